This design comes from an exercise in tuning for small area and few clock cycles per item on the open sky130 flow, not from production work. Function was checked by simulation only, so behaviour that the tests miss may differ from the original. Runs are listed by start time; runs that overlapped did not see each other's results, and the first one shown may already differ from the original design. Some runs may be left out. An edit can pass the tests and still lose a function that they never use.

$ cat flow/config.mk
export PLATFORM = sky130hd
export DESIGN_NAME = adpcm_codec
export DESIGN_NICKNAME = adpcm_codec
export VERILOG_FILES = /design/flow/design.v
export SDC_FILE = /design/flow/constraint.sdc
export NUM_CORES = 4
export LEC_CHECK = 0
export CAP_MARGIN = 20
export CORE_MARGIN = 2
export CORE_UTILIZATION = 40
export SLEW_MARGIN = 20
$ cat flow/constraint.sdc
create_clock -name core_clock -period 20.0 [get_ports {clk}]
set_input_delay 4.0000 -clock core_clock [delete_from_list [all_inputs] [get_ports {clk}]]
set_output_delay 4.0000 -clock core_clock [all_outputs]
set_load 0.01 [all_outputs]
$ cat flow/design.v
module adpcm_step_rom (
    input  wire [6:0]  idx,
    output reg  [14:0] step
);
    always @* begin
        case (idx)
            7'd0: step = 15'd7;
            7'd1: step = 15'd8;
            7'd2: step = 15'd9;
            7'd3: step = 15'd10;
            7'd4: step = 15'd11;
            7'd5: step = 15'd12;
            7'd6: step = 15'd13;
            7'd7: step = 15'd14;
            7'd8: step = 15'd16;
            7'd9: step = 15'd17;
            7'd10: step = 15'd19;
            7'd11: step = 15'd21;
            7'd12: step = 15'd23;
            7'd13: step = 15'd25;
            7'd14: step = 15'd28;
            7'd15: step = 15'd31;
            7'd16: step = 15'd34;
            7'd17: step = 15'd37;
            7'd18: step = 15'd41;
            7'd19: step = 15'd45;
            7'd20: step = 15'd50;
            7'd21: step = 15'd55;
            7'd22: step = 15'd60;
            7'd23: step = 15'd66;
            7'd24: step = 15'd73;
            7'd25: step = 15'd80;
            7'd26: step = 15'd88;
            7'd27: step = 15'd97;
            7'd28: step = 15'd107;
            7'd29: step = 15'd118;
            7'd30: step = 15'd130;
            7'd31: step = 15'd143;
            7'd32: step = 15'd157;
            7'd33: step = 15'd173;
            7'd34: step = 15'd190;
            7'd35: step = 15'd209;
            7'd36: step = 15'd230;
            7'd37: step = 15'd253;
            7'd38: step = 15'd279;
            7'd39: step = 15'd307;
            7'd40: step = 15'd337;
            7'd41: step = 15'd371;
            7'd42: step = 15'd408;
            7'd43: step = 15'd449;
            7'd44: step = 15'd494;
            7'd45: step = 15'd544;
            7'd46: step = 15'd598;
            7'd47: step = 15'd658;
            7'd48: step = 15'd724;
            7'd49: step = 15'd796;
            7'd50: step = 15'd876;
            7'd51: step = 15'd963;
            7'd52: step = 15'd1060;
            7'd53: step = 15'd1166;
            7'd54: step = 15'd1282;
            7'd55: step = 15'd1411;
            7'd56: step = 15'd1552;
            7'd57: step = 15'd1707;
            7'd58: step = 15'd1878;
            7'd59: step = 15'd2066;
            7'd60: step = 15'd2272;
            7'd61: step = 15'd2499;
            7'd62: step = 15'd2749;
            7'd63: step = 15'd3024;
            7'd64: step = 15'd3327;
            7'd65: step = 15'd3660;
            7'd66: step = 15'd4026;
            7'd67: step = 15'd4428;
            7'd68: step = 15'd4871;
            7'd69: step = 15'd5358;
            7'd70: step = 15'd5894;
            7'd71: step = 15'd6484;
            7'd72: step = 15'd7132;
            7'd73: step = 15'd7845;
            7'd74: step = 15'd8630;
            7'd75: step = 15'd9493;
            7'd76: step = 15'd10442;
            7'd77: step = 15'd11487;
            7'd78: step = 15'd12635;
            7'd79: step = 15'd13899;
            7'd80: step = 15'd15289;
            7'd81: step = 15'd16818;
            7'd82: step = 15'd18500;
            7'd83: step = 15'd20350;
            7'd84: step = 15'd22385;
            7'd85: step = 15'd24623;
            7'd86: step = 15'd27086;
            7'd87: step = 15'd29794;
            7'd88: step = 15'd32767;
            default: step = 15'd32767;
        endcase
    end
endmodule
module adpcm_quantize (
    input  wire signed [15:0] sample,
    input  wire signed [15:0] pred,
    input  wire        [14:0] step,
    output wire        [3:0]  code
);
    wire signed [16:0] diff = {sample[15], sample} - {pred[15], pred};
    wire               neg  = diff[16];
    wire        [16:0] mag  = neg ? (17'd0 - diff) : diff;
    wire [16:0] step2 = {2'b00, step};
    wire [16:0] step1 = {3'b000, step[14:1]};
    wire [16:0] step0 = {4'b0000, step[14:2]};
    wire        b2 = (mag >= step2);
    wire [16:0] r1 = b2 ? (mag - step2) : mag;
    wire        b1 = (r1 >= step1);
    wire [16:0] r0 = b1 ? (r1 - step1) : r1;
    wire        b0 = (r0 >= step0);
    assign code = {neg, b2, b1, b0};
endmodule
module adpcm_update (
    input  wire signed [15:0] pred,
    input  wire        [6:0]  idx,
    input  wire        [14:0] step,
    input  wire        [3:0]  code,
    output reg  signed [15:0] pred_next,
    output reg         [6:0]  idx_next
);
    wire [15:0] delta = {4'd0, step[14:3]}
                      + (code[2] ? {1'b0, step}        : 16'd0)
                      + (code[1] ? {2'b0, step[14:1]}  : 16'd0)
                      + (code[0] ? {3'b0, step[14:2]}  : 16'd0);
    wire signed [17:0] pred_ext  = {{2{pred[15]}}, pred};
    wire signed [17:0] delta_ext = {2'b00, delta};
    wire signed [17:0] sum       = code[3] ? (pred_ext - delta_ext) : (pred_ext + delta_ext);
    always @* begin
        if (sum > 18'sd32767)
            pred_next = 16'sh7fff;
        else if (sum < -18'sd32768)
            pred_next = 16'sh8000;
        else
            pred_next = sum[15:0];
    end
    reg signed [4:0] idx_delta;
    always @* begin
        case (code[2:0])
            3'd4:    idx_delta = 5'sd2;
            3'd5:    idx_delta = 5'sd4;
            3'd6:    idx_delta = 5'sd6;
            3'd7:    idx_delta = 5'sd8;
            default: idx_delta = -5'sd1;
        endcase
    end
    wire signed [8:0] idx_sum = $signed({2'b00, idx}) + {{4{idx_delta[4]}}, idx_delta};
    always @* begin
        if (idx_sum < 9'sd0)
            idx_next = 7'd0;
        else if (idx_sum > 9'sd88)
            idx_next = 7'd88;
        else
            idx_next = idx_sum[6:0];
    end
endmodule
module adpcm_codec (
    input  wire        clk,
    input  wire        rst,             
    input  wire        enc_in_valid,
    output wire        enc_in_ready,
    input  wire [15:0] enc_in_sample,
    output wire        enc_out_valid,
    input  wire        enc_out_ready,
    output wire [3:0]  enc_out_code,
    output wire [15:0] enc_out_pred,
    output wire [6:0]  enc_out_idx,
    input  wire        dec_in_valid,
    output wire        dec_in_ready,
    input  wire        dec_in_load,
    input  wire [15:0] dec_in_data,     
    input  wire [7:0]  dec_in_idx,      
    output wire        dec_out_valid,
    input  wire        dec_out_ready,
    output wire [15:0] dec_out_sample,
    output wire [6:0]  dec_out_idx,
    output wire        dec_out_err
);
    reg signed [15:0] enc_pred;
    reg        [6:0]  enc_idx;
    reg        [3:0]  enc_code_q;
    reg               enc_valid_q;
    wire [14:0]       enc_step;
    wire [3:0]        enc_code;
    wire signed [15:0] enc_pred_next;
    wire [6:0]        enc_idx_next;
    adpcm_step_rom u_enc_rom (
        .idx  (enc_idx),
        .step (enc_step)
    );
    adpcm_quantize u_enc_quant (
        .sample (enc_in_sample),
        .pred   (enc_pred),
        .step   (enc_step),
        .code   (enc_code)
    );
    adpcm_update u_enc_update (
        .pred      (enc_pred),
        .idx       (enc_idx),
        .step      (enc_step),
        .code      (enc_code),
        .pred_next (enc_pred_next),
        .idx_next  (enc_idx_next)
    );
    assign enc_in_ready = !enc_valid_q || enc_out_ready;
    wire   enc_accept   = enc_in_valid && enc_in_ready;
    always @(posedge clk) begin
        if (rst) begin
            enc_pred    <= 16'sd0;
            enc_idx     <= 7'd0;
            enc_valid_q <= 1'b0;
        end else if (enc_accept) begin
            enc_pred    <= enc_pred_next;
            enc_idx     <= enc_idx_next;
            enc_valid_q <= 1'b1;
        end else if (enc_out_ready) begin
            enc_valid_q <= 1'b0;
        end
    end
    always @(posedge clk) begin
        if (enc_accept)
            enc_code_q <= enc_code;
    end
    assign enc_out_valid = enc_valid_q;
    assign enc_out_code  = enc_code_q;
    assign enc_out_pred  = enc_pred;
    assign enc_out_idx   = enc_idx;
    reg signed [15:0] dec_pred;
    reg        [6:0]  dec_idx;
    reg               dec_err_q;
    reg               dec_valid_q;
    wire [14:0]        dec_step;
    wire signed [15:0] dec_pred_next;
    wire [6:0]         dec_idx_next;
    adpcm_step_rom u_dec_rom (
        .idx  (dec_idx),
        .step (dec_step)
    );
    adpcm_update u_dec_update (
        .pred      (dec_pred),
        .idx       (dec_idx),
        .step      (dec_step),
        .code      (dec_in_data[3:0]),
        .pred_next (dec_pred_next),
        .idx_next  (dec_idx_next)
    );
    assign dec_in_ready = !dec_valid_q || dec_out_ready;
    wire   dec_accept   = dec_in_valid && dec_in_ready;
    wire   dec_bad_load = dec_in_load && (dec_in_idx > 8'd88);
    always @(posedge clk) begin
        if (rst) begin
            dec_pred    <= 16'sd0;
            dec_idx     <= 7'd0;
            dec_valid_q <= 1'b0;
        end else if (dec_accept) begin
            if (dec_in_load) begin
                if (!dec_bad_load) begin
                    dec_pred <= dec_in_data;
                    dec_idx  <= dec_in_idx[6:0];
                end
            end else begin
                dec_pred <= dec_pred_next;
                dec_idx  <= dec_idx_next;
            end
            dec_valid_q <= 1'b1;
        end else if (dec_out_ready) begin
            dec_valid_q <= 1'b0;
        end
    end
    always @(posedge clk) begin
        if (dec_accept)
            dec_err_q <= dec_bad_load;
    end
    assign dec_out_valid  = dec_valid_q;
    assign dec_out_sample = dec_pred;
    assign dec_out_idx    = dec_idx;
    assign dec_out_err    = dec_err_q;
endmodule
$ cat flow/run.sh
#!/bin/bash
# synth_recipe.tcl (not shown) runs the flow's synth.tcl, then flattens the netlist and writes it again
# the make line also repeats each setting of config.mk as NAME=value (left out here)
make -C /OpenROAD-flow-scripts/flow DESIGN_CONFIG=/design/flow/config.mk WORK_HOME=/design/flow/orfs CLKGATE_MAP_FILE= SYNTH_SCRIPT=/design/flow/synth_recipe.tcl finish
==> results of run 1 <==
==> cell families after synthesis <==
family          count (synthesis)  share of synthesized area (%)
simple gates                  727                           21.6
xor+xnor                      136                           7.87
flops                          83                           11.2
buf+inv                       287                           7.34
compound gates                656                           28.8
mux                            19                           1.36
fa+ha+maj                     231                           21.8
==> layer usage <==
| layer | wire length, um | global-route usage (%) |
|---|---|---|
| met4 | 1610 | 9.09 |
| met1 | 23400 | 34.9 |
| met5 | 0 | 0 |
| met3 | 3520 | 3.38 |
| met2 | 25300 | 44.6 |
==> metrics by stage <==
step	util, %	setup TNS [ps]	area [um^2]	cells	setup slack [ps]
after floorplan	-	0	15200	2139	122
after detailed placement	47.7	-8440	17900	2841	-596
final	49.8	0	18700	2872	914
after global placement	47.7	-2700	17900	2841	-192
after global routing	49.8	-832	18700	2872	-73.8
after CTS	48.6	0	18300	2858	20.1
==> path summary, 6_finish.rpt <==
path | startpoint | endpoint | slack, ps | depth (start not counted)
hold / removal | dec_pred[3] | dec_pred[3] | 460 | 2
setup / recovery | enc_in_sample[0] | enc_pred[5] | 910 | 88
setup reg to reg | enc_pred[0] | enc_pred[5] | 4540 | 86
hold reg to reg | dec_pred[3] | dec_pred[3] | 460 | 2
==> Yosys cell counts, types with 35 or more instances <==
cell type / n
fa_1: 57
ha_1: 174
o21ai_0: 118
xnor2_1: 77
nor3_1: 44
a211oi_1: 39
dfxtp_1: 78
nand3_1: 38
nand2_1: 276
a21o_1: 35
inv_1: 170
nor2_1: 211
clkbuf_1: 77
xor2_1: 58
a21oi_1: 168
==> flip-flops by register name (all words and copies together) (netlist names) <==
signal and cells:
enc_code_q 4, dec_valid_q 1, dec_idx 7, enc_pred 16, u_enc_quant.step 15, enc_idx 7
dec_pred 16, u_dec_update.step 15, dec_err_q 1, enc_valid_q 1
==> worst register-to-register path: cells and delay by family, from the launching register on <==
family | cells | cell delay [ps]
buffers and inverters | 11 | 1420
multiplexers | 1 | 320
AO/OA/AOI/OAI | 38 | 6100
flip-flops | 1 | 440
XOR/XNOR | 4 | 710
AND/OR/NAND/NOR | 22 | 3380
adder cells (fa/ha/maj) | 10 | 3050
==> final cells by class <==
cell class	instances	area [um^2]	area share, %
timing repair buffer	315	2630	14.0
clock buffer	10	229	1.22
tap	511	639	3.41
sequential	83	1710	9.14
inverter	177	664	3.55
multi-input combinational	1770	12800	68.4
clock inverter	6	47.5	0.254
==> what timing repair did <==
item,CTS,global route
pin swaps,2,56
resized for setup,5,92
gates cloned,0,2
setup buffers,1,12
setup endpoints to repair,15,28
==> summary.txt, run 1 <==
Cells and area
  • Commonest non-fill, non-tap cells in the layout: nand2_1, buf_4, nor2_1
  • ANT cells: 0
  • Fraction of layout cells with a size suffix above 1: roughly 14%
  • Most common cell after layout, fill and taps aside: nand2_1
  • Synthesis-to-finish area growth: 23.0%
  • Final net count: ~2600
  • # fillers: around 3700

Critical path
  • Critical Path Sink Type: flop
  • Max stage delay cell, worst path: fa_1
  • CP max FO: 7
  • CP peak stage delay: around 550 ps
  • CP Launch Type: input port
  • CP bufs+invs: 13
  • Arrival time worst endpoint: 19370 ps
  • WP data required: 20290 ps
  • Top cell by count, worst path: buf_4
  • Critical path class: input port to flop
  • Delay-heaviest family, CP: compound AO/OA/AOI/OAI gates

Yosys
  • Yosys cell types: 93
  • Most used DFF post-synth: dfxtp_1
  • Synth top area cells: ha_1, dfxtp_1, fa_1
  • Mapped Area: between 15000 and 20000 um^2
  • Seq cells post-synth: 83
  • Total number of yosys warnings: 3
  • Post-Synthesis Cells: 2139
  • Leading area contributor after synthesis: ha_1
  • Mapped Avg Cell Area: 7.12 um^2
  • Seq/Total Area, Yosys: about 11%
  • Async SR Flop Fraction: 0%
  • Synth top area share: 14.3%
  • Number of flops mapped to enable cells by yosys: 5

Drt
  • Via count of the routed design: between 15000 and 20000
  • Final WL: approximately 54000 um
  • Iteration-0 DRC Markers: 1556
  • Routed Antenna Nets: 0
  • Via/cell ratio: between 5 and 6
  • Initial DRT Pass Iterations: 7
  • Wire per inst: between 15 and 20 um
  • Residual DRC: 0

Timing
  • Worst Skew: ~12 ps
  • Fin crit share: a little over nine tenths
  • Hold slack: roughly 460 ps
  • Relative max-transition margin: 32.3%
  • Slew at the pin with the worst max-slew slack: approximately 1000 ps
  • Min Clock Period, post-route: about 19000 ps
  • Fmax: between 50 and 60 MHz
  • Final hold violation count: 0
  • Final setup violation count: 0
  • Slew Limit Fails: 0

Floorplan
  • DIE WIDTH: about 200 um
  • Die Y: 199 um
  • Core box area: roughly 38000 um^2
  • I/O pin cnt: approximately 100
  • Initial Util: approximately two fifths
  • Placement row count: 71
  • Die ar.: ~40000 um^2

Clocking
  • CTS Buf Count: 9
  • CTS tree: built
  • Clk root buf: clkbuf_16
  • Longest Clk Path Bufs: 2
  • Sink Count: 83
  • H-tree depth: 3
  • Clk Latency, worst-skew pair: approximately 370 ps
  • Hold buffers post-CTS: 0
  • Clk pin slew, worst setup/hold paths: about 80 ps

Hold path
  • HP Class: flop to flop

Place
  • Routability cong.: a little under 1
  • Placed wire-length estimate: 41500 um
  • Port Buffers: just over 100

Global route
  • Vias in the first global route: between 15000 and 20000
  • First-pass GRT wire length: around 84000 um
  • Initial antenna violation count: 0
  • Largest net degree at the start of global routing: 37
  • Grt ovf: 0
  • GRT Util Overall: between 20% and 30%

Run status
  • Status: no timing/DRC/antenna violations

Flow run
  • Maxcap violations: 0
Testbench counts, summed over its fixed seeds: cycles 11,432, items 22,752.
Power of run 1 is left out: the tool's default activity adds up to more than one toggle a clock period on the data nets, which glitch-free logic cannot reach.
==> run 2, diff against run 1 <==
==> flow/design.v (replaced) <==
module adpcm_step_rom (
    input wire [6:0] idx,
    output wire [14:0] step
);
    wire new_n100, new_n101, new_n102, new_n103, new_n104, new_n105, new_n106, new_n107, new_n108, new_n109;
    wire new_n110, new_n111, new_n112, new_n113, new_n115, new_n116, new_n117, new_n118, new_n119, new_n120;
    wire new_n121, new_n122, new_n123, new_n124, new_n125, new_n126, new_n127, new_n128, new_n129, new_n131;
    wire new_n132, new_n133, new_n134, new_n135, new_n136, new_n137, new_n138, new_n139, new_n140, new_n141;
    wire new_n142, new_n143, new_n144, new_n145, new_n146, new_n147, new_n148, new_n149, new_n150, new_n152;
    wire new_n153, new_n154, new_n155, new_n156, new_n157, new_n158, new_n159, new_n160, new_n161, new_n162;
    wire new_n163, new_n164, new_n165, new_n166, new_n167, new_n168, new_n169, new_n170, new_n172, new_n173;
    wire new_n174, new_n175, new_n176, new_n177, new_n178, new_n179, new_n180, new_n181, new_n182, new_n183;
    wire new_n185, new_n186, new_n187, new_n188, new_n189, new_n190, new_n191, new_n192, new_n193, new_n194;
    wire new_n195, new_n197, new_n198, new_n199, new_n200, new_n201, new_n202, new_n203, new_n205, new_n206;
    wire new_n207, new_n208, new_n209, new_n210, new_n211, new_n212, new_n213, new_n214, new_n216, new_n217;
    wire new_n218, new_n219, new_n221, new_n222, new_n223, new_n224, new_n225, new_n226, new_n227, new_n229;
    wire new_n23, new_n230, new_n231, new_n233, new_n234, new_n236, new_n24, new_n25, new_n26, new_n27;
    wire new_n28, new_n29, new_n30, new_n31, new_n32, new_n33, new_n34, new_n35, new_n36, new_n37;
    wire new_n38, new_n39, new_n40, new_n41, new_n42, new_n43, new_n44, new_n45, new_n46, new_n47;
    wire new_n48, new_n49, new_n50, new_n51, new_n52, new_n53, new_n54, new_n55, new_n56, new_n57;
    wire new_n58, new_n59, new_n60, new_n61, new_n62, new_n63, new_n64, new_n65, new_n66, new_n67;
    wire new_n68, new_n69, new_n70, new_n71, new_n72, new_n73, new_n74, new_n75, new_n76, new_n77;
    wire new_n78, new_n79, new_n80, new_n81, new_n82, new_n84, new_n85, new_n86, new_n87, new_n88;
    wire new_n89, new_n90, new_n91, new_n92, new_n93, new_n94, new_n95, new_n96, new_n97, new_n98;
    wire new_n99;
    adpcm_c_inv g000(.A (idx[4]), .Y(new_n23));
    adpcm_c_nor2 g001(.A (idx[5]), .B(new_n23), .Y(new_n24));
    adpcm_c_inv g002(.A (new_n24), .Y(new_n25));
    adpcm_c_inv g003(.A (idx[2]), .Y(new_n26));
    adpcm_c_inv g004(.A (idx[0]), .Y(new_n27));
    adpcm_c_nor2 g005(.A (idx[1]), .B(idx[2]), .Y(new_n28));
    adpcm_c_nor2 g006(.A (idx[3]), .B(new_n28), .Y(new_n29));
    adpcm_c_inv g007(.A (new_n29), .Y(new_n30));
    adpcm_c_o21ai g008(.A1 (new_n27), .A2(idx[3]), .B1(new_n30), .Y(new_n31));
    adpcm_c_o21ai g009(.A1 (idx[1]), .A2(new_n26), .B1(new_n31), .Y(new_n32));
    adpcm_c_nor2 g010(.A (new_n25), .B(new_n32), .Y(new_n33));
    adpcm_c_nor2 g011(.A (idx[0]), .B(idx[3]), .Y(new_n34));
    adpcm_c_inv g012(.A (new_n34), .Y(new_n35));
    adpcm_c_inv g013(.A (idx[5]), .Y(new_n36));
    adpcm_c_o21ai g014(.A1 (idx[1]), .A2(new_n35), .B1(new_n36), .Y(new_n37));
    adpcm_c_inv g015(.A (idx[3]), .Y(new_n38));
    adpcm_c_inv g016(.A (idx[1]), .Y(new_n39));
    adpcm_c_nor2 g017(.A (new_n39), .B(new_n26), .Y(new_n40));
    adpcm_c_inv g018(.A (new_n40), .Y(new_n41));
    adpcm_c_nor2 g019(.A (new_n38), .B(new_n41), .Y(new_n42));
    adpcm_c_inv g020(.A (new_n42), .Y(new_n43));
    adpcm_c_nor2 g021(.A (new_n27), .B(new_n38), .Y(new_n44));
    adpcm_c_inv g022(.A (new_n44), .Y(new_n45));
    adpcm_c_nand3 g023(.A (new_n43), .B(new_n23), .C(new_n45), .Y(new_n46));
    adpcm_c_o21ai g024(.A1 (new_n37), .A2(new_n46), .B1(idx[6]), .Y(new_n47));
    adpcm_c_nor2 g025(.A (new_n27), .B(new_n39), .Y(new_n48));
    adpcm_c_nor2 g026(.A (idx[3]), .B(new_n48), .Y(new_n49));
    adpcm_c_nor2 g027(.A (new_n23), .B(new_n36), .Y(new_n50));
    adpcm_c_nor2 g028(.A (idx[0]), .B(idx[1]), .Y(new_n51));
    adpcm_c_inv g029(.A (new_n51), .Y(new_n52));
    adpcm_c_nand2 g030(.A (new_n50), .B(new_n52), .Y(new_n53));
    adpcm_c_nor2 g031(.A (new_n38), .B(new_n28), .Y(new_n54));
    adpcm_c_inv g032(.A (new_n54), .Y(new_n55));
    adpcm_c_nor2 g033(.A (new_n26), .B(new_n51), .Y(new_n56));
    adpcm_c_inv g034(.A (new_n56), .Y(new_n57));
    adpcm_c_nor2 g035(.A (new_n48), .B(new_n57), .Y(new_n58));
    adpcm_c_nor2 g036(.A (new_n55), .B(new_n58), .Y(new_n59));
    adpcm_c_or3 g037(.A (new_n49), .B(new_n53), .C(new_n59), .X(new_n60));
    adpcm_c_nor2 g038(.A (new_n51), .B(new_n48), .Y(new_n61));
    adpcm_c_nor2 g039(.A (idx[2]), .B(new_n39), .Y(new_n62));
    adpcm_c_nor2 g040(.A (idx[3]), .B(new_n62), .Y(new_n63));
    adpcm_c_nor2 g041(.A (idx[3]), .B(new_n40), .Y(new_n64));
    adpcm_c_nand2 g042(.A (new_n61), .B(new_n64), .Y(new_n65));
    adpcm_c_o21ai g043(.A1 (new_n61), .A2(new_n63), .B1(new_n65), .Y(new_n66));
    adpcm_c_nand2 g044(.A (new_n66), .B(new_n24), .Y(new_n67));
    adpcm_c_nor2 g045(.A (new_n28), .B(new_n40), .Y(new_n68));
    adpcm_c_nor2 g046(.A (new_n38), .B(new_n68), .Y(new_n69));
    adpcm_c_inv g047(.A (new_n69), .Y(new_n70));
    adpcm_c_nor2 g048(.A (idx[3]), .B(new_n27), .Y(new_n71));
    adpcm_c_nor2 g049(.A (idx[4]), .B(idx[5]), .Y(new_n72));
    adpcm_c_inv g050(.A (new_n72), .Y(new_n73));
    adpcm_c_nor2 g051(.A (new_n71), .B(new_n73), .Y(new_n74));
    adpcm_c_o21ai g052(.A1 (idx[0]), .A2(new_n70), .B1(new_n74), .Y(new_n75));
    adpcm_c_nor2 g053(.A (idx[2]), .B(new_n27), .Y(new_n76));
    adpcm_c_nor2 g054(.A (new_n76), .B(new_n55), .Y(new_n77));
    adpcm_c_inv g055(.A (new_n77), .Y(new_n78));
    adpcm_c_nand2 g056(.A (new_n68), .B(new_n34), .Y(new_n79));
    adpcm_c_nor2 g057(.A (idx[4]), .B(new_n36), .Y(new_n80));
    adpcm_c_nand3 g058(.A (new_n78), .B(new_n79), .C(new_n80), .Y(new_n81));
    adpcm_c_and4 g059(.A (new_n60), .B(new_n67), .C(new_n75), .D(new_n81), .X(new_n82));
    adpcm_c_o22ai g060(.A1 (new_n33), .A2(new_n47), .B1(idx[6]), .B2(new_n82), .Y(step[0]));
    adpcm_c_nand3 g061(.A (new_n41), .B(new_n24), .C(new_n34), .Y(new_n84));
    adpcm_c_nand2 g062(.A (new_n38), .B(idx[2]), .Y(new_n85));
    adpcm_c_nand2 g063(.A (new_n35), .B(new_n85), .Y(new_n86));
    adpcm_c_nand2 g064(.A (new_n40), .B(idx[0]), .Y(new_n87));
    adpcm_c_nand2 g065(.A (new_n86), .B(new_n87), .Y(new_n88));
    adpcm_c_inv g066(.A (idx[6]), .Y(new_n89));
    adpcm_c_a31oi g067(.A1 (new_n78), .A2(new_n72), .A3(new_n88), .B1(new_n89), .Y(new_n90));
    adpcm_c_inv g068(.A (new_n62), .Y(new_n91));
    adpcm_c_nand2 g069(.A (new_n27), .B(new_n26), .Y(new_n92));
    adpcm_c_nand2 g070(.A (new_n91), .B(new_n92), .Y(new_n93));
    adpcm_c_nor2 g071(.A (new_n38), .B(new_n93), .Y(new_n94));
    adpcm_c_inv g072(.A (new_n94), .Y(new_n95));
    adpcm_c_nor2 g073(.A (idx[0]), .B(new_n26), .Y(new_n96));
    adpcm_c_nor2 g074(.A (new_n96), .B(new_n78), .Y(new_n97));
    adpcm_c_nor2 g075(.A (new_n95), .B(new_n97), .Y(new_n98));
    adpcm_c_inv g076(.A (new_n98), .Y(new_n99));
    adpcm_c_nand3 g077(.A (new_n99), .B(new_n41), .C(new_n79), .Y(new_n100));
    adpcm_c_nand2 g078(.A (new_n100), .B(new_n80), .Y(new_n101));
    adpcm_c_nand2 g079(.A (new_n70), .B(new_n45), .Y(new_n102));
    adpcm_c_a221o g080(.A1 (new_n52), .A2(new_n49), .B1(new_n102), .B2(new_n87), .C1(new_n73), .X(new_n103));
    adpcm_c_nor2 g081(.A (new_n38), .B(new_n40), .Y(new_n104));
    adpcm_c_inv g082(.A (new_n104), .Y(new_n105));
    adpcm_c_nand2 g083(.A (new_n29), .B(new_n92), .Y(new_n106));
    adpcm_c_nand2 g084(.A (new_n105), .B(new_n106), .Y(new_n107));
    adpcm_c_nand2 g085(.A (new_n35), .B(new_n26), .Y(new_n108));
    adpcm_c_nand2 g086(.A (new_n27), .B(idx[1]), .Y(new_n109));
    adpcm_c_nor2 g087(.A (idx[3]), .B(new_n109), .Y(new_n110));
    adpcm_c_nor2 g088(.A (new_n25), .B(new_n110), .Y(new_n111));
    adpcm_c_a32oi g089(.A1 (new_n107), .A2(new_n52), .A3(new_n50), .B1(new_n108), .B2(new_n111), .Y(new_n112));
    adpcm_c_nand3 g090(.A (new_n101), .B(new_n103), .C(new_n112), .Y(new_n113));
    adpcm_c_a22o g091(.A1 (new_n84), .A2(new_n90), .B1(new_n113), .B2(new_n89), .X(step[1]));
    adpcm_c_inv g092(.A (new_n76), .Y(new_n115));
    adpcm_c_o22ai g093(.A1 (idx[3]), .A2(new_n115), .B1(new_n58), .B2(new_n95), .Y(new_n116));
    adpcm_c_nor2 g094(.A (new_n25), .B(new_n98), .Y(new_n117));
    adpcm_c_o21ai g095(.A1 (new_n58), .A2(new_n116), .B1(new_n117), .Y(new_n118));
    adpcm_c_nand2 g096(.A (new_n31), .B(new_n57), .Y(new_n119));
    adpcm_c_o31a g097(.A1 (new_n38), .A2(new_n96), .A3(new_n48), .B1(new_n72), .X(new_n120));
    adpcm_c_nand2 g098(.A (new_n119), .B(new_n120), .Y(new_n121));
    adpcm_c_nand3 g099(.A (new_n29), .B(idx[1]), .C(new_n92), .Y(new_n122));
    adpcm_c_nand2 g100(.A (new_n109), .B(idx[3]), .Y(new_n123));
    adpcm_c_o21ai g101(.A1 (new_n96), .A2(new_n49), .B1(new_n80), .Y(new_n124));
    adpcm_c_nand2 g102(.A (new_n124), .B(new_n89), .Y(new_n125));
    adpcm_c_a31oi g103(.A1 (new_n50), .A2(new_n122), .A3(new_n123), .B1(new_n125), .Y(new_n126));
    adpcm_c_nor2 g104(.A (new_n76), .B(new_n63), .Y(new_n127));
    adpcm_c_nor2 g105(.A (new_n25), .B(new_n58), .Y(new_n128));
    adpcm_c_a22o g106(.A1 (new_n120), .A2(new_n127), .B1(new_n128), .B2(new_n63), .X(new_n129));
    adpcm_c_a32oi g107(.A1 (new_n118), .A2(new_n121), .A3(new_n126), .B1(new_n129), .B2(idx[6]), .Y(step[2]));
    adpcm_c_o21ai g108(.A1 (idx[1]), .A2(new_n26), .B1(new_n98), .Y(new_n131));
    adpcm_c_nand3 g109(.A (new_n131), .B(new_n65), .C(new_n50), .Y(new_n132));
    adpcm_c_nor2 g110(.A (new_n96), .B(new_n48), .Y(new_n133));
    adpcm_c_nor2 g111(.A (idx[3]), .B(new_n133), .Y(new_n134));
    adpcm_c_o21ai g112(.A1 (new_n134), .A2(new_n102), .B1(new_n80), .Y(new_n135));
    adpcm_c_nand2 g113(.A (new_n87), .B(new_n38), .Y(new_n136));
    adpcm_c_inv g114(.A (new_n136), .Y(new_n137));
    adpcm_c_nand2 g115(.A (new_n137), .B(idx[1]), .Y(new_n138));
    adpcm_c_o311ai g116(.A1 (new_n38), .A2(new_n76), .A3(new_n58), .B1(new_n24), .C1(new_n138), .Y(new_n139));
    adpcm_c_nor2 g117(.A (new_n38), .B(new_n57), .Y(new_n140));
    adpcm_c_o31a g118(.A1 (new_n73), .A2(new_n140), .A3(new_n31), .B1(new_n89), .X(new_n141));
    adpcm_c_nand4 g119(.A (new_n132), .B(new_n135), .C(new_n139), .D(new_n141), .Y(new_n142));
    adpcm_c_nor2 g120(.A (idx[3]), .B(new_n93), .Y(new_n143));
    adpcm_c_nor2 g121(.A (new_n110), .B(new_n143), .Y(new_n144));
    adpcm_c_inv g122(.A (new_n96), .Y(new_n145));
    adpcm_c_nand2 g123(.A (new_n145), .B(new_n38), .Y(new_n146));
    adpcm_c_nor2 g124(.A (new_n40), .B(new_n146), .Y(new_n147));
    adpcm_c_a31oi g125(.A1 (idx[3]), .A2(new_n91), .A3(new_n115), .B1(new_n147), .Y(new_n148));
    adpcm_c_nand2 g126(.A (new_n148), .B(new_n72), .Y(new_n149));
    adpcm_c_o311ai g127(.A1 (new_n25), .A2(new_n58), .A3(new_n144), .B1(idx[6]), .C1(new_n149), .Y(new_n150));
    adpcm_c_nand2 g128(.A (new_n142), .B(new_n150), .Y(step[3]));
    adpcm_c_nor2 g129(.A (idx[4]), .B(new_n116), .Y(new_n152));
    adpcm_c_nor2 g130(.A (new_n85), .B(new_n48), .Y(new_n153));
    adpcm_c_inv g131(.A (new_n153), .Y(new_n154));
    adpcm_c_nand2 g132(.A (new_n152), .B(new_n154), .Y(new_n155));
    adpcm_c_nor2 g133(.A (idx[5]), .B(new_n89), .Y(new_n156));
    adpcm_c_nand2 g134(.A (new_n86), .B(new_n52), .Y(new_n157));
    adpcm_c_nand2 g135(.A (new_n157), .B(idx[4]), .Y(new_n158));
    adpcm_c_nand2 g136(.A (new_n143), .B(new_n57), .Y(new_n159));
    adpcm_c_inv g137(.A (new_n28), .Y(new_n160));
    adpcm_c_nand2 g138(.A (new_n160), .B(new_n92), .Y(new_n161));
    adpcm_c_inv g139(.A (new_n161), .Y(new_n162));
    adpcm_c_nand2 g140(.A (new_n162), .B(new_n104), .Y(new_n163));
    adpcm_c_nand3 g141(.A (new_n159), .B(new_n80), .C(new_n163), .Y(new_n164));
    adpcm_c_nand2 g142(.A (new_n61), .B(new_n104), .Y(new_n165));
    adpcm_c_o21ai g143(.A1 (new_n38), .A2(idx[4]), .B1(new_n165), .Y(new_n166));
    adpcm_c_nand2 g144(.A (new_n166), .B(new_n36), .Y(new_n167));
    adpcm_c_nand3 g145(.A (new_n92), .B(new_n39), .C(idx[3]), .Y(new_n168));
    adpcm_c_a31oi g146(.A1 (new_n30), .A2(new_n50), .A3(new_n168), .B1(idx[6]), .Y(new_n169));
    adpcm_c_o2111a g147(.A1 (new_n25), .A2(new_n154), .B1(new_n164), .C1(new_n167), .D1(new_n169), .X(new_n170));
    adpcm_c_a31oi g148(.A1 (new_n155), .A2(new_n156), .A3(new_n158), .B1(new_n170), .Y(step[4]));
    adpcm_c_nand3 g149(.A (new_n99), .B(idx[4]), .C(new_n79), .Y(new_n172));
    adpcm_c_nor2 g150(.A (new_n39), .B(new_n86), .Y(new_n173));
    adpcm_c_nor2 g151(.A (idx[0]), .B(new_n68), .Y(new_n174));
    adpcm_c_o21ai g152(.A1 (new_n173), .A2(new_n174), .B1(new_n23), .Y(new_n175));
    adpcm_c_nand3 g153(.A (new_n172), .B(new_n175), .C(idx[5]), .Y(new_n176));
    adpcm_c_nor2 g154(.A (new_n40), .B(new_n161), .Y(new_n177));
    adpcm_c_o21ai g155(.A1 (new_n49), .A2(new_n177), .B1(new_n24), .Y(new_n178));
    adpcm_c_nand2 g156(.A (new_n152), .B(new_n147), .Y(new_n179));
    adpcm_c_nor2 g157(.A (new_n51), .B(new_n162), .Y(new_n180));
    adpcm_c_inv g158(.A (new_n111), .Y(new_n181));
    adpcm_c_nand2 g159(.A (new_n181), .B(new_n156), .Y(new_n182));
    adpcm_c_a31oi g160(.A1 (idx[3]), .A2(new_n23), .A3(new_n180), .B1(new_n182), .Y(new_n183));
    adpcm_c_a32oi g161(.A1 (new_n176), .A2(new_n89), .A3(new_n178), .B1(new_n179), .B2(new_n183), .Y(step[5]));
    adpcm_c_nand2 g162(.A (new_n93), .B(new_n123), .Y(new_n185));
    adpcm_c_o21ai g163(.A1 (new_n26), .A2(new_n123), .B1(new_n185), .Y(new_n186));
    adpcm_c_nand2 g164(.A (new_n186), .B(new_n50), .Y(new_n187));
    adpcm_c_inv g165(.A (new_n97), .Y(new_n188));
    adpcm_c_o21ai g166(.A1 (new_n40), .A2(new_n161), .B1(new_n38), .Y(new_n189));
    adpcm_c_nand3 g167(.A (new_n188), .B(new_n80), .C(new_n189), .Y(new_n190));
    adpcm_c_o311a g168(.A1 (new_n25), .A2(new_n42), .A3(new_n137), .B1(new_n187), .C1(new_n190), .X(new_n191));
    adpcm_c_o21ai g169(.A1 (new_n29), .A2(new_n148), .B1(new_n74), .Y(new_n192));
    adpcm_c_nor2 g170(.A (idx[1]), .B(new_n146), .Y(new_n193));
    adpcm_c_nand2 g171(.A (new_n193), .B(new_n24), .Y(new_n194));
    adpcm_c_nand3 g172(.A (new_n192), .B(idx[6]), .C(new_n194), .Y(new_n195));
    adpcm_c_o21ai g173(.A1 (idx[6]), .A2(new_n191), .B1(new_n195), .Y(step[6]));
    adpcm_c_nor2 g174(.A (new_n30), .B(new_n174), .Y(new_n197));
    adpcm_c_o22ai g175(.A1 (new_n48), .A2(new_n105), .B1(new_n23), .B2(new_n197), .Y(new_n198));
    adpcm_c_nand2b g176(.A_N (new_n198), .B(new_n179), .Y(new_n199));
    adpcm_c_nor2 g177(.A (new_n146), .B(new_n180), .Y(new_n200));
    adpcm_c_o21ai g178(.A1 (new_n94), .A2(new_n200), .B1(idx[4]), .Y(new_n201));
    adpcm_c_o21ai g179(.A1 (new_n64), .A2(new_n59), .B1(new_n23), .Y(new_n202));
    adpcm_c_a31oi g180(.A1 (new_n201), .A2(new_n89), .A3(new_n202), .B1(new_n36), .Y(new_n203));
    adpcm_c_a221o g181(.A1 (new_n24), .A2(new_n42), .B1(new_n199), .B2(idx[6]), .C1(new_n203), .X(step[7]));
    adpcm_c_nand2 g182(.A (new_n188), .B(new_n32), .Y(new_n205));
    adpcm_c_nand2 g183(.A (new_n205), .B(new_n50), .Y(new_n206));
    adpcm_c_nor2 g184(.A (new_n123), .B(new_n93), .Y(new_n207));
    adpcm_c_o21ai g185(.A1 (new_n193), .A2(new_n207), .B1(new_n72), .Y(new_n208));
    adpcm_c_nand2 g186(.A (new_n208), .B(idx[6]), .Y(new_n209));
    adpcm_c_nor2 g187(.A (new_n64), .B(new_n140), .Y(new_n210));
    adpcm_c_nand2 g188(.A (new_n210), .B(new_n80), .Y(new_n211));
    adpcm_c_nor2 g189(.A (new_n51), .B(new_n25), .Y(new_n212));
    adpcm_c_inv g190(.A (new_n212), .Y(new_n213));
    adpcm_c_nor2 g191(.A (new_n76), .B(new_n213), .Y(new_n214));
    adpcm_c_a32oi g192(.A1 (new_n206), .A2(new_n209), .A3(new_n211), .B1(new_n197), .B2(new_n214), .Y(step[8]));
    adpcm_c_nand3 g193(.A (new_n163), .B(new_n85), .C(new_n50), .Y(new_n216));
    adpcm_c_nand2 g194(.A (new_n140), .B(new_n80), .Y(new_n217));
    adpcm_c_a31oi g195(.A1 (idx[3]), .A2(new_n160), .A3(new_n87), .B1(new_n200), .Y(new_n218));
    adpcm_c_o22ai g196(.A1 (new_n144), .A2(new_n213), .B1(new_n73), .B2(new_n218), .Y(new_n219));
    adpcm_c_a31oi g197(.A1 (new_n89), .A2(new_n216), .A3(new_n217), .B1(new_n219), .Y(step[9]));
    adpcm_c_nand2 g198(.A (new_n45), .B(new_n23), .Y(new_n221));
    adpcm_c_o21ai g199(.A1 (new_n110), .A2(new_n193), .B1(idx[4]), .Y(new_n222));
    adpcm_c_o311ai g200(.A1 (new_n221), .A2(new_n110), .A3(new_n193), .B1(idx[6]), .C1(new_n222), .Y(new_n223));
    adpcm_c_o21ai g201(.A1 (idx[2]), .A2(idx[3]), .B1(idx[4]), .Y(new_n224));
    adpcm_c_nor2 g202(.A (new_n38), .B(new_n161), .Y(new_n225));
    adpcm_c_o21ai g203(.A1 (new_n224), .A2(new_n225), .B1(new_n89), .Y(new_n226));
    adpcm_c_nand2 g204(.A (new_n226), .B(idx[5]), .Y(new_n227));
    adpcm_c_nand2 g205(.A (new_n223), .B(new_n227), .Y(step[10]));
    adpcm_c_o21ai g206(.A1 (new_n153), .A2(new_n173), .B1(new_n72), .Y(new_n229));
    adpcm_c_nand2 g207(.A (new_n225), .B(new_n50), .Y(new_n230));
    adpcm_c_nand2 g208(.A (new_n230), .B(new_n89), .Y(new_n231));
    adpcm_c_o311a g209(.A1 (idx[3]), .A2(new_n93), .A3(new_n181), .B1(new_n229), .C1(new_n231), .X(step[11]));
    adpcm_c_nand2 g210(.A (new_n137), .B(new_n212), .Y(new_n233));
    adpcm_c_nand2 g211(.A (new_n233), .B(idx[6]), .Y(new_n234));
    adpcm_c_a31oi g212(.A1 (new_n72), .A2(new_n70), .A3(new_n106), .B1(new_n234), .Y(step[12]));
    adpcm_c_o21ai g213(.A1 (new_n73), .A2(new_n54), .B1(idx[6]), .Y(new_n236));
    adpcm_c_a31oi g214(.A1 (new_n31), .A2(new_n24), .A3(new_n57), .B1(new_n236), .Y(step[13]));
    adpcm_c_a31oi g215(.A1 (new_n233), .A2(new_n36), .A3(new_n224), .B1(new_n89), .Y(step[14]));
endmodule
module adpcm_c_a221o (input wire A1, input wire A2, input wire B1, input wire B2, input wire C1, output wire X);
    assign X = (B1&B2) | (A1&A2) | (C1);
endmodule
module adpcm_c_a222oi (input wire A1, input wire A2, input wire B1, input wire B2, input wire C1, input wire C2, output wire Y);
    assign Y = (~A1&~B1&~C1) | (~A1&~B1&~C2) | (~A1&~B2&~C1) | (~A2&~B1&~C1) | (~A1&~B2&~C2) | (~A2&~B1&~C2) | (~A2&~B2&~C1) | (~A2&~B2&~C2);
endmodule
module adpcm_c_a22o (input wire A1, input wire A2, input wire B1, input wire B2, output wire X);
    assign X = (B1&B2) | (A1&A2);
endmodule
module adpcm_c_a31oi (input wire A1, input wire A2, input wire A3, input wire B1, output wire Y);
    assign Y = (~A1&~B1) | (~A2&~B1) | (~A3&~B1);
endmodule
module adpcm_c_a32oi (input wire A1, input wire A2, input wire A3, input wire B1, input wire B2, output wire Y);
    assign Y = (~A1&~B1) | (~A1&~B2) | (~A2&~B1) | (~A3&~B1) | (~A2&~B2) | (~A3&~B2);
endmodule
module adpcm_c_and2 (input wire A, input wire B, output wire X);
    assign X = (A&B);
endmodule
module adpcm_c_and3 (input wire A, input wire B, input wire C, output wire X);
    assign X = (A&B&C);
endmodule
module adpcm_c_and4 (input wire A, input wire B, input wire C, input wire D, output wire X);
    assign X = (A&B&C&D);
endmodule
module adpcm_c_inv (input wire A, output wire Y);
    assign Y = (~A);
endmodule
module adpcm_c_mux2i (input wire A0, input wire A1, input wire S, output wire Y);
    assign Y = (~A0&~S) | (~A1&S);
endmodule
module adpcm_c_nand2 (input wire A, input wire B, output wire Y);
    assign Y = (~A) | (~B);
endmodule
module adpcm_c_nand2b (input wire A_N, input wire B, output wire Y);
    assign Y = (A_N) | (~B);
endmodule
module adpcm_c_nand3 (input wire A, input wire B, input wire C, output wire Y);
    assign Y = (~A) | (~B) | (~C);
endmodule
module adpcm_c_nand4 (input wire A, input wire B, input wire C, input wire D, output wire Y);
    assign Y = (~A) | (~B) | (~C) | (~D);
endmodule
module adpcm_c_nor2 (input wire A, input wire B, output wire Y);
    assign Y = (~A&~B);
endmodule
module adpcm_c_o2111a (input wire A1, input wire A2, input wire B1, input wire C1, input wire D1, output wire X);
    assign X = (A1&B1&C1&D1) | (A2&B1&C1&D1);
endmodule
module adpcm_c_o21a (input wire A1, input wire A2, input wire B1, output wire X);
    assign X = (A1&B1) | (A2&B1);
endmodule
module adpcm_c_o21ai (input wire A1, input wire A2, input wire B1, output wire Y);
    assign Y = (~A1&~A2) | (~B1);
endmodule
module adpcm_c_o22ai (input wire A1, input wire A2, input wire B1, input wire B2, output wire Y);
    assign Y = (~B1&~B2) | (~A1&~A2);
endmodule
module adpcm_c_o311a (input wire A1, input wire A2, input wire A3, input wire B1, input wire C1, output wire X);
    assign X = (A1&B1&C1) | (A2&B1&C1) | (A3&B1&C1);
endmodule
module adpcm_c_o311ai (input wire A1, input wire A2, input wire A3, input wire B1, input wire C1, output wire Y);
    assign Y = (~A1&~A2&~A3) | (~B1) | (~C1);
endmodule
module adpcm_c_o31a (input wire A1, input wire A2, input wire A3, input wire B1, output wire X);
    assign X = (A1&B1) | (A2&B1) | (A3&B1);
endmodule
module adpcm_c_or3 (input wire A, input wire B, input wire C, output wire X);
    assign X = (A) | (B) | (C);
endmodule
module adpcm_c_xor2 (input wire A, input wire B, output wire X);
    assign X = (A&~B) | (~A&B);
endmodule
module adpcm_quantize (
    input  wire signed [15:0] sample,
    input  wire signed [15:0] pred,
    input  wire        [14:0] step,
    output wire        [3:0]  code
);
    wire [16:0] da = {sample[15], sample};
    wire [16:0] db = ~{pred[15], pred};
    wire [17:0] dc;
    adpcm_cy17 u_cd (.g(da & db), .p(da ^ db), .ci(1'b1), .c(dc));
    wire [16:0] diff = da ^ db ^ dc[16:0];
    wire        neg  = diff[16];
    wire [15:0] d    = diff[15:0] ^ {16{neg}};
    wire [16:0] xa = {1'b0, d};
    wire [16:0] xb = ~{2'b00, step};
    wire [17:0] xc;
    adpcm_cy17 u_c1 (.g(xa & xb), .p(xa ^ xb), .ci(1'b1), .c(xc));
    wire [16:0] t1 = xa ^ xb ^ xc[16:0];
    wire        b2 = ~t1[16] | (neg & (&t1));
    wire [16:0] ya = t1;
    wire [16:0] yb = {3'b000, step[14:1]} ^ {17{b2}};
    wire [17:0] yc;
    adpcm_cy17 u_c0 (.g(ya & yb), .p(ya ^ yb), .ci(b2 | step[0]), .c(yc));
    wire [16:0] t0 = ya ^ yb ^ yc[16:0];
    wire        b1 = ~t0[16] | (neg & (&t0));
    wire [16:0] za = t0;
    wire [16:0] zb = {4'b0000, step[14:2]} ^ {17{b1}};
    wire [17:0] zc;
    adpcm_cy17 u_cz (.g(za & zb), .p(za ^ zb), .ci(b1 | step[1]), .c(zc));
    wire [16:0] t  = za ^ zb ^ zc[16:0];
    wire        b0 = ~t[16] | (neg & (&t));
    assign code = {neg, b2, b1, b0};
endmodule
module adpcm_fa (input wire a, input wire b, input wire c, output wire s, output wire co);
    assign s  = a ^ b ^ c;
    assign co = (a & b) | (a & c) | (b & c);
endmodule
module adpcm_ha (input wire a, input wire b, output wire s, output wire co);
    assign s  = a ^ b;
    assign co = a & b;
endmodule
module adpcm_cy17 (input wire [16:0] g, input wire [16:0] p, input wire ci, output wire [17:0] c);
    assign c[0] = ci;
    genvar k;
    generate
        for (k = 0; k < 17; k = k + 1) begin : g_c
            assign c[k+1] = g[k] | (p[k] & c[k]);
        end
    endgenerate
endmodule
module adpcm_update_dec (
    input  wire [15:0] pred,
    input  wire [14:0] step,
    input  wire [3:0]  code,
    output wire [15:0] pred_next
);
    wire u1, u2, u3, u4, u5, u6, u7, u8, u9, u10, u11, u12;
    wire u13, u14, u15, u16, g17, g18, g19, g20, g21, g22, g23, g24;
    wire g25, g26, g27, g28, g29, g30, g31, g32, g33, g34, g35, g36;
    wire g37, g38, g39, g40, g41, g42, g43, g44, g45, g46, g47, g48;
    wire g49, g50, g51, g52, g53, g54, g55, g56, g57, g58, s59, c60;
    wire s61, c62, s63, c64, s65, c66, s67, c68, s69, c70, s71, c72;
    wire s73, c74, s75, c76, s77, c78, s79, c80, s81, c82, s83, c84;
    wire s85, c86, s87, c88, s89, c90, s91, c92, s93, c94, s95, c96;
    wire s97, c98, s99, c100, s101, c102, s103, c104, s105, c106, s107, c108;
    wire s109, c110, s111, c112, s113, c114, s115, c116, s117, c118, s119, c120;
    wire s121, c122, s123, c124, s125, c126, s127, c128, s129, c130, s131, c132;
    wire s133, c134, s135, c136, s137, c138, s139, c140, s141, c142, s143, c144;
    wire s145, c146, s147, c148, s149, c150, s151, c152, s153, c154, s155, c156;
    wire s157, c158, s159, c160, s161, c162, s163, c164, s165, c166, s167, c168;
    wire s169, c170, s171, c172, s173, c174, s175, c176, s177, c178, s179, c180;
    assign u1 = ~(pred[15] ^ code[3]);
    assign u2 = pred[0] ^ code[3];
    assign u3 = pred[1] ^ code[3];
    assign u4 = pred[2] ^ code[3];
    assign u5 = pred[3] ^ code[3];
    assign u6 = pred[4] ^ code[3];
    assign u7 = pred[5] ^ code[3];
    assign u8 = pred[6] ^ code[3];
    assign u9 = pred[7] ^ code[3];
    assign u10 = pred[8] ^ code[3];
    assign u11 = pred[9] ^ code[3];
    assign u12 = pred[10] ^ code[3];
    assign u13 = pred[11] ^ code[3];
    assign u14 = pred[12] ^ code[3];
    assign u15 = pred[13] ^ code[3];
    assign u16 = pred[14] ^ code[3];
    assign g17 = code[2] & step[0];
    assign g18 = code[2] & step[1];
    assign g19 = code[2] & step[2];
    assign g20 = code[2] & step[3];
    assign g21 = code[2] & step[4];
    assign g22 = code[2] & step[5];
    assign g23 = code[2] & step[6];
    assign g24 = code[2] & step[7];
    assign g25 = code[2] & step[8];
    assign g26 = code[2] & step[9];
    assign g27 = code[2] & step[10];
    assign g28 = code[2] & step[11];
    assign g29 = code[2] & step[12];
    assign g30 = code[2] & step[13];
    assign g31 = code[2] & step[14];
    assign g32 = code[1] & step[1];
    assign g33 = code[1] & step[2];
    assign g34 = code[1] & step[3];
    assign g35 = code[1] & step[4];
    assign g36 = code[1] & step[5];
    assign g37 = code[1] & step[6];
    assign g38 = code[1] & step[7];
    assign g39 = code[1] & step[8];
    assign g40 = code[1] & step[9];
    assign g41 = code[1] & step[10];
    assign g42 = code[1] & step[11];
    assign g43 = code[1] & step[12];
    assign g44 = code[1] & step[13];
    assign g45 = code[1] & step[14];
    assign g46 = code[0] & step[2];
    assign g47 = code[0] & step[3];
    assign g48 = code[0] & step[4];
    assign g49 = code[0] & step[5];
    assign g50 = code[0] & step[6];
    assign g51 = code[0] & step[7];
    assign g52 = code[0] & step[8];
    assign g53 = code[0] & step[9];
    assign g54 = code[0] & step[10];
    assign g55 = code[0] & step[11];
    assign g56 = code[0] & step[12];
    assign g57 = code[0] & step[13];
    assign g58 = code[0] & step[14];
    adpcm_fa u_s59 (.a(g17), .b(g32), .c(g46), .s(s59), .co(c60));
    adpcm_fa u_s61 (.a(g18), .b(g33), .c(g47), .s(s61), .co(c62));
    adpcm_fa u_s63 (.a(g19), .b(g34), .c(g48), .s(s63), .co(c64));
    adpcm_fa u_s65 (.a(g20), .b(g35), .c(g49), .s(s65), .co(c66));
    adpcm_fa u_s67 (.a(g21), .b(g36), .c(g50), .s(s67), .co(c68));
    adpcm_fa u_s69 (.a(g22), .b(g37), .c(g51), .s(s69), .co(c70));
    adpcm_fa u_s71 (.a(g23), .b(g38), .c(g52), .s(s71), .co(c72));
    adpcm_fa u_s73 (.a(g24), .b(g39), .c(g53), .s(s73), .co(c74));
    adpcm_fa u_s75 (.a(g25), .b(g40), .c(g54), .s(s75), .co(c76));
    adpcm_fa u_s77 (.a(g26), .b(g41), .c(g55), .s(s77), .co(c78));
    adpcm_fa u_s79 (.a(g27), .b(g42), .c(g56), .s(s79), .co(c80));
    adpcm_fa u_s81 (.a(g28), .b(g43), .c(g57), .s(s81), .co(c82));
    adpcm_fa u_s83 (.a(g29), .b(g44), .c(g58), .s(s83), .co(c84));
    adpcm_ha u_s85 (.a(g30), .b(g45), .s(s85), .co(c86));
    adpcm_ha u_s87 (.a(s59), .b(step[3]), .s(s87), .co(c88));
    adpcm_fa u_s89 (.a(s61), .b(c60), .c(step[4]), .s(s89), .co(c90));
    adpcm_fa u_s91 (.a(s63), .b(c62), .c(step[5]), .s(s91), .co(c92));
    adpcm_fa u_s93 (.a(s65), .b(c64), .c(step[6]), .s(s93), .co(c94));
    adpcm_fa u_s95 (.a(s67), .b(c66), .c(step[7]), .s(s95), .co(c96));
    adpcm_fa u_s97 (.a(s69), .b(c68), .c(step[8]), .s(s97), .co(c98));
    adpcm_fa u_s99 (.a(s71), .b(c70), .c(step[9]), .s(s99), .co(c100));
    adpcm_fa u_s101 (.a(s73), .b(c72), .c(step[10]), .s(s101), .co(c102));
    adpcm_fa u_s103 (.a(s75), .b(c74), .c(step[11]), .s(s103), .co(c104));
    adpcm_fa u_s105 (.a(s77), .b(c76), .c(step[12]), .s(s105), .co(c106));
    adpcm_fa u_s107 (.a(s79), .b(c78), .c(step[13]), .s(s107), .co(c108));
    adpcm_fa u_s109 (.a(s81), .b(c80), .c(step[14]), .s(s109), .co(c110));
    adpcm_ha u_s111 (.a(s83), .b(c82), .s(s111), .co(c112));
    adpcm_ha u_s113 (.a(s85), .b(c84), .s(s113), .co(c114));
    adpcm_ha u_s115 (.a(g31), .b(c86), .s(s115), .co(c116));
    adpcm_ha u_s117 (.a(s87), .b(u2), .s(s117), .co(c118));
    adpcm_fa u_s119 (.a(s89), .b(c88), .c(u3), .s(s119), .co(c120));
    adpcm_fa u_s121 (.a(s91), .b(c90), .c(u4), .s(s121), .co(c122));
    adpcm_fa u_s123 (.a(s93), .b(c92), .c(u5), .s(s123), .co(c124));
    adpcm_fa u_s125 (.a(s95), .b(c94), .c(u6), .s(s125), .co(c126));
    adpcm_fa u_s127 (.a(s97), .b(c96), .c(u7), .s(s127), .co(c128));
    adpcm_fa u_s129 (.a(s99), .b(c98), .c(u8), .s(s129), .co(c130));
    adpcm_fa u_s131 (.a(s101), .b(c100), .c(u9), .s(s131), .co(c132));
    adpcm_fa u_s133 (.a(s103), .b(c102), .c(u10), .s(s133), .co(c134));
    adpcm_fa u_s135 (.a(s105), .b(c104), .c(u11), .s(s135), .co(c136));
    adpcm_fa u_s137 (.a(s107), .b(c106), .c(u12), .s(s137), .co(c138));
    adpcm_fa u_s139 (.a(s109), .b(c108), .c(u13), .s(s139), .co(c140));
    adpcm_fa u_s141 (.a(s111), .b(c110), .c(u14), .s(s141), .co(c142));
    adpcm_fa u_s143 (.a(s113), .b(c112), .c(u15), .s(s143), .co(c144));
    adpcm_fa u_s145 (.a(s115), .b(c114), .c(u16), .s(s145), .co(c146));
    adpcm_ha u_s147 (.a(c116), .b(u1), .s(s147), .co(c148));
    adpcm_ha u_s149 (.a(s119), .b(c118), .s(s149), .co(c150));
    adpcm_fa u_s151 (.a(s121), .b(c120), .c(c150), .s(s151), .co(c152));
    adpcm_fa u_s153 (.a(s123), .b(c122), .c(c152), .s(s153), .co(c154));
    adpcm_fa u_s155 (.a(s125), .b(c124), .c(c154), .s(s155), .co(c156));
    adpcm_fa u_s157 (.a(s127), .b(c126), .c(c156), .s(s157), .co(c158));
    adpcm_fa u_s159 (.a(s129), .b(c128), .c(c158), .s(s159), .co(c160));
    adpcm_fa u_s161 (.a(s131), .b(c130), .c(c160), .s(s161), .co(c162));
    adpcm_fa u_s163 (.a(s133), .b(c132), .c(c162), .s(s163), .co(c164));
    adpcm_fa u_s165 (.a(s135), .b(c134), .c(c164), .s(s165), .co(c166));
    adpcm_fa u_s167 (.a(s137), .b(c136), .c(c166), .s(s167), .co(c168));
    adpcm_fa u_s169 (.a(s139), .b(c138), .c(c168), .s(s169), .co(c170));
    adpcm_fa u_s171 (.a(s141), .b(c140), .c(c170), .s(s171), .co(c172));
    adpcm_fa u_s173 (.a(s143), .b(c142), .c(c172), .s(s173), .co(c174));
    adpcm_fa u_s175 (.a(s145), .b(c144), .c(c174), .s(s175), .co(c176));
    adpcm_fa u_s177 (.a(s147), .b(c146), .c(c176), .s(s177), .co(c178));
    adpcm_ha u_s179 (.a(c148), .b(c178), .s(s179), .co(c180));
    assign pred_next[0] = (s117 | s179) ^ code[3];
    assign pred_next[1] = (s149 | s179) ^ code[3];
    assign pred_next[2] = (s151 | s179) ^ code[3];
    assign pred_next[3] = (s153 | s179) ^ code[3];
    assign pred_next[4] = (s155 | s179) ^ code[3];
    assign pred_next[5] = (s157 | s179) ^ code[3];
    assign pred_next[6] = (s159 | s179) ^ code[3];
    assign pred_next[7] = (s161 | s179) ^ code[3];
    assign pred_next[8] = (s163 | s179) ^ code[3];
    assign pred_next[9] = (s165 | s179) ^ code[3];
    assign pred_next[10] = (s167 | s179) ^ code[3];
    assign pred_next[11] = (s169 | s179) ^ code[3];
    assign pred_next[12] = (s171 | s179) ^ code[3];
    assign pred_next[13] = (s173 | s179) ^ code[3];
    assign pred_next[14] = (s175 | s179) ^ code[3];
    assign pred_next[15] = ~(s177 | s179) ^ code[3];
endmodule
module adpcm_update_enc (
    input  wire [15:0] pred,
    input  wire [14:0] step,
    input  wire [3:0]  code,
    output wire [15:0] pred_next
);
    wire u1, u2, u3, u4, u5, u6, u7, u8, u9, u10, u11, u12;
    wire u13, u14, u15, u16, g17, g18, g19, g20, g21, g22, g23, g24;
    wire g25, g26, g27, g28, g29, g30, g31, g32, g33, g34, g35, g36;
    wire g37, g38, g39, g40, g41, g42, g43, g44, g45, g46, g47, g48;
    wire g49, g50, g51, g52, g53, g54, g55, g56, g57, g58, s59, c60;
    wire s61, c62, s63, c64, s65, c66, s67, c68, s69, c70, s71, c72;
    wire s73, c74, s75, c76, s77, c78, s79, c80, s81, c82, s83, c84;
    wire s85, c86, s87, c88, s89, c90, s91, c92, s93, c94, s95, c96;
    wire s97, c98, s99, c100, s101, c102, s103, c104, s105, c106, s107, c108;
    wire s109, c110, s111, c112, s113, c114, s115, c116, s117, c118, s119, c120;
    wire s121, c122, s123, c124, s125, c126, s127, c128, s129, c130, s131, c132;
    wire s133, c134, s135, c136, s137, c138, s139, c140, s141, c142, s143, c144;
    wire s145, c146, s147, c148, s149, c150, s151, c152;
    assign u1 = ~(pred[15] ^ code[3]);
    assign u2 = pred[0] ^ code[3];
    assign u3 = pred[1] ^ code[3];
    assign u4 = pred[2] ^ code[3];
    assign u5 = pred[3] ^ code[3];
    assign u6 = pred[4] ^ code[3];
    assign u7 = pred[5] ^ code[3];
    assign u8 = pred[6] ^ code[3];
    assign u9 = pred[7] ^ code[3];
    assign u10 = pred[8] ^ code[3];
    assign u11 = pred[9] ^ code[3];
    assign u12 = pred[10] ^ code[3];
    assign u13 = pred[11] ^ code[3];
    assign u14 = pred[12] ^ code[3];
    assign u15 = pred[13] ^ code[3];
    assign u16 = pred[14] ^ code[3];
    assign g17 = code[2] & step[0];
    assign g18 = code[2] & step[1];
    assign g19 = code[2] & step[2];
    assign g20 = code[2] & step[3];
    assign g21 = code[2] & step[4];
    assign g22 = code[2] & step[5];
    assign g23 = code[2] & step[6];
    assign g24 = code[2] & step[7];
    assign g25 = code[2] & step[8];
    assign g26 = code[2] & step[9];
    assign g27 = code[2] & step[10];
    assign g28 = code[2] & step[11];
    assign g29 = code[2] & step[12];
    assign g30 = code[2] & step[13];
    assign g31 = code[2] & step[14];
    assign g32 = code[1] & step[1];
    assign g33 = code[1] & step[2];
    assign g34 = code[1] & step[3];
    assign g35 = code[1] & step[4];
    assign g36 = code[1] & step[5];
    assign g37 = code[1] & step[6];
    assign g38 = code[1] & step[7];
    assign g39 = code[1] & step[8];
    assign g40 = code[1] & step[9];
    assign g41 = code[1] & step[10];
    assign g42 = code[1] & step[11];
    assign g43 = code[1] & step[12];
    assign g44 = code[1] & step[13];
    assign g45 = code[1] & step[14];
    assign g46 = code[0] & step[2];
    assign g47 = code[0] & step[3];
    assign g48 = code[0] & step[4];
    assign g49 = code[0] & step[5];
    assign g50 = code[0] & step[6];
    assign g51 = code[0] & step[7];
    assign g52 = code[0] & step[8];
    assign g53 = code[0] & step[9];
    assign g54 = code[0] & step[10];
    assign g55 = code[0] & step[11];
    assign g56 = code[0] & step[12];
    assign g57 = code[0] & step[13];
    assign g58 = code[0] & step[14];
    adpcm_fa u_s59 (.a(u2), .b(step[3]), .c(g17), .s(s59), .co(c60));
    adpcm_fa u_s61 (.a(u3), .b(step[4]), .c(g18), .s(s61), .co(c62));
    adpcm_fa u_s63 (.a(u4), .b(step[5]), .c(g19), .s(s63), .co(c64));
    adpcm_fa u_s65 (.a(u5), .b(step[6]), .c(g20), .s(s65), .co(c66));
    adpcm_fa u_s67 (.a(u6), .b(step[7]), .c(g21), .s(s67), .co(c68));
    adpcm_fa u_s69 (.a(u7), .b(step[8]), .c(g22), .s(s69), .co(c70));
    adpcm_fa u_s71 (.a(u8), .b(step[9]), .c(g23), .s(s71), .co(c72));
    adpcm_fa u_s73 (.a(u9), .b(step[10]), .c(g24), .s(s73), .co(c74));
    adpcm_fa u_s75 (.a(u10), .b(step[11]), .c(g25), .s(s75), .co(c76));
    adpcm_fa u_s77 (.a(u11), .b(step[12]), .c(g26), .s(s77), .co(c78));
    adpcm_fa u_s79 (.a(u12), .b(step[13]), .c(g27), .s(s79), .co(c80));
    adpcm_fa u_s81 (.a(u13), .b(step[14]), .c(g28), .s(s81), .co(c82));
    adpcm_ha u_s83 (.a(u14), .b(g29), .s(s83), .co(c84));
    adpcm_ha u_s85 (.a(u15), .b(g30), .s(s85), .co(c86));
    adpcm_ha u_s87 (.a(u16), .b(g31), .s(s87), .co(c88));
    adpcm_ha u_s89 (.a(s59), .b(g32), .s(s89), .co(c90));
    adpcm_fa u_s91 (.a(s61), .b(c60), .c(g33), .s(s91), .co(c92));
    adpcm_fa u_s93 (.a(s63), .b(c62), .c(g34), .s(s93), .co(c94));
    adpcm_fa u_s95 (.a(s65), .b(c64), .c(g35), .s(s95), .co(c96));
    adpcm_fa u_s97 (.a(s67), .b(c66), .c(g36), .s(s97), .co(c98));
    adpcm_fa u_s99 (.a(s69), .b(c68), .c(g37), .s(s99), .co(c100));
    adpcm_fa u_s101 (.a(s71), .b(c70), .c(g38), .s(s101), .co(c102));
    adpcm_fa u_s103 (.a(s73), .b(c72), .c(g39), .s(s103), .co(c104));
    adpcm_fa u_s105 (.a(s75), .b(c74), .c(g40), .s(s105), .co(c106));
    adpcm_fa u_s107 (.a(s77), .b(c76), .c(g41), .s(s107), .co(c108));
    adpcm_fa u_s109 (.a(s79), .b(c78), .c(g42), .s(s109), .co(c110));
    adpcm_fa u_s111 (.a(s81), .b(c80), .c(g43), .s(s111), .co(c112));
    adpcm_fa u_s113 (.a(s83), .b(c82), .c(g44), .s(s113), .co(c114));
    adpcm_fa u_s115 (.a(s85), .b(c84), .c(g45), .s(s115), .co(c116));
    adpcm_ha u_s117 (.a(s87), .b(c86), .s(s117), .co(c118));
    adpcm_ha u_s119 (.a(u1), .b(c88), .s(s119), .co(c120));
    adpcm_ha u_s121 (.a(s89), .b(g46), .s(s121), .co(c122));
    adpcm_fa u_s123 (.a(s91), .b(c90), .c(g47), .s(s123), .co(c124));
    adpcm_fa u_s125 (.a(s93), .b(c92), .c(g48), .s(s125), .co(c126));
    adpcm_fa u_s127 (.a(s95), .b(c94), .c(g49), .s(s127), .co(c128));
    adpcm_fa u_s129 (.a(s97), .b(c96), .c(g50), .s(s129), .co(c130));
    adpcm_fa u_s131 (.a(s99), .b(c98), .c(g51), .s(s131), .co(c132));
    adpcm_fa u_s133 (.a(s101), .b(c100), .c(g52), .s(s133), .co(c134));
    adpcm_fa u_s135 (.a(s103), .b(c102), .c(g53), .s(s135), .co(c136));
    adpcm_fa u_s137 (.a(s105), .b(c104), .c(g54), .s(s137), .co(c138));
    adpcm_fa u_s139 (.a(s107), .b(c106), .c(g55), .s(s139), .co(c140));
    adpcm_fa u_s141 (.a(s109), .b(c108), .c(g56), .s(s141), .co(c142));
    adpcm_fa u_s143 (.a(s111), .b(c110), .c(g57), .s(s143), .co(c144));
    adpcm_fa u_s145 (.a(s113), .b(c112), .c(g58), .s(s145), .co(c146));
    adpcm_ha u_s147 (.a(s115), .b(c114), .s(s147), .co(c148));
    adpcm_ha u_s149 (.a(s117), .b(c116), .s(s149), .co(c150));
    adpcm_ha u_s151 (.a(s119), .b(c118), .s(s151), .co(c152));
    wire [16:0] fa_a = {c120, s151, s149, s147, s145, s143, s141, s139, s137, s135, s133, s131, s129, s127, s125, s123, s121};
    wire [16:0] fa_b = {c152, c150, c148, c146, c144, c142, c140, c138, c136, c134, c132, c130, c128, c126, c124, c122, 1'b0};
    wire [17:0] fa_c;
    adpcm_cy17 u_cy (.g(fa_a & fa_b), .p(fa_a ^ fa_b), .ci(1'b0), .c(fa_c));
    wire [16:0] fa_s = fa_a ^ fa_b ^ fa_c[16:0];
    assign pred_next[0] = (fa_s[0] | fa_s[16]) ^ code[3];
    assign pred_next[1] = (fa_s[1] | fa_s[16]) ^ code[3];
    assign pred_next[2] = (fa_s[2] | fa_s[16]) ^ code[3];
    assign pred_next[3] = (fa_s[3] | fa_s[16]) ^ code[3];
    assign pred_next[4] = (fa_s[4] | fa_s[16]) ^ code[3];
    assign pred_next[5] = (fa_s[5] | fa_s[16]) ^ code[3];
    assign pred_next[6] = (fa_s[6] | fa_s[16]) ^ code[3];
    assign pred_next[7] = (fa_s[7] | fa_s[16]) ^ code[3];
    assign pred_next[8] = (fa_s[8] | fa_s[16]) ^ code[3];
    assign pred_next[9] = (fa_s[9] | fa_s[16]) ^ code[3];
    assign pred_next[10] = (fa_s[10] | fa_s[16]) ^ code[3];
    assign pred_next[11] = (fa_s[11] | fa_s[16]) ^ code[3];
    assign pred_next[12] = (fa_s[12] | fa_s[16]) ^ code[3];
    assign pred_next[13] = (fa_s[13] | fa_s[16]) ^ code[3];
    assign pred_next[14] = (fa_s[14] | fa_s[16]) ^ code[3];
    assign pred_next[15] = ~(fa_s[15] | fa_s[16]) ^ code[3];
endmodule
module adpcm_next_idx (
    input wire [6:0] idx,
    input wire [2:0] code,
    output wire [6:0] idx_next
);
    wire new_n18, new_n19, new_n20, new_n21, new_n22, new_n23, new_n24, new_n25, new_n26, new_n27;
    wire new_n28, new_n29, new_n30, new_n31, new_n32, new_n33, new_n34, new_n35, new_n36, new_n37;
    wire new_n39, new_n40, new_n42, new_n43, new_n44, new_n46, new_n47, new_n48, new_n50, new_n51;
    wire new_n52, new_n53, new_n54, new_n55, new_n57, new_n58, new_n59, new_n60, new_n61;
    adpcm_c_xor2 g00(.A (idx[0]), .B(code[2]), .X(new_n18));
    adpcm_c_inv g01(.A (idx[3]), .Y(new_n19));
    adpcm_c_nor2 g02(.A (idx[0]), .B(code[2]), .Y(new_n20));
    adpcm_c_inv g03(.A (idx[1]), .Y(new_n21));
    adpcm_c_nand2 g04(.A (new_n20), .B(new_n21), .Y(new_n22));
    adpcm_c_nor2 g05(.A (idx[2]), .B(new_n22), .Y(new_n23));
    adpcm_c_o31a g06(.A1 (idx[1]), .A2(code[0]), .A3(code[1]), .B1(code[2]), .X(new_n24));
    adpcm_c_o21ai g07(.A1 (idx[1]), .A2(code[0]), .B1(code[1]), .Y(new_n25));
    adpcm_c_inv g08(.A (idx[2]), .Y(new_n26));
    adpcm_c_nand2 g09(.A (new_n25), .B(new_n26), .Y(new_n27));
    adpcm_c_nand2 g10(.A (new_n24), .B(new_n27), .Y(new_n28));
    adpcm_c_o21ai g11(.A1 (new_n19), .A2(new_n23), .B1(new_n28), .Y(new_n29));
    adpcm_c_inv g12(.A (idx[5]), .Y(new_n30));
    adpcm_c_inv g13(.A (idx[6]), .Y(new_n31));
    adpcm_c_nor2 g14(.A (new_n30), .B(new_n31), .Y(new_n32));
    adpcm_c_a31oi g15(.A1 (new_n29), .A2(idx[4]), .A3(idx[6]), .B1(new_n32), .Y(new_n33));
    adpcm_c_nand2 g16(.A (new_n23), .B(new_n19), .Y(new_n34));
    adpcm_c_nor2 g17(.A (idx[4]), .B(new_n34), .Y(new_n35));
    adpcm_c_nand3 g18(.A (new_n35), .B(new_n30), .C(new_n31), .Y(new_n36));
    adpcm_c_nand2 g19(.A (new_n33), .B(new_n36), .Y(new_n37));
    adpcm_c_nor2 g20(.A (new_n18), .B(new_n37), .Y(idx_next[0]));
    adpcm_c_mux2i g21(.A0 (idx[0]), .A1(code[0]), .S(code[2]), .Y(new_n39));
    adpcm_c_xor2 g22(.A (new_n21), .B(new_n39), .X(new_n40));
    adpcm_c_nor2 g23(.A (new_n40), .B(new_n37), .Y(idx_next[1]));
    adpcm_c_nand2 g24(.A (new_n24), .B(new_n25), .Y(new_n42));
    adpcm_c_nand2 g25(.A (new_n42), .B(new_n22), .Y(new_n43));
    adpcm_c_xor2 g26(.A (new_n26), .B(new_n43), .X(new_n44));
    adpcm_c_nor2 g27(.A (new_n44), .B(new_n37), .Y(idx_next[2]));
    adpcm_c_inv g28(.A (new_n34), .Y(new_n46));
    adpcm_c_nand2 g29(.A (new_n36), .B(new_n46), .Y(new_n47));
    adpcm_c_o21ai g30(.A1 (new_n19), .A2(new_n28), .B1(new_n29), .Y(new_n48));
    adpcm_c_nand3 g31(.A (new_n47), .B(new_n33), .C(new_n48), .Y(idx_next[3]));
    adpcm_c_nor2 g32(.A (new_n19), .B(new_n28), .Y(new_n50));
    adpcm_c_nor2 g33(.A (idx[4]), .B(new_n50), .Y(new_n51));
    adpcm_c_nand2 g34(.A (new_n50), .B(idx[4]), .Y(new_n52));
    adpcm_c_nor2 g35(.A (idx[6]), .B(new_n52), .Y(new_n53));
    adpcm_c_inv g36(.A (new_n32), .Y(new_n54));
    adpcm_c_o21ai g37(.A1 (idx[5]), .A2(idx[6]), .B1(new_n35), .Y(new_n55));
    adpcm_c_o311ai g38(.A1 (new_n46), .A2(new_n51), .A3(new_n53), .B1(new_n54), .C1(new_n55), .Y(idx_next[4]));
    adpcm_c_nor2 g39(.A (new_n30), .B(new_n35), .Y(new_n57));
    adpcm_c_nand2 g40(.A (new_n52), .B(new_n31), .Y(new_n58));
    adpcm_c_nor2 g41(.A (new_n57), .B(new_n58), .Y(new_n59));
    adpcm_c_o21ai g42(.A1 (new_n31), .A2(new_n35), .B1(new_n30), .Y(new_n60));
    adpcm_c_nand2 g43(.A (new_n60), .B(new_n58), .Y(new_n61));
    adpcm_c_inv g44(.A (new_n61), .Y(idx_next[6]));
    adpcm_c_nor2 g45(.A (new_n59), .B(idx_next[6]), .Y(idx_next[5]));
endmodule
module adpcm_codec (
    input  wire        clk,
    input  wire        rst,             
    input  wire        enc_in_valid,
    output wire        enc_in_ready,
    input  wire [15:0] enc_in_sample,
    output wire        enc_out_valid,
    input  wire        enc_out_ready,
    output wire [3:0]  enc_out_code,
    output wire [15:0] enc_out_pred,
    output wire [6:0]  enc_out_idx,
    input  wire        dec_in_valid,
    output wire        dec_in_ready,
    input  wire        dec_in_load,
    input  wire [15:0] dec_in_data,     
    input  wire [7:0]  dec_in_idx,      
    output wire        dec_out_valid,
    input  wire        dec_out_ready,
    output wire [15:0] dec_out_sample,
    output wire [6:0]  dec_out_idx,
    output wire        dec_out_err
);
    reg        [15:0] enc_pred;
    reg        [6:0]  enc_idx;
    reg        [3:0]  enc_code_q;
    reg               enc_valid_q;
    wire [14:0]       enc_step;
    wire [3:0]        enc_code;
    wire [15:0]       enc_pred_next;
    wire [6:0]        enc_idx_next;
    wire [15:0]       enc_pred_d;
    wire [6:0]        enc_idx_d;
    wire [3:0]        enc_code_d;
    adpcm_step_rom u_enc_rom (
        .idx  (enc_idx),
        .step (enc_step)
    );
    adpcm_quantize u_enc_quant (
        .sample (enc_in_sample),
        .pred   (enc_pred),
        .step   (enc_step),
        .code   (enc_code)
    );
    adpcm_update_enc u_enc_update (
        .pred      (enc_pred),
        .step      (enc_step),
        .code      (enc_code),
        .pred_next (enc_pred_next)
    );
    adpcm_next_idx u_enc_idx (
        .idx      (enc_idx),
        .code     (enc_code[2:0]),
        .idx_next (enc_idx_next)
    );
    assign enc_in_ready = !enc_valid_q || enc_out_ready;
    wire   enc_accept   = enc_in_valid && enc_in_ready;
    adpcm_enc_next u_enc_next (
        .rst    (rst),
        .acc    (enc_accept),
        .pred_q (enc_pred),
        .idx_q  (enc_idx),
        .code_q (enc_code_q),
        .pred_n (enc_pred_next),
        .idx_n  (enc_idx_next),
        .code_n (enc_code),
        .pred_d (enc_pred_d),
        .idx_d  (enc_idx_d),
        .code_d (enc_code_d)
    );
    always @(posedge clk) begin
        enc_pred   <= enc_pred_d;
        enc_idx    <= enc_idx_d;
        enc_code_q <= enc_code_d;
    end
    always @(posedge clk) begin
        if (rst)
            enc_valid_q <= 1'b0;
        else if (enc_accept)
            enc_valid_q <= 1'b1;
        else if (enc_out_ready)
            enc_valid_q <= 1'b0;
    end
    assign enc_out_valid = enc_valid_q;
    assign enc_out_code  = enc_code_q;
    assign enc_out_pred  = enc_pred;
    assign enc_out_idx   = enc_idx;
    reg        [15:0] dec_pred;
    reg        [6:0]  dec_idx;
    reg               dec_err_q;
    reg               dec_valid_q;
    wire [14:0]        dec_step;
    wire [15:0]        dec_pred_next;
    wire [6:0]         dec_idx_next;
    wire [15:0]        dec_pred_d;
    wire [6:0]         dec_idx_d;
    wire               dec_err_d;
    adpcm_step_rom u_dec_rom (
        .idx  (dec_idx),
        .step (dec_step)
    );
    adpcm_update_dec u_dec_update (
        .pred      (dec_pred),
        .step      (dec_step),
        .code      (dec_in_data[3:0]),
        .pred_next (dec_pred_next)
    );
    adpcm_next_idx u_dec_idx (
        .idx      (dec_idx),
        .code     (dec_in_data[2:0]),
        .idx_next (dec_idx_next)
    );
    assign dec_in_ready = !dec_valid_q || dec_out_ready;
    wire   dec_accept   = dec_in_valid && dec_in_ready;
    wire   dec_bad_load = dec_in_load && (dec_in_idx > 8'd88);
    adpcm_dec_next u_dec_next (
        .rst    (rst),
        .acc    (dec_accept),
        .load   (dec_in_load),
        .bad    (dec_bad_load),
        .data   (dec_in_data),
        .ldidx  (dec_in_idx[6:0]),
        .pred_q (dec_pred),
        .idx_q  (dec_idx),
        .err_q  (dec_err_q),
        .pred_n (dec_pred_next),
        .idx_n  (dec_idx_next),
        .pred_d (dec_pred_d),
        .idx_d  (dec_idx_d),
        .err_d  (dec_err_d)
    );
    always @(posedge clk) begin
        dec_pred  <= dec_pred_d;
        dec_idx   <= dec_idx_d;
        dec_err_q <= dec_err_d;
    end
    always @(posedge clk) begin
        if (rst)
            dec_valid_q <= 1'b0;
        else if (dec_accept)
            dec_valid_q <= 1'b1;
        else if (dec_out_ready)
            dec_valid_q <= 1'b0;
    end
    assign dec_out_valid  = dec_valid_q;
    assign dec_out_sample = dec_pred;
    assign dec_out_idx    = dec_idx;
    assign dec_out_err    = dec_err_q;
endmodule
module adpcm_enc_next (
    input  wire        rst,
    input  wire        acc,
    input  wire [15:0] pred_q,
    input  wire [6:0]  idx_q,
    input  wire [3:0]  code_q,
    input  wire [15:0] pred_n,
    input  wire [6:0]  idx_n,
    input  wire [3:0]  code_n,
    output wire [15:0] pred_d,
    output wire [6:0]  idx_d,
    output wire [3:0]  code_d
);
    wire take, keep, nacc, nrst;
    adpcm_c_inv u_nrst (.A(rst), .Y(nrst));
    adpcm_c_inv u_nacc (.A(acc), .Y(nacc));
    adpcm_c_and2 u_take (.A(acc), .B(nrst), .X(take));
    adpcm_c_and2 u_keep (.A(nacc), .B(nrst), .X(keep));
    adpcm_c_a22o u_p0 (.A1(take), .A2(pred_n[0]), .B1(keep), .B2(pred_q[0]), .X(pred_d[0]));
    adpcm_c_a22o u_p1 (.A1(take), .A2(pred_n[1]), .B1(keep), .B2(pred_q[1]), .X(pred_d[1]));
    adpcm_c_a22o u_p2 (.A1(take), .A2(pred_n[2]), .B1(keep), .B2(pred_q[2]), .X(pred_d[2]));
    adpcm_c_a22o u_p3 (.A1(take), .A2(pred_n[3]), .B1(keep), .B2(pred_q[3]), .X(pred_d[3]));
    adpcm_c_a22o u_p4 (.A1(take), .A2(pred_n[4]), .B1(keep), .B2(pred_q[4]), .X(pred_d[4]));
    adpcm_c_a22o u_p5 (.A1(take), .A2(pred_n[5]), .B1(keep), .B2(pred_q[5]), .X(pred_d[5]));
    adpcm_c_a22o u_p6 (.A1(take), .A2(pred_n[6]), .B1(keep), .B2(pred_q[6]), .X(pred_d[6]));
    adpcm_c_a22o u_p7 (.A1(take), .A2(pred_n[7]), .B1(keep), .B2(pred_q[7]), .X(pred_d[7]));
    adpcm_c_a22o u_p8 (.A1(take), .A2(pred_n[8]), .B1(keep), .B2(pred_q[8]), .X(pred_d[8]));
    adpcm_c_a22o u_p9 (.A1(take), .A2(pred_n[9]), .B1(keep), .B2(pred_q[9]), .X(pred_d[9]));
    adpcm_c_a22o u_p10 (.A1(take), .A2(pred_n[10]), .B1(keep), .B2(pred_q[10]), .X(pred_d[10]));
    adpcm_c_a22o u_p11 (.A1(take), .A2(pred_n[11]), .B1(keep), .B2(pred_q[11]), .X(pred_d[11]));
    adpcm_c_a22o u_p12 (.A1(take), .A2(pred_n[12]), .B1(keep), .B2(pred_q[12]), .X(pred_d[12]));
    adpcm_c_a22o u_p13 (.A1(take), .A2(pred_n[13]), .B1(keep), .B2(pred_q[13]), .X(pred_d[13]));
    adpcm_c_a22o u_p14 (.A1(take), .A2(pred_n[14]), .B1(keep), .B2(pred_q[14]), .X(pred_d[14]));
    adpcm_c_a22o u_p15 (.A1(take), .A2(pred_n[15]), .B1(keep), .B2(pred_q[15]), .X(pred_d[15]));
    adpcm_c_a22o u_i0 (.A1(take), .A2(idx_n[0]), .B1(keep), .B2(idx_q[0]), .X(idx_d[0]));
    adpcm_c_a22o u_i1 (.A1(take), .A2(idx_n[1]), .B1(keep), .B2(idx_q[1]), .X(idx_d[1]));
    adpcm_c_a22o u_i2 (.A1(take), .A2(idx_n[2]), .B1(keep), .B2(idx_q[2]), .X(idx_d[2]));
    adpcm_c_a22o u_i3 (.A1(take), .A2(idx_n[3]), .B1(keep), .B2(idx_q[3]), .X(idx_d[3]));
    adpcm_c_a22o u_i4 (.A1(take), .A2(idx_n[4]), .B1(keep), .B2(idx_q[4]), .X(idx_d[4]));
    adpcm_c_a22o u_i5 (.A1(take), .A2(idx_n[5]), .B1(keep), .B2(idx_q[5]), .X(idx_d[5]));
    adpcm_c_a22o u_i6 (.A1(take), .A2(idx_n[6]), .B1(keep), .B2(idx_q[6]), .X(idx_d[6]));
    adpcm_c_a22o u_c0 (.A1(acc), .A2(code_n[0]), .B1(nacc), .B2(code_q[0]), .X(code_d[0]));
    adpcm_c_a22o u_c1 (.A1(acc), .A2(code_n[1]), .B1(nacc), .B2(code_q[1]), .X(code_d[1]));
    adpcm_c_a22o u_c2 (.A1(acc), .A2(code_n[2]), .B1(nacc), .B2(code_q[2]), .X(code_d[2]));
    adpcm_c_a22o u_c3 (.A1(acc), .A2(code_n[3]), .B1(nacc), .B2(code_q[3]), .X(code_d[3]));
endmodule
module adpcm_dec_next (
    input  wire        rst,
    input  wire        acc,
    input  wire        load,
    input  wire        bad,
    input  wire [15:0] data,
    input  wire [6:0]  ldidx,
    input  wire [15:0] pred_q,
    input  wire [6:0]  idx_q,
    input  wire        err_q,
    input  wire [15:0] pred_n,
    input  wire [6:0]  idx_n,
    output wire [15:0] pred_d,
    output wire [6:0]  idx_d,
    output wire        err_d
);
    wire nrst, nacc, nload, sl, sc, sh, hold;
    adpcm_c_inv u_nrst (.A(rst), .Y(nrst));
    adpcm_c_inv u_nacc (.A(acc), .Y(nacc));
    adpcm_c_inv u_nload (.A(load), .Y(nload));
    wire nbad;
    adpcm_c_inv u_nbad (.A(bad), .Y(nbad));
    adpcm_c_and4 u_sl (.A(acc), .B(load), .C(nbad), .D(nrst), .X(sl));
    adpcm_c_and3 u_sc (.A(acc), .B(nload), .C(nrst), .X(sc));
    adpcm_c_o21a u_sh (.A1(nacc), .A2(bad), .B1(nrst), .X(sh));
    wire pd0_n;
    adpcm_c_a222oi u_p0 (.A1(sl), .A2(data[0]), .B1(sc), .B2(pred_n[0]), .C1(sh), .C2(pred_q[0]), .Y(pd0_n));
    adpcm_c_inv u_pi0 (.A(pd0_n), .Y(pred_d[0]));
    wire pd1_n;
    adpcm_c_a222oi u_p1 (.A1(sl), .A2(data[1]), .B1(sc), .B2(pred_n[1]), .C1(sh), .C2(pred_q[1]), .Y(pd1_n));
    adpcm_c_inv u_pi1 (.A(pd1_n), .Y(pred_d[1]));
    wire pd2_n;
    adpcm_c_a222oi u_p2 (.A1(sl), .A2(data[2]), .B1(sc), .B2(pred_n[2]), .C1(sh), .C2(pred_q[2]), .Y(pd2_n));
    adpcm_c_inv u_pi2 (.A(pd2_n), .Y(pred_d[2]));
    wire pd3_n;
    adpcm_c_a222oi u_p3 (.A1(sl), .A2(data[3]), .B1(sc), .B2(pred_n[3]), .C1(sh), .C2(pred_q[3]), .Y(pd3_n));
    adpcm_c_inv u_pi3 (.A(pd3_n), .Y(pred_d[3]));
    wire pd4_n;
    adpcm_c_a222oi u_p4 (.A1(sl), .A2(data[4]), .B1(sc), .B2(pred_n[4]), .C1(sh), .C2(pred_q[4]), .Y(pd4_n));
    adpcm_c_inv u_pi4 (.A(pd4_n), .Y(pred_d[4]));
    wire pd5_n;
    adpcm_c_a222oi u_p5 (.A1(sl), .A2(data[5]), .B1(sc), .B2(pred_n[5]), .C1(sh), .C2(pred_q[5]), .Y(pd5_n));
    adpcm_c_inv u_pi5 (.A(pd5_n), .Y(pred_d[5]));
    wire pd6_n;
    adpcm_c_a222oi u_p6 (.A1(sl), .A2(data[6]), .B1(sc), .B2(pred_n[6]), .C1(sh), .C2(pred_q[6]), .Y(pd6_n));
    adpcm_c_inv u_pi6 (.A(pd6_n), .Y(pred_d[6]));
    wire pd7_n;
    adpcm_c_a222oi u_p7 (.A1(sl), .A2(data[7]), .B1(sc), .B2(pred_n[7]), .C1(sh), .C2(pred_q[7]), .Y(pd7_n));
    adpcm_c_inv u_pi7 (.A(pd7_n), .Y(pred_d[7]));
    wire pd8_n;
    adpcm_c_a222oi u_p8 (.A1(sl), .A2(data[8]), .B1(sc), .B2(pred_n[8]), .C1(sh), .C2(pred_q[8]), .Y(pd8_n));
    adpcm_c_inv u_pi8 (.A(pd8_n), .Y(pred_d[8]));
    wire pd9_n;
    adpcm_c_a222oi u_p9 (.A1(sl), .A2(data[9]), .B1(sc), .B2(pred_n[9]), .C1(sh), .C2(pred_q[9]), .Y(pd9_n));
    adpcm_c_inv u_pi9 (.A(pd9_n), .Y(pred_d[9]));
    wire pd10_n;
    adpcm_c_a222oi u_p10 (.A1(sl), .A2(data[10]), .B1(sc), .B2(pred_n[10]), .C1(sh), .C2(pred_q[10]), .Y(pd10_n));
    adpcm_c_inv u_pi10 (.A(pd10_n), .Y(pred_d[10]));
    wire pd11_n;
    adpcm_c_a222oi u_p11 (.A1(sl), .A2(data[11]), .B1(sc), .B2(pred_n[11]), .C1(sh), .C2(pred_q[11]), .Y(pd11_n));
    adpcm_c_inv u_pi11 (.A(pd11_n), .Y(pred_d[11]));
    wire pd12_n;
    adpcm_c_a222oi u_p12 (.A1(sl), .A2(data[12]), .B1(sc), .B2(pred_n[12]), .C1(sh), .C2(pred_q[12]), .Y(pd12_n));
    adpcm_c_inv u_pi12 (.A(pd12_n), .Y(pred_d[12]));
    wire pd13_n;
    adpcm_c_a222oi u_p13 (.A1(sl), .A2(data[13]), .B1(sc), .B2(pred_n[13]), .C1(sh), .C2(pred_q[13]), .Y(pd13_n));
    adpcm_c_inv u_pi13 (.A(pd13_n), .Y(pred_d[13]));
    wire pd14_n;
    adpcm_c_a222oi u_p14 (.A1(sl), .A2(data[14]), .B1(sc), .B2(pred_n[14]), .C1(sh), .C2(pred_q[14]), .Y(pd14_n));
    adpcm_c_inv u_pi14 (.A(pd14_n), .Y(pred_d[14]));
    wire pd15_n;
    adpcm_c_a222oi u_p15 (.A1(sl), .A2(data[15]), .B1(sc), .B2(pred_n[15]), .C1(sh), .C2(pred_q[15]), .Y(pd15_n));
    adpcm_c_inv u_pi15 (.A(pd15_n), .Y(pred_d[15]));
    wire id0_n;
    adpcm_c_a222oi u_i0 (.A1(sl), .A2(ldidx[0]), .B1(sc), .B2(idx_n[0]), .C1(sh), .C2(idx_q[0]), .Y(id0_n));
    adpcm_c_inv u_ii0 (.A(id0_n), .Y(idx_d[0]));
    wire id1_n;
    adpcm_c_a222oi u_i1 (.A1(sl), .A2(ldidx[1]), .B1(sc), .B2(idx_n[1]), .C1(sh), .C2(idx_q[1]), .Y(id1_n));
    adpcm_c_inv u_ii1 (.A(id1_n), .Y(idx_d[1]));
    wire id2_n;
    adpcm_c_a222oi u_i2 (.A1(sl), .A2(ldidx[2]), .B1(sc), .B2(idx_n[2]), .C1(sh), .C2(idx_q[2]), .Y(id2_n));
    adpcm_c_inv u_ii2 (.A(id2_n), .Y(idx_d[2]));
    wire id3_n;
    adpcm_c_a222oi u_i3 (.A1(sl), .A2(ldidx[3]), .B1(sc), .B2(idx_n[3]), .C1(sh), .C2(idx_q[3]), .Y(id3_n));
    adpcm_c_inv u_ii3 (.A(id3_n), .Y(idx_d[3]));
    wire id4_n;
    adpcm_c_a222oi u_i4 (.A1(sl), .A2(ldidx[4]), .B1(sc), .B2(idx_n[4]), .C1(sh), .C2(idx_q[4]), .Y(id4_n));
    adpcm_c_inv u_ii4 (.A(id4_n), .Y(idx_d[4]));
    wire id5_n;
    adpcm_c_a222oi u_i5 (.A1(sl), .A2(ldidx[5]), .B1(sc), .B2(idx_n[5]), .C1(sh), .C2(idx_q[5]), .Y(id5_n));
    adpcm_c_inv u_ii5 (.A(id5_n), .Y(idx_d[5]));
    wire id6_n;
    adpcm_c_a222oi u_i6 (.A1(sl), .A2(ldidx[6]), .B1(sc), .B2(idx_n[6]), .C1(sh), .C2(idx_q[6]), .Y(id6_n));
    adpcm_c_inv u_ii6 (.A(id6_n), .Y(idx_d[6]));
    adpcm_c_a22o u_e (.A1(acc), .A2(bad), .B1(nacc), .B2(err_q), .X(err_d));
endmodule
--- a/flow/config.mk
+++ b/flow/config.mk
@@ -9,3 +9,4 @@
 export CORE_MARGIN = 2
 export CORE_UTILIZATION = 40
 export SLEW_MARGIN = 20
+export SYNTH_HIERARCHICAL = 1
==> run 2 against run 1 <==
  * Still clean
  * Utilization down 3.9 points
  * Sequential cell count down 30
  * Cell area down 30%
  * Wire length down 34%
  * Maximum frequency up 7.4%
  * Worst setup slack better by 1300 ps
  * Cell count down 32%
  * Via count down 35%
  * Count of clock-buffer cells in the layout down 3
  * Die area down 24%
  * Critical path depth down 33
  * Highest routed layer unchanged
==> summary.txt, run 2 <==
Run status
  • Status: no timing/DRC/antenna violations

Timing
  • Fin crit share: 88.8% (-6.6 points)
  • Relative max-transition margin: 28.3% (-4.0 points)
  • Slew at the pin with the worst max-slew slack: 1080 ps (+63.1 ps)
  • Slew Limit Fails: 0 (unchanged)
  • Final hold violation count: 0 (unchanged)
  • Final setup violation count: 0 (unchanged)
  • Fmax: 56.3 MHz (+7.4%)
  • Worst Skew: 10.7 ps (-1.28 ps)
  • Sum Neg Setup Slack: 0 ps (unchanged)
  • Min Clock Period, post-route: 17760 ps (-1320 ps)
  • RSZ-0062 raised after global routing: false

Drt
  • Wire per inst: 18.2 um (-3.1%)
  • Initial DRT Pass Iterations: 8 (+1)
  • Via/cell ratio: 5.64 (-3.5%)
  • Routed Antenna Nets: 0 (unchanged)
  • Residual DRC: 0 (unchanged)
  • Iteration-0 DRC Markers: 998 (-36%)
  • Via count of the routed design: 11000 (-35%)
  • Final WL: 35300 um (-34%)

Yosys
  • Total number of yosys warnings: 7 (+4)
  • Mapped Avg Cell Area: 7.92 um^2 (+11%)
  • Mapped Area: 11600 um^2 (-24%)
  • Post-Synthesis Cells: 1459 (-32%)

Critical path
  • CP peak stage delay: 680 ps (+130 ps)
  • CP max FO: 39 (+32)
  • Critical path class: input port to flop
  • Critical Path Sink Type: flop
  • R2R Setup Slk: 5460 ps (+920 ps)
  • Top cell by count, worst path: ha_1
  • R2R depth: 54 (-37%)
  • CP Launch Type: input port
  • Max stage delay cell, worst path: or2_2
  • Arrival time worst endpoint: 17960 ps (-1410 ps)
  • Worst flop-to-flop path startpoint: enc_idx[4]
  • WP data required: 20200 ps (-90 ps)
  • R2R Path End: enc_pred[2]

Floorplan
  • Die Y: 174 um (-13%)
  • Initial Util: 40.5% (-0.046 points)
  • Die ar.: 30300 um^2 (-24%)
  • I/O pin cnt: 102 (unchanged)
  • Core box area: 28500 um^2 (-24%)
  • Placement row count: 62 (-13%)
  • DIE WIDTH: 174 um (-13%)

Clocking
  • Post-CTS sizing: 0 (-5)
  • Clk pin slew, worst setup/hold paths: 80 ps (about the same)
  • CTS tree: built
  • H-tree depth: 2 (-1)
  • Clk Latency, worst-skew pair: 310 ps (-60 ps)
  • Hold buffers post-CTS: 0 (unchanged)
  • Clk root buf: clkbuf_16
  • Sink Count: 53 (-36%)
  • Longest Clk Path Bufs: 2 (unchanged)
  • CTS Buf Count: 5 (-4)
  • Setup bufs post-CTS: 0 (-1)

Place
  • Port Buffers: 101 (unchanged)
  • Routability cong.: 0.963 (-2.8%)
  • Placed wire-length estimate: 28100 um (-32%)

Cells and area
  • Regs by FF count: dec_pred (16), enc_pred (16)
  • Commonest non-fill, non-tap cells in the layout: nor2_1, inv_1, nand2_1
  • Most common cell after layout, fill and taps aside: nor2_1
  • Final net count: 1796 (-32%)
  • ANT cells: 0 (unchanged)
  • Synthesis-to-finish area growth: 13.4%
  • # fillers: 2954 (-21%)
  • Fraction of layout cells with a size suffix above 1: 4.80% (-9.6 points)

Global route
  • Grt ovf: 0 (unchanged)
  • GRT Util Overall: 23.5% (-3.1 points)
  • Largest net degree at the start of global routing: 40 (+8.1%)
  • Initial antenna violation count: 0 (unchanged)
  • Vias in the first global route: 11100 (-30%)
  • First-pass GRT wire length: 58000 um (-31%)

Hold path
  • Hold Path Stages: 1 (-1)
  • Worst hold start: dec_err_q
  • HP Class: flop to flop
  • Hold EP: dec_err_q

Flow run
  • Maxcap violations: 0 (unchanged)
==> run 2: worst max path at each step <==
stage                           from           end  slack (ps)  cells past startpoint
floorplan           enc_in_sample[0]   enc_pred[1]        3770                     62
global placement    enc_in_sample[0]  enc_pred[15]        2230                     57
detailed placement  enc_in_sample[0]   enc_pred[2]        1880                     57
CTS                 enc_in_sample[0]   enc_pred[2]        2170                     57
global route        enc_in_sample[0]   enc_pred[6]        1000                     57
finish              enc_in_sample[0]   enc_pred[2]        2240                     55
==> run 2: critical path, delay by kind of cell <==
family / cells / cell delay [ps]
fa+ha+maj: 6 / 2220
simple gates: 15 / 3380
xor+xnor: 9 / 2430
buf+inv: 3 / 1320
compound gates: 22 / 4590
==> run 2: metal layers <==
metal,part of all wire (%),routed length [um],track usage (%),up-vias
li1,-,-,-,5222
met1,43,15100,30.4,5209
met5,0,0,0,-
met4,3.7,1320,7.91,0
met3,6.0,2130,2.89,99
met2,48,16800,40.5,456
==> run 2: final cells by class <==
cell class | instances | area [um^2] | share of cell area, %
Tap cell | 384 | 480 | 3.67
Timing Repair Buffer | 116 | 1120 | 8.53
Sequential cell | 53 | 1060 | 8.10
Clock inverter | 1 | 7.51 | 0.0573
Multi-Input combinational cell | 1236 | 9740 | 74.3
Inverter | 150 | 563 | 4.30
Clock buffer | 7 | 133 | 1.01
==> run 2: through the flow <==
stage          setup slack (ps)  std cells  hold WS, ps  instance area [um^2]  util, %
2_1_floorplan              3770       1468          522                 11600        -
3_3_place_gp               2230       1939          471                 13000     45.4
3_5_place_dp               1880       1939          463                 13000     45.4
4_1_cts                    2170       1947          485                 13100     45.9
5_1_grt                    1000       1947          496                 13100     45.9
6_report                   2240       1947          481                 13100     45.9
Testbench counts for the RTL of run 2, summed over its fixed seeds: cycles 11,432, items 22,752.
Power of run 2 is left out for the same reason.
==> run 3, diff against run 2 <==
--- a/flow/design.v
+++ b/flow/design.v
@@ -316,7 +316,8 @@
     input  wire signed [15:0] sample,
     input  wire signed [15:0] pred,
     input  wire        [14:0] step,
-    output wire        [3:0]  code
+    output wire        [3:0]  code,
+    output wire        [16:0] tn        
 );
     wire [16:0] da = {sample[15], sample};
     wire [16:0] db = ~{pred[15], pred};
@@ -341,8 +342,8 @@
     wire [16:0] zb = {4'b0000, step[14:2]} ^ {17{b1}};
     wire [17:0] zc;
     adpcm_cy17 u_cz (.g(za & zb), .p(za ^ zb), .ci(b1 | step[1]), .c(zc));
-    wire [16:0] t  = za ^ zb ^ zc[16:0];
-    wire        b0 = ~t[16] | (neg & (&t));
+    assign      tn = ~(za ^ zb ^ zc[16:0]);
+    wire        b0 = tn[16] | (neg & ~(|tn));
     assign code = {neg, b2, b1, b0};
 endmodule
 module adpcm_fa (input wire a, input wire b, input wire c, output wire s, output wire co);
@@ -520,131 +521,89 @@
     assign pred_next[15] = ~(s177 | s179) ^ code[3];
 endmodule
 module adpcm_update_enc (
-    input  wire [15:0] pred,
+    input  wire [15:0] sample,
     input  wire [14:0] step,
     input  wire [3:0]  code,
+    input  wire [16:0] tn,
     output wire [15:0] pred_next
 );
     wire u1, u2, u3, u4, u5, u6, u7, u8, u9, u10, u11, u12;
-    wire u13, u14, u15, u16, g17, g18, g19, g20, g21, g22, g23, g24;
-    wire g25, g26, g27, g28, g29, g30, g31, g32, g33, g34, g35, g36;
-    wire g37, g38, g39, g40, g41, g42, g43, g44, g45, g46, g47, g48;
-    wire g49, g50, g51, g52, g53, g54, g55, g56, g57, g58, s59, c60;
-    wire s61, c62, s63, c64, s65, c66, s67, c68, s69, c70, s71, c72;
+    wire u13, u14, u15, u16, s17, c18, s19, c20, s21, c22, s23, c24;
+    wire s25, c26, s27, c28, s29, c30, s31, c32, s33, c34, s35, c36;
+    wire s37, c38, s39, c40, s41, c42, s43, c44, s45, c46, s47, c48;
+    wire nn49, v50, v51, v52, v53, v54, v55, v56, v57, v58, v59, v60;
+    wire v61, v62, s63, c64, s65, c66, s67, c68, s69, c70, s71, c72;
     wire s73, c74, s75, c76, s77, c78, s79, c80, s81, c82, s83, c84;
     wire s85, c86, s87, c88, s89, c90, s91, c92, s93, c94, s95, c96;
-    wire s97, c98, s99, c100, s101, c102, s103, c104, s105, c106, s107, c108;
-    wire s109, c110, s111, c112, s113, c114, s115, c116, s117, c118, s119, c120;
-    wire s121, c122, s123, c124, s125, c126, s127, c128, s129, c130, s131, c132;
-    wire s133, c134, s135, c136, s137, c138, s139, c140, s141, c142, s143, c144;
-    wire s145, c146, s147, c148, s149, c150, s151, c152;
-    assign u1 = ~(pred[15] ^ code[3]);
-    assign u2 = pred[0] ^ code[3];
-    assign u3 = pred[1] ^ code[3];
-    assign u4 = pred[2] ^ code[3];
-    assign u5 = pred[3] ^ code[3];
-    assign u6 = pred[4] ^ code[3];
-    assign u7 = pred[5] ^ code[3];
-    assign u8 = pred[6] ^ code[3];
-    assign u9 = pred[7] ^ code[3];
-    assign u10 = pred[8] ^ code[3];
-    assign u11 = pred[9] ^ code[3];
-    assign u12 = pred[10] ^ code[3];
-    assign u13 = pred[11] ^ code[3];
-    assign u14 = pred[12] ^ code[3];
-    assign u15 = pred[13] ^ code[3];
-    assign u16 = pred[14] ^ code[3];
-    assign g17 = code[2] & step[0];
-    assign g18 = code[2] & step[1];
-    assign g19 = code[2] & step[2];
-    assign g20 = code[2] & step[3];
-    assign g21 = code[2] & step[4];
-    assign g22 = code[2] & step[5];
-    assign g23 = code[2] & step[6];
-    assign g24 = code[2] & step[7];
-    assign g25 = code[2] & step[8];
-    assign g26 = code[2] & step[9];
-    assign g27 = code[2] & step[10];
-    assign g28 = code[2] & step[11];
-    assign g29 = code[2] & step[12];
-    assign g30 = code[2] & step[13];
-    assign g31 = code[2] & step[14];
-    assign g32 = code[1] & step[1];
-    assign g33 = code[1] & step[2];
-    assign g34 = code[1] & step[3];
-    assign g35 = code[1] & step[4];
-    assign g36 = code[1] & step[5];
-    assign g37 = code[1] & step[6];
-    assign g38 = code[1] & step[7];
-    assign g39 = code[1] & step[8];
-    assign g40 = code[1] & step[9];
-    assign g41 = code[1] & step[10];
-    assign g42 = code[1] & step[11];
-    assign g43 = code[1] & step[12];
-    assign g44 = code[1] & step[13];
-    assign g45 = code[1] & step[14];
-    assign g46 = code[0] & step[2];
-    assign g47 = code[0] & step[3];
-    assign g48 = code[0] & step[4];
-    assign g49 = code[0] & step[5];
-    assign g50 = code[0] & step[6];
-    assign g51 = code[0] & step[7];
-    assign g52 = code[0] & step[8];
-    assign g53 = code[0] & step[9];
-    assign g54 = code[0] & step[10];
-    assign g55 = code[0] & step[11];
-    assign g56 = code[0] & step[12];
-    assign g57 = code[0] & step[13];
-    assign g58 = code[0] & step[14];
-    adpcm_fa u_s59 (.a(u2), .b(step[3]), .c(g17), .s(s59), .co(c60));
-    adpcm_fa u_s61 (.a(u3), .b(step[4]), .c(g18), .s(s61), .co(c62));
-    adpcm_fa u_s63 (.a(u4), .b(step[5]), .c(g19), .s(s63), .co(c64));
-    adpcm_fa u_s65 (.a(u5), .b(step[6]), .c(g20), .s(s65), .co(c66));
-    adpcm_fa u_s67 (.a(u6), .b(step[7]), .c(g21), .s(s67), .co(c68));
-    adpcm_fa u_s69 (.a(u7), .b(step[8]), .c(g22), .s(s69), .co(c70));
-    adpcm_fa u_s71 (.a(u8), .b(step[9]), .c(g23), .s(s71), .co(c72));
-    adpcm_fa u_s73 (.a(u9), .b(step[10]), .c(g24), .s(s73), .co(c74));
-    adpcm_fa u_s75 (.a(u10), .b(step[11]), .c(g25), .s(s75), .co(c76));
-    adpcm_fa u_s77 (.a(u11), .b(step[12]), .c(g26), .s(s77), .co(c78));
-    adpcm_fa u_s79 (.a(u12), .b(step[13]), .c(g27), .s(s79), .co(c80));
-    adpcm_fa u_s81 (.a(u13), .b(step[14]), .c(g28), .s(s81), .co(c82));
-    adpcm_ha u_s83 (.a(u14), .b(g29), .s(s83), .co(c84));
-    adpcm_ha u_s85 (.a(u15), .b(g30), .s(s85), .co(c86));
-    adpcm_ha u_s87 (.a(u16), .b(g31), .s(s87), .co(c88));
-    adpcm_ha u_s89 (.a(s59), .b(g32), .s(s89), .co(c90));
-    adpcm_fa u_s91 (.a(s61), .b(c60), .c(g33), .s(s91), .co(c92));
-    adpcm_fa u_s93 (.a(s63), .b(c62), .c(g34), .s(s93), .co(c94));
-    adpcm_fa u_s95 (.a(s65), .b(c64), .c(g35), .s(s95), .co(c96));
-    adpcm_fa u_s97 (.a(s67), .b(c66), .c(g36), .s(s97), .co(c98));
-    adpcm_fa u_s99 (.a(s69), .b(c68), .c(g37), .s(s99), .co(c100));
-    adpcm_fa u_s101 (.a(s71), .b(c70), .c(g38), .s(s101), .co(c102));
-    adpcm_fa u_s103 (.a(s73), .b(c72), .c(g39), .s(s103), .co(c104));
-    adpcm_fa u_s105 (.a(s75), .b(c74), .c(g40), .s(s105), .co(c106));
-    adpcm_fa u_s107 (.a(s77), .b(c76), .c(g41), .s(s107), .co(c108));
-    adpcm_fa u_s109 (.a(s79), .b(c78), .c(g42), .s(s109), .co(c110));
-    adpcm_fa u_s111 (.a(s81), .b(c80), .c(g43), .s(s111), .co(c112));
-    adpcm_fa u_s113 (.a(s83), .b(c82), .c(g44), .s(s113), .co(c114));
-    adpcm_fa u_s115 (.a(s85), .b(c84), .c(g45), .s(s115), .co(c116));
-    adpcm_ha u_s117 (.a(s87), .b(c86), .s(s117), .co(c118));
-    adpcm_ha u_s119 (.a(u1), .b(c88), .s(s119), .co(c120));
-    adpcm_ha u_s121 (.a(s89), .b(g46), .s(s121), .co(c122));
-    adpcm_fa u_s123 (.a(s91), .b(c90), .c(g47), .s(s123), .co(c124));
-    adpcm_fa u_s125 (.a(s93), .b(c92), .c(g48), .s(s125), .co(c126));
-    adpcm_fa u_s127 (.a(s95), .b(c94), .c(g49), .s(s127), .co(c128));
-    adpcm_fa u_s129 (.a(s97), .b(c96), .c(g50), .s(s129), .co(c130));
-    adpcm_fa u_s131 (.a(s99), .b(c98), .c(g51), .s(s131), .co(c132));
-    adpcm_fa u_s133 (.a(s101), .b(c100), .c(g52), .s(s133), .co(c134));
-    adpcm_fa u_s135 (.a(s103), .b(c102), .c(g53), .s(s135), .co(c136));
-    adpcm_fa u_s137 (.a(s105), .b(c104), .c(g54), .s(s137), .co(c138));
-    adpcm_fa u_s139 (.a(s107), .b(c106), .c(g55), .s(s139), .co(c140));
-    adpcm_fa u_s141 (.a(s109), .b(c108), .c(g56), .s(s141), .co(c142));
-    adpcm_fa u_s143 (.a(s111), .b(c110), .c(g57), .s(s143), .co(c144));
-    adpcm_fa u_s145 (.a(s113), .b(c112), .c(g58), .s(s145), .co(c146));
-    adpcm_ha u_s147 (.a(s115), .b(c114), .s(s147), .co(c148));
-    adpcm_ha u_s149 (.a(s117), .b(c116), .s(s149), .co(c150));
-    adpcm_ha u_s151 (.a(s119), .b(c118), .s(s151), .co(c152));
-    wire [16:0] fa_a = {c120, s151, s149, s147, s145, s143, s141, s139, s137, s135, s133, s131, s129, s127, s125, s123, s121};
-    wire [16:0] fa_b = {c152, c150, c148, c146, c144, c142, c140, c138, c136, c134, c132, c130, c128, c126, c124, c122, 1'b0};
+    assign u1 = ~(sample[15] ^ code[3]);
+    assign u2 = sample[0] ^ code[3];
+    assign u3 = sample[1] ^ code[3];
+    assign u4 = sample[2] ^ code[3];
+    assign u5 = sample[3] ^ code[3];
+    assign u6 = sample[4] ^ code[3];
+    assign u7 = sample[5] ^ code[3];
+    assign u8 = sample[6] ^ code[3];
+    assign u9 = sample[7] ^ code[3];
+    assign u10 = sample[8] ^ code[3];
+    assign u11 = sample[9] ^ code[3];
+    assign u12 = sample[10] ^ code[3];
+    assign u13 = sample[11] ^ code[3];
+    assign u14 = sample[12] ^ code[3];
+    assign u15 = sample[13] ^ code[3];
+    assign u16 = sample[14] ^ code[3];
+    adpcm_fa u_s17 (.a(u2), .b(step[3]), .c(tn[0]), .s(s17), .co(c18));
+    adpcm_fa u_s19 (.a(u3), .b(step[4]), .c(tn[1]), .s(s19), .co(c20));
+    adpcm_fa u_s21 (.a(u4), .b(step[5]), .c(tn[2]), .s(s21), .co(c22));
+    adpcm_fa u_s23 (.a(u5), .b(step[6]), .c(tn[3]), .s(s23), .co(c24));
+    adpcm_fa u_s25 (.a(u6), .b(step[7]), .c(tn[4]), .s(s25), .co(c26));
+    adpcm_fa u_s27 (.a(u7), .b(step[8]), .c(tn[5]), .s(s27), .co(c28));
+    adpcm_fa u_s29 (.a(u8), .b(step[9]), .c(tn[6]), .s(s29), .co(c30));
+    adpcm_fa u_s31 (.a(u9), .b(step[10]), .c(tn[7]), .s(s31), .co(c32));
+    adpcm_fa u_s33 (.a(u10), .b(step[11]), .c(tn[8]), .s(s33), .co(c34));
+    adpcm_fa u_s35 (.a(u11), .b(step[12]), .c(tn[9]), .s(s35), .co(c36));
+    adpcm_fa u_s37 (.a(u12), .b(step[13]), .c(tn[10]), .s(s37), .co(c38));
+    adpcm_fa u_s39 (.a(u13), .b(step[14]), .c(tn[11]), .s(s39), .co(c40));
+    adpcm_ha u_s41 (.a(u14), .b(tn[12]), .s(s41), .co(c42));
+    adpcm_ha u_s43 (.a(u15), .b(tn[13]), .s(s43), .co(c44));
+    adpcm_ha u_s45 (.a(u16), .b(tn[14]), .s(s45), .co(c46));
+    adpcm_ha u_s47 (.a(u1), .b(tn[15]), .s(s47), .co(c48));
+    assign nn49 = ~code[3];
+    assign v50 = ~(~code[0] & step[2]);
+    assign v51 = ~(~code[0] & step[3]);
+    assign v52 = ~(~code[0] & step[4]);
+    assign v53 = ~(~code[0] & step[5]);
+    assign v54 = ~(~code[0] & step[6]);
+    assign v55 = ~(~code[0] & step[7]);
+    assign v56 = ~(~code[0] & step[8]);
+    assign v57 = ~(~code[0] & step[9]);
+    assign v58 = ~(~code[0] & step[10]);
+    assign v59 = ~(~code[0] & step[11]);
+    assign v60 = ~(~code[0] & step[12]);
+    assign v61 = ~(~code[0] & step[13]);
+    assign v62 = ~(~code[0] & step[14]);
+    adpcm_fa u_s63 (.a(s17), .b(nn49), .c(v50), .s(s63), .co(c64));
+    adpcm_fa u_s65 (.a(s19), .b(c18), .c(v51), .s(s65), .co(c66));
+    adpcm_fa u_s67 (.a(s21), .b(c20), .c(v52), .s(s67), .co(c68));
+    adpcm_fa u_s69 (.a(s23), .b(c22), .c(v53), .s(s69), .co(c70));
+    adpcm_fa u_s71 (.a(s25), .b(c24), .c(v54), .s(s71), .co(c72));
+    adpcm_fa u_s73 (.a(s27), .b(c26), .c(v55), .s(s73), .co(c74));
+    adpcm_fa u_s75 (.a(s29), .b(c28), .c(v56), .s(s75), .co(c76));
+    adpcm_fa u_s77 (.a(s31), .b(c30), .c(v57), .s(s77), .co(c78));
+    adpcm_fa u_s79 (.a(s33), .b(c32), .c(v58), .s(s79), .co(c80));
+    adpcm_fa u_s81 (.a(s35), .b(c34), .c(v59), .s(s81), .co(c82));
+    adpcm_fa u_s83 (.a(s37), .b(c36), .c(v60), .s(s83), .co(c84));
+    adpcm_fa u_s85 (.a(s39), .b(c38), .c(v61), .s(s85), .co(c86));
+    adpcm_fa u_s87 (.a(s41), .b(c40), .c(v62), .s(s87), .co(c88));
+    assign s89 = ~(s43 ^ c42);
+    assign c90 = s43 | c42;
+    assign s91 = ~(s45 ^ c44);
+    assign c92 = s45 | c44;
+    assign s93 = ~(s47 ^ c46);
+    assign c94 = s47 | c46;
+    assign s95 = ~(tn[16] ^ c48);
+    assign c96 = tn[16] | c48;
+    wire [16:0] fa_a = {s95, s93, s91, s89, s87, s85, s83, s81, s79, s77, s75, s73, s71, s69, s67, s65, s63};
+    wire [16:0] fa_b = {c94, c92, c90, c88, c86, c84, c82, c80, c78, c76, c74, c72, c70, c68, c66, c64, 1'b1};
     wire [17:0] fa_c;
     adpcm_cy17 u_cy (.g(fa_a & fa_b), .p(fa_a ^ fa_b), .ci(1'b0), .c(fa_c));
     wire [16:0] fa_s = fa_a ^ fa_b ^ fa_c[16:0];
@@ -749,6 +708,7 @@
     reg               enc_valid_q;
     wire [14:0]       enc_step;
     wire [3:0]        enc_code;
+    wire [16:0]       enc_tn;
     wire [15:0]       enc_pred_next;
     wire [6:0]        enc_idx_next;
     wire [15:0]       enc_pred_d;
@@ -762,12 +722,14 @@
         .sample (enc_in_sample),
         .pred   (enc_pred),
         .step   (enc_step),
-        .code   (enc_code)
+        .code   (enc_code),
+        .tn     (enc_tn)
     );
     adpcm_update_enc u_enc_update (
-        .pred      (enc_pred),
+        .sample    (enc_in_sample),
         .step      (enc_step),
         .code      (enc_code),
+        .tn        (enc_tn),
         .pred_next (enc_pred_next)
     );
     adpcm_next_idx u_enc_idx (
==> run 3 against run 2 <==
  * Still clean on timing, DRC and antenna
  * Sequential cell count stayed put
  * Area after synthesis is 3.3% lower
  * Die area is 3.2% lower
  * Critical path type unchanged
  * Critical endpoint is now enc_pred[13]
==> summary.txt, run 3 <==
Global route
  • Vias in the first global route: 10400 (-5.7%)
  • GRT Util Overall: 23.9% (+0.39 points)
  • First-pass GRT wire length: 55000 um (-5.2%)
  • Largest net degree at the start of global routing: 34 (-15%)
  • Initial antenna violation count: 0 (unchanged)
  • Grt ovf: 0 (unchanged)

Timing
  • Slew at the pin with the worst max-slew slack: 989 ps (-86.8 ps)
  • Final setup violation count: 0 (unchanged)
  • Final hold violation count: 0 (unchanged)
  • Fmax: 53.9 MHz (-4.3%)
  • Relative max-transition margin: 34.1% (+5.8 points)
  • RSZ-0062 raised after global routing: false
  • Hold slack: 518 ps (+37.6 ps)
  • Sum Neg Setup Slack: 0 ps (unchanged)
  • Worst Skew: 12.6 ps (+1.91 ps)
  • Fin crit share: 92.8% (+4.0 points)
  • Slew Limit Fails: 0 (unchanged)
  • Min Clock Period, post-route: 18550 ps (+792 ps)

Cells and area
  • Fraction of layout cells with a size suffix above 1: 4.50% (-0.29 points)
  • # fillers: 2928 (-0.88%)
  • Regs by FF count: dec_pred (16), enc_pred (16)
  • Final net count: 1750 (-2.6%)
  • Final cell count without fillers: 1910 (-1.9%)
  • ANT cells: 0 (unchanged)
  • Most common cell after layout, fill and taps aside: nor2_1
  • Fin area: 12700 um^2 (-3.3%)
  • Synthesis-to-finish area growth: 13.4% (about the same)
  • Commonest non-fill, non-tap cells in the layout: nor2_1, inv_1, nand2_1

Place
  • Placed cells: 1902 (-1.9%)
  • Port Buffers: 101 (unchanged)
  • Dpl cell area: 12500 um^2 (-3.3%)
  • Routability cong.: 0.930 (-3.5%)
  • Placed wire-length estimate: 28800 um (+2.8%)

Drt
  • Wire per inst: 18.4 um (+1.3%)
  • Final WL: 35100 um (-0.67%)
  • Residual DRC: 0 (unchanged)
  • Routed Antenna Nets: 0 (unchanged)
  • Initial DRT Pass Iterations: 7 (-1)
  • Iteration-0 DRC Markers: 928 (-7.0%)
  • Via count of the routed design: 10800 (-1.9%)
  • Via/cell ratio: 5.64 (about the same)

Flow run
  • Maxcap violations: 0 (unchanged)

Clocking
  • Clk root buf: clkbuf_16
  • Longest Clk Path Bufs: 2 (unchanged)
  • Hold buffers post-CTS: 0 (unchanged)
  • CTS tree: built
  • H-tree depth: 2 (unchanged)
  • Setup bufs post-CTS: 0 (unchanged)
  • Clk Latency, worst-skew pair: 310 ps (about the same)
  • Post-CTS sizing: 0 (unchanged)
  • Sink Count: 53 (unchanged)
  • CTS Buf Count: 5 (unchanged)
  • Clk pin slew, worst setup/hold paths: 70 ps (about the same)

Critical path
  • R2R depth: 55 (+1.9%)
  • Delay-heaviest family, CP: compound AO/OA/AOI/OAI gates
  • CP peak stage delay: 620 ps (-60 ps)
  • Max stage delay cell, worst path: xor2_4
  • Worst flop-to-flop path startpoint: enc_idx[4]
  • R2R Setup Slk: 4910 ps (-550 ps)
  • CP Launch Type: input port
  • Critical path class: input port to flop
  • CP bufs+invs: 1 (-2)
  • CP max FO: 21 (-46%)
  • WP data required: 20200 ps (about the same)
  • Crit path from: enc_in_sample[3]
  • R2R Path End: enc_pred[13]
  • Arrival time worst endpoint: 18760 ps (+800 ps)
  • Critical Path Sink Type: flop

Floorplan
  • Die Y: 171 um (-1.6%)
  • Placement row count: 61 (-1.6%)
  • DIE WIDTH: 171 um (-1.6%)
  • Core box area: 27600 um^2 (-3.2%)
  • I/O pin cnt: 102 (unchanged)
  • Die ar.: 29300 um^2 (-3.2%)
  • Initial Util: 40.5% (about the same)

Hold path
  • Worst hold start: dec_err_q
  • Hold EP: dec_err_q
  • HP Class: flop to flop
  • Hold Path Stages: 1 (unchanged)

Yosys
  • Mapped Avg Cell Area: 7.80 um^2 (-1.6%)
  • Mapped Area: 11200 um^2 (-3.3%)
  • Post-Synthesis Cells: 1434 (-1.7%)
  • Total number of yosys warnings: 7 (unchanged)

Run status
  • Status: no timing/DRC/antenna violations
run 3: per-stage QoR:
step / utilization [%] / worst slack, ps
2_1_floorplan: - / 2950
3_3_place_gp: 45.4 / 1220
3_5_place_dp: 45.4 / 1110
4_1_cts: 45.9 / 1400
5_1_grt: 45.9 / 197
6_report: 45.9 / 1450
run 3: how the worst max path moves through the flow:
stage / endpoint / slack, ps / cells after the start
2_1_floorplan: enc_pred[0] / 2950 / 62
3_3_place_gp: enc_pred[13] / 1220 / 56
3_5_place_dp: enc_pred[10] / 1110 / 55
4_1_cts: enc_pred[13] / 1400 / 55
5_1_grt: enc_pred[10] / 200 / 56
6_report: enc_pred[13] / 1450 / 55
run 3: worst register-to-register path, delay by kind of cell, from the launching register on:
kind	cells	cell delay, ps
mux	1	360
flops	1	680
xor+xnor	7	1790
fa+ha+maj	5	1800
compound gates	21	4490
buf+inv	4	900
simple gates	17	4960
run 3: area by class of cell:
class	count	area (um^2)	area share, %
Tap cell	378	473	3.73
Inverter	164	616	4.86
Multi-Input combinational cell	1197	9310	73.5
Clock buffer	8	136	1.08
Sequential cell	53	1060	8.37
Timing Repair Buffer	110	1070	8.47
run 3: routing by layer:
layer  vias up  wire (um)  GRT usage, %
met5         -          0             0
met4         0        851          7.11
met3        52       2230          2.62
met2       424      16800          40.5
met1      5179      15300          31.9
li1       5119          -             -
Testbench counts for the RTL of run 3, summed over its fixed seeds: cycles 11,432, items 22,752.
Power of run 3 is left out for the same reason.

==> afterwards: timing with drivers on the ports <==
No port has a modelled driver above. Below, the same layouts with a new extraction and two added sets of constraints.
Step 1: set_driving_cell puts a clkbuf_16 on clk and a buf_2 on each other input, an assumption about the parent block.
Step 2 moves the port delays by t, midway between the first and last clock arrival at a register: inputs arrive t later, outputs are due t later. That takes back most of the time a late clock gives input paths.
Slacks: ideal ports / drivers / drivers and shift; pairs: ideal ports / drivers.
run | t (ns) | slack for setup (ns) | clock arrival spread, ns | worst slew at a driven data input, ns
run 1 | 0.424 | 0.914 / 0.947 / 0.523 | 0.015 / 0.016 | 0.10
run 2 | 0.346 | 2.237 / 2.250 / 1.904 | 0.011 / 0.011 | 0.07
run 3 | 0.356 | 1.445 / 1.477 / 1.121 | 0.012 / 0.013 | 0.06
After both steps every run listed still meets setup and hold. The setup slack of run 1, which loses most, moves by +0.033 ns with the drivers and by -0.391 ns with both steps.
